Background: an optimization exercise with open tools, aiming at a short achievable clock period and few clock cycles. Do not read the settings as production practice.
Only simulation tests tie the RTL to the original design; equivalence was not proved.
Runs are listed by start time; runs that overlapped did not see each other's results, and the first one shown may already differ from the original design.
Not every run is shown, and edits may drop behaviour that the tests do not exercise.
Power is estimated from default activity; no workload was simulated.

### config.mk
export PLATFORM = sky130hd
export DESIGN_NAME = weird64
export DESIGN_NICKNAME = weird64
export VERILOG_FILES = /design/flow/design.v
export SDC_FILE = /design/flow/constraint.sdc
export NUM_CORES = 4
export LEC_CHECK = 0
export CAP_MARGIN = 20
export CORE_MARGIN = 2
export CORE_UTILIZATION = 40
export SLEW_MARGIN = 20
### constraint.sdc
create_clock -name core_clock -period 15.0 [get_ports {clk}]
set_input_delay 3.0000 -clock core_clock [delete_from_list [all_inputs] [get_ports {clk}]]
set_output_delay 3.0000 -clock core_clock [all_outputs]
set_load 0.01 [all_outputs]
### design.v
module w64_canon_idx (
    input  wire [7:0] c,
    output reg        valid,
    output reg  [4:0] k
);
    always @(*) begin
        valid = 1'b1;
        k     = 5'd0;
        if (c >= 8'h30 && c <= 8'h39)      k = c - 8'h30;           
        else if (c >= 8'h41 && c <= 8'h48) k = c - 8'h41 + 5'd10;   
        else if (c == 8'h4A || c == 8'h4B) k = c - 8'h4A + 5'd18;   
        else if (c == 8'h4D || c == 8'h4E) k = c - 8'h4D + 5'd20;   
        else if (c >= 8'h50 && c <= 8'h54) k = c - 8'h50 + 5'd22;   
        else if (c >= 8'h56 && c <= 8'h5A) k = c - 8'h56 + 5'd27;   
        else valid = 1'b0;
    end
endmodule
module w64_d0 (
    input  wire [7:0] b,
    output reg        is_digit,
    output reg        is_check,
    output reg  [4:0] k
);
    wire [7:0] ub = (b >= 8'h61 && b <= 8'h7A) ? b - 8'h20 : b;
    wire       cv;
    wire [4:0] ck;
    w64_canon_idx u_ci (.c(ub), .valid(cv), .k(ck));
    always @(*) begin
        is_digit = 1'b0;
        is_check = 1'b0;
        k        = 5'd0;
        if (ub == 8'h4F) begin                          
            is_digit = 1'b1; k = 5'd0;
        end else if (ub == 8'h49 || ub == 8'h4C) begin  
            is_digit = 1'b1; k = 5'd1;
        end else if (cv) begin
            is_digit = 1'b1; k = ck;
        end else if (b == 8'h24 || b == 8'h2A || b == 8'h3D ||
                     b == 8'h55 || b == 8'h75 || b == 8'h7E) begin
            is_check = 1'b1;
        end
    end
endmodule
module weird64 (
    input  wire        clk,
    input  wire        rst,
    input  wire        bus_valid,
    input  wire        bus_write,
    input  wire [7:0]  bus_addr,
    input  wire [2:0]  bus_size,
    input  wire [31:0] bus_wdata,
    output reg  [31:0] bus_rdata,
    output wire        bus_err,
    output wire        irq
);
    localparam [1:0] CMD_ENC = 2'd0, CMD_DEC = 2'd1, CMD_CFG = 2'd2, CMD_ILL = 2'd3;
    localparam [2:0] S_IDLE  = 3'd0,
                     S_START = 3'd1,
                     S_ESKIP = 3'd2,
                     S_ELOOP = 3'd3,
                     S_DLOOP = 3'd4,
                     S_CLOOP = 3'd5,
                     S_CFIN  = 3'd6;
    localparam [63:0] STOP = 64'h8000_0000_0000_0000;
    reg        busy, done, errf, drop, done_ie;
    reg [7:0]  ei_code, ei_pos, ei_byte;
    reg [31:0] val_lo, val_hi, res_lo, res_hi, in_len, salt_len;
    reg [3:0]  out_len;
    reg [31:0] in_text  [0:3];
    reg [31:0] out_text [0:3];
    reg [31:0] salt     [0:3];
    reg [31:0] perm     [0:7];
    reg [7:0]  a_perm [0:31];    
    reg [4:0]  a_inv  [0:31];    
    reg [7:0]  a_salt [0:12];
    reg [31:0] a_salt_len;
    reg [1:0]  cmd;
    reg [2:0]  state;
    reg [63:0] w_reg;            
    reg [3:0]  j_cnt;            
    reg [3:0]  kidx;             
    reg [63:0] acc, place;       
    reg [7:0]  obuf [0:15];      
    reg [4:0]  ci;               
    reg [31:0] seen;             
    reg [4:0]  t_inv [0:31];     
    integer i;
    wire [7:0] in_byte   [0:15];
    wire [7:0] perm_byte [0:31];
    wire [7:0] salt_byte [0:15];
    genvar g;
    generate
        for (g = 0; g < 16; g = g + 1) begin : g_in
            assign in_byte[g]   = in_text[g/4][8*(g%4) +: 8];
            assign salt_byte[g] = salt[g/4][8*(g%4) +: 8];
        end
        for (g = 0; g < 32; g = g + 1) begin : g_perm
            assign perm_byte[g] = perm[g/4][8*(g%4) +: 8];
        end
    endgenerate
    wire bad_access = (bus_size != 3'd4) || (bus_addr[1:0] != 2'b00);
    assign bus_err  = bus_valid & bad_access;
    wire rd = bus_valid & ~bus_write & ~bad_access;
    wire wr = bus_valid &  bus_write & ~bad_access;
    always @(*) begin
        bus_rdata = 32'h0;
        if (rd) begin
            case (bus_addr)
                8'h00: bus_rdata = 32'h5745_0007;
                8'h08: bus_rdata = {28'h0, drop, errf, done, busy};
                8'h0C: bus_rdata = {31'h0, done_ie};
                8'h10: bus_rdata = {8'h0, ei_byte, ei_pos, ei_code};
                8'h14: bus_rdata = val_lo;
                8'h18: bus_rdata = val_hi;
                8'h1C: bus_rdata = res_lo;
                8'h20: bus_rdata = res_hi;
                8'h24: bus_rdata = in_len;
                8'h28: bus_rdata = {28'h0, out_len};
                8'h2C: bus_rdata = salt_len;
                8'h30, 8'h34, 8'h38, 8'h3C: bus_rdata = in_text[bus_addr[3:2]];
                8'h40, 8'h44, 8'h48, 8'h4C: bus_rdata = out_text[bus_addr[3:2]];
                8'h50, 8'h54, 8'h58, 8'h5C: bus_rdata = salt[bus_addr[3:2]];
                8'h60, 8'h64, 8'h68, 8'h6C,
                8'h70, 8'h74, 8'h78, 8'h7C: bus_rdata = perm[bus_addr[4:2]];
                default: bus_rdata = 32'h0;
            endcase
        end
    end
    assign irq = done & done_ie;
    wire is_data_reg = (bus_addr == 8'h14) || (bus_addr == 8'h18) ||
                       (bus_addr == 8'h24) || (bus_addr == 8'h2C) ||
                       (bus_addr[7:4] == 4'h3) || (bus_addr[7:4] == 4'h5) ||
                       (bus_addr[7:5] == 3'b011);
    wire wr_ctrl   = wr && (bus_addr == 8'h04);
    wire wr_data   = wr && is_data_reg;
    wire wr_status = wr && (bus_addr == 8'h08);
    wire accept    = wr_ctrl && !busy && (bus_wdata != 32'h0);
    wire [4:0] key = a_salt[kidx][4:0];
    wire       kwrap = ({28'h0, kidx} + 32'd1) == a_salt_len;
    wire [3:0] kidx_next = kwrap ? 4'd0 : kidx + 4'd1;
    wire [63:0] v = {val_hi, val_lo};
    reg  [4:0] e_digit;
    always @(*) begin
        if (state == S_START) e_digit = (v == 64'h0) ? 5'd0 : {1'b0, v[63:60]};
        else                  e_digit = w_reg[63:59];
    end
    wire [7:0] e_sym = a_perm[e_digit ^ key];
    wire [7:0] d_byte = in_byte[j_cnt];
    wire       d_is_digit, d_is_check;
    wire [4:0] d_k;
    w64_d0 u_d0 (.b(d_byte), .is_digit(d_is_digit), .is_check(d_is_check), .k(d_k));
    wire [4:0]  d_true = a_inv[d_k] ^ key;
    wire [63:0] d_acc  = acc + ({59'h0, d_true} * place);
    wire [7:0] c_raw = perm_byte[ci];
    wire [7:0] c_up  = (c_raw >= 8'h61 && c_raw <= 8'h7A) ? c_raw - 8'h20 : c_raw;
    wire       c_valid;
    wire [4:0] c_k;
    w64_canon_idx u_cfg (.c(c_up), .valid(c_valid), .k(c_k));
    reg        cmpl, cmpl_err;
    reg [7:0]  cmpl_code, cmpl_pos, cmpl_byte;
    always @(*) begin
        cmpl = 1'b0; cmpl_err = 1'b0;
        cmpl_code = 8'h0; cmpl_pos = 8'h0; cmpl_byte = 8'h0;
        case (state)
            S_START: begin
                if (cmd == CMD_DEC && in_len == 32'h0) begin
                    cmpl = 1'b1; cmpl_err = 1'b1; cmpl_code = 8'd1;
                end else if (cmd == CMD_DEC && in_len > 32'd13) begin
                    cmpl = 1'b1; cmpl_err = 1'b1; cmpl_code = 8'd2;
                end else if (cmd == CMD_ILL) begin
                    cmpl = 1'b1; cmpl_err = 1'b1; cmpl_code = 8'd7;
                end
            end
            S_ELOOP: if (w_reg == STOP) cmpl = 1'b1;
            S_DLOOP: begin
                if (!d_is_digit && !d_is_check) begin
                    cmpl = 1'b1; cmpl_err = 1'b1; cmpl_code = 8'd3;
                    cmpl_pos = {4'h0, j_cnt}; cmpl_byte = d_byte;
                end else if (d_is_check) begin
                    cmpl = 1'b1; cmpl_err = 1'b1; cmpl_code = 8'd4;
                    cmpl_pos = {4'h0, j_cnt}; cmpl_byte = d_byte;
                end else if ({28'h0, j_cnt} + 32'd1 == in_len) begin
                    cmpl = 1'b1;
                end
            end
            S_CLOOP: begin
                if (!c_valid || seen[c_k]) begin
                    cmpl = 1'b1; cmpl_err = 1'b1; cmpl_code = 8'd5;
                    cmpl_pos = {3'h0, ci}; cmpl_byte = c_raw;
                end
            end
            S_CFIN: begin
                cmpl = 1'b1;
                if (salt_len == 32'h0) begin
                    cmpl_err = 1'b1; cmpl_code = 8'd6;
                end
            end
            default: ;
        endcase
    end
    always @(posedge clk) begin
        if (rst) begin
            busy <= 1'b0; done <= 1'b0; errf <= 1'b0; drop <= 1'b0; done_ie <= 1'b0;
            ei_code <= 8'h0; ei_pos <= 8'h0; ei_byte <= 8'h0;
            val_lo <= 32'h0; val_hi <= 32'h0; res_lo <= 32'h0; res_hi <= 32'h0;
            in_len <= 32'h0; salt_len <= 32'h1; out_len <= 4'h0;
            for (i = 0; i < 4; i = i + 1) begin
                in_text[i] <= 32'h0; out_text[i] <= 32'h0; salt[i] <= 32'h0;
            end
            perm[0] <= 32'h3332_3130; perm[1] <= 32'h3736_3534;
            perm[2] <= 32'h4241_3938; perm[3] <= 32'h4645_4443;
            perm[4] <= 32'h4B4A_4847; perm[5] <= 32'h5150_4E4D;
            perm[6] <= 32'h5654_5352; perm[7] <= 32'h5A59_5857;
            for (i = 0; i < 32; i = i + 1) begin
                a_inv[i] <= i[4:0];
                t_inv[i] <= 5'd0;
            end
            a_perm[0]  <= "0"; a_perm[1]  <= "1"; a_perm[2]  <= "2"; a_perm[3]  <= "3";
            a_perm[4]  <= "4"; a_perm[5]  <= "5"; a_perm[6]  <= "6"; a_perm[7]  <= "7";
            a_perm[8]  <= "8"; a_perm[9]  <= "9"; a_perm[10] <= "A"; a_perm[11] <= "B";
            a_perm[12] <= "C"; a_perm[13] <= "D"; a_perm[14] <= "E"; a_perm[15] <= "F";
            a_perm[16] <= "G"; a_perm[17] <= "H"; a_perm[18] <= "J"; a_perm[19] <= "K";
            a_perm[20] <= "M"; a_perm[21] <= "N"; a_perm[22] <= "P"; a_perm[23] <= "Q";
            a_perm[24] <= "R"; a_perm[25] <= "S"; a_perm[26] <= "T"; a_perm[27] <= "V";
            a_perm[28] <= "W"; a_perm[29] <= "X"; a_perm[30] <= "Y"; a_perm[31] <= "Z";
            for (i = 0; i < 13; i = i + 1) a_salt[i] <= 8'h0;
            for (i = 0; i < 16; i = i + 1) obuf[i] <= 8'h0;
            a_salt_len <= 32'h1;
            cmd <= CMD_ENC; state <= S_IDLE;
            w_reg <= 64'h0; j_cnt <= 4'h0; kidx <= 4'h0;
            acc <= 64'h0; place <= 64'h0; ci <= 5'h0; seen <= 32'h0;
        end else begin
            if (wr && bus_addr == 8'h0C) done_ie <= bus_wdata[0];
            if (wr_status) begin
                if (bus_wdata[1]) done <= 1'b0;
                if (bus_wdata[3]) drop <= 1'b0;
            end
            if ((wr_ctrl || wr_data) && busy) drop <= 1'b1;
            if (wr_data && !busy) begin
                case (bus_addr)
                    8'h14: val_lo   <= bus_wdata;
                    8'h18: val_hi   <= bus_wdata;
                    8'h24: in_len   <= bus_wdata;
                    8'h2C: salt_len <= bus_wdata;
                    default: begin
                        if (bus_addr[7:4] == 4'h3)   in_text[bus_addr[3:2]] <= bus_wdata;
                        if (bus_addr[7:4] == 4'h5)   salt[bus_addr[3:2]]    <= bus_wdata;
                        if (bus_addr[7:5] == 3'b011) perm[bus_addr[4:2]]    <= bus_wdata;
                    end
                endcase
            end
            if (accept) begin
                busy  <= 1'b1;
                done  <= 1'b0;
                errf  <= 1'b0;
                state <= S_START;
                j_cnt <= 4'd0;
                kidx  <= 4'd0;
                if (bus_wdata == 32'h1)      cmd <= CMD_ENC;
                else if (bus_wdata == 32'h2) cmd <= CMD_DEC;
                else if (bus_wdata == 32'h3) cmd <= CMD_CFG;
                else                         cmd <= CMD_ILL;
            end
            case (state)
                S_START: begin
                    case (cmd)
                        CMD_ENC: begin
                            for (i = 0; i < 16; i = i + 1) obuf[i] <= 8'h0;
                            w_reg <= {v[59:0], 4'b1000};
                            if (v == 64'h0 || v[63:60] != 4'h0) begin
                                obuf[0] <= e_sym;
                                j_cnt   <= 4'd1;
                                kidx    <= kidx_next;
                                state   <= S_ELOOP;
                                if (v == 64'h0) w_reg <= STOP;
                            end else begin
                                state   <= S_ESKIP;
                            end
                        end
                        CMD_DEC: begin
                            acc   <= 64'h0;
                            place <= 64'h1 << (5 * (in_len[3:0] - 4'd1));
                            state <= S_DLOOP;
                        end
                        CMD_CFG: begin
                            ci    <= 5'd0;
                            seen  <= 32'h0;
                            state <= S_CLOOP;
                        end
                        default: ;
                    endcase
                end
                S_ESKIP: begin
                    if (w_reg[63:59] == 5'd0) w_reg <= w_reg << 5;
                    else                      state <= S_ELOOP;
                end
                S_ELOOP: begin
                    if (w_reg == STOP) begin
                        out_len <= j_cnt;
                        for (i = 0; i < 4; i = i + 1)
                            out_text[i] <= {obuf[4*i+3], obuf[4*i+2], obuf[4*i+1], obuf[4*i]};
                    end else begin
                        obuf[j_cnt] <= e_sym;
                        j_cnt <= j_cnt + 4'd1;
                        kidx  <= kidx_next;
                        w_reg <= w_reg << 5;
                    end
                end
                S_DLOOP: begin
                    acc   <= d_acc;
                    place <= place >> 5;
                    j_cnt <= j_cnt + 4'd1;
                    kidx  <= kidx_next;
                    if (cmpl && !cmpl_err) begin
                        res_lo <= d_acc[31:0];
                        res_hi <= d_acc[63:32];
                    end
                end
                S_CLOOP: begin
                    seen[c_k]  <= 1'b1;
                    t_inv[c_k] <= ci;
                    ci <= ci + 5'd1;
                    if (ci == 5'd31) state <= S_CFIN;
                end
                S_CFIN: begin
                    if (!cmpl_err) begin
                        for (i = 0; i < 32; i = i + 1) begin
                            a_perm[i] <= (perm_byte[i] >= 8'h61 && perm_byte[i] <= 8'h7A) ?
                                         perm_byte[i] - 8'h20 : perm_byte[i];
                            a_inv[i]  <= t_inv[i];
                        end
                        for (i = 0; i < 13; i = i + 1) a_salt[i] <= salt_byte[i];
                        a_salt_len <= salt_len;
                    end
                end
                default: ;
            endcase
            if (cmpl) begin
                busy    <= 1'b0;
                done    <= 1'b1;
                errf    <= cmpl_err;
                ei_code <= cmpl_code;
                ei_pos  <= cmpl_pos;
                ei_byte <= cmpl_byte;
                state   <= S_IDLE;
                if (cmd == CMD_DEC && cmpl_err) begin
                    res_lo <= 32'h0;
                    res_hi <= 32'h0;
                end
            end
        end
    end
endmodule
### run.sh
#!/bin/bash
# synth_recipe.tcl (not shown) runs the flow's synth.tcl, then flattens the netlist and writes it again
# the make line also repeats each setting of config.mk as NAME=value (left out here)
make -C /OpenROAD-flow-scripts/flow DESIGN_CONFIG=/design/flow/config.mk WORK_HOME=/design/flow/orfs CLKGATE_MAP_FILE= SYNTH_SCRIPT=/design/flow/synth_recipe.tcl finish
==> metrics.md, run 1 <==
| Metric | Value |
|---|---|
| Synth top area share | 24.34% |
| Leading registers by flop count | a_perm: 256 flops, perm: 256 flops |
| Largest net degree at the start of global routing | 223 |
| Net count after synthesis | 10990 |
| Initial antenna violation count | 43 |
| First-pass GRT wire length | 608800 um |
| Reg2Reg Depth | 49 |
| Post-layout util | 44.99% |
| Clock slew at reported path FFs | 60 ps |
| CTS tree | built |
| Endpoints failing setup | 0 |
| Most frequent cells in the layout | nand2_1 (2058), dfxtp_1 (1092), a21oi_1 (862) |
| Root Buffer | clkbuf_16 |
| Critical path class | reg2reg |
| Seq/Total Area, Yosys | 46.59% |
| Hold Crit Class | reg2reg |
| Startpoint of the worst register-to-register path | j_cnt[1] |
| DR pass1 iterations | 14 |
| Core box area | 245700 sq um |
| I/O pin count | 81 |
| Worst EP arrival | 14870 ps |
| Pleak | 39.82 nW |
| Synth warn | 7 |
| Post-synth EDFFs | 800 |
| Slew @ Worst Pin | 1298 ps |
| WHS Endpoint | out_text[3][21] |
| Die area | 250700 sq um |
| Routed len/inst | 31.24 um |
| CP max-delay cell | fa_1 |
| Share of layout cells above drive strength 1 | 9.745% |
| Tmin final | 14170 ps |
| Initial cell density of the core | 40.17% |
| Most frequent CP cell | a21oi_1 |
| Crit start category | flop |
| # nets final | 10790 |
| CP Capture Type | flop |
| DIE HEIGHT | 500.7 um |
| Pwr Density | 105.2 nW/um^2 |
| Outcome | complete, no violations |
| Vias | 85570 |
| Hold_sp | out_text[3][21] |
| Worst path max stage delay | 560 ps |
| Row count | 182 |
| P&R area growth vs syn | 12.02% |
| Relative slew slack | 13.49% |
| Gr ovfl total | 0 |
| Vias/cell | 6.214 |
| Worst hold path stage count | 2 |
| Vias in the first global route | 81670 |
| Final hold viol count | 0 |
| Clock tree sinks | 1897 |
| Total track usage | 33.53% |
| Die X | 500.7 um |
| R2R Path End | acc[62] |
| Final Max Tran Viols | 0 |
| Htree depth | 4 |
| Residual DRC | 0 |
| Peak VDD IR | 0.1249 mV |
| Max-cap viol count | 0 |
| Max Clk Rate | 70.59 MHz |
| Yosys reg bits | 1897 |
| R2R Setup Slk | 830 ps |
| Worst-skew pair later-pin latency | 910 ps |
| HPWL after DPL | 301900 um |
| Post-route antenna net violation count | 0 |
| Final setup TNS | 0 ps |
| Unrepaired setup endpoints after global routing | no |
| DR top layer | met5 |
| Port bufs | 80 |
| Final worst-path cycle share | 94.44% |
| FFs w/ async S/R, synth | 0% |
| Post-synth cell types | 110 |
| Num CTS Buffers | 209 |
| Post-Route M1 WL | 162800 um |
| Initial drt markers | 11700 |
| Syn Area/Cell | 9.359 sq um |
| Syn Inst Count | 10550 |
| Routed WL | 430200 um |
| Primary FF master, synth | dfxtp_1 |
| Met2 WL | 187700 um |
| Yosys top cell by area | edfxtp_1 |
| GP Congestion | 0.9981 |
| # hold bufs at CTS | 0 |
| Metal3 WL | 43280 um |
| Crit path max fanout | 25 |
| Synth area leaders | edfxtp_1 (24%), dfxtp_1 (22%), nand2_1 (7.9%) |
| Most common cell after layout, fill and taps aside | nand2_1 |
| Data required, critical path | 15710 ps |
| Post-Syn Area | 98690 sq um |
| Skew final | 73.44 ps |
| Largest buffer count on any clock path | 3 |
how the worst max path moves through the flow:
stage	startpoint	to	slack [ps]
4_1_cts	j_cnt[1]	res_hi[31]	520
2_1_floorplan	j_cnt[0]	res_hi[31]	2610
6_report	j_cnt[1]	acc[62]	830
3_5_place_dp	j_cnt[1]	res_hi[31]	600
3_3_place_gp	j_cnt[1]	res_hi[31]	700
5_1_grt	j_cnt[1]	res_hi[31]	100
per-layer routing:
layer / vias to the layer above / global-route usage, %
met5: - / 0
met3: 1222 / 7.865
met2: 4989 / 50.78
met1: 42380 / 42.06
li1: 36960 / -
met4: 18 / 23.91
per-stage QoR:
stage               setup slack (ps)  instance area [sq um]  hold WS [ps]  instances  power (mW)
finish                         834.1                 110600         447.8      13770       11.63
global route                   97.38                 110500         462.5      13760       11.88
CTS                            522.9                 110400         446.7      13740       11.63
detailed placement             603.5                 103300         440.1      13350       6.316
global placement               700.4                 103200         434.1      13340       6.309
floorplan                       2606                  98690         416.7      10550       5.959
cell type report:
class / instances / area (sq um)
antenna: 23 / 57.56
clock buffer: 301 / 5899
clock inverter: 94 / 1220
fill: 23320 / 135200
inverter: 420 / 1589
multi-input combinational: 7422 / 48490
sequential: 1897 / 45990
tap: 3220 / 4029
timing repair buffer: 395 / 3281
synthesized netlist by cell type, drive strengths merged (30+ instances only):
master  instances
a21oi         874
mux4          166
a31oi          51
nor2b          40
a22o          128
nor2          562
and2          577
nand2b         52
a221oi         93
ha            159
mux2           47
o21ai         235
nand3         306
a222oi         60
nand3b         30
a221o          30
fa            242
dfxtp        1097
xor2           32
inv           415
nor3          310
a311oi         61
nor4          120
and3          154
nand4          62
nand2        2068
or3           132
buf           116
a211oi         72
edfxtp        800
a21o           43
a22oi         254
clkbuf        690
mux2i          85
xnor2          58
what timing repair did:
item | 4_1_cts | 5_1_grt
setup buffers | 0 | 0
endpoints found under the hold margin | 0 | 0
resized for setup | 0 | 10
setup endpoints to repair | 0 | 13
worst max-delay path, delay by kind of cell (launching register included):
| family | cells | cell delay, ps |
|---|---|---|
| simple gates | 15 | 4320 |
| buf+inv | 7 | 1280 |
| compound gates | 20 | 4890 |
| mux | 1 | 200 |
| fa+ha+maj | 6 | 2760 |
| flops | 1 | 480 |
cells by family after synthesis:
| logic type | synth area share (%) |
|---|---|
| buffers and inverters | 4.900 |
| adders and majority gates | 6.925 |
| muxes | 5.187 |
| and+or+nand+nor | 21.10 |
| AOI/OAI and AO/OA | 14.47 |
| DFF | 46.59 |
| xor gates and xnor gates | 0.8215 |
where the power goes:
| part | internal [mW] | switching (mW) |
|---|---|---|
| combinational | 0.173 | 0.482 |
| clock | 3.09 | 2.29 |
| sequential | 5.47 | 0.116 |
| total | 8.74 | 2.89 |
Testbench counts, summed over its fixed seeds: cycles 83,576.
==> run 2: changes to the inputs <==
==> design.v (replaced) <==
module weird64 (
    input  wire        clk,
    input  wire        rst,
    input  wire        bus_valid,
    input  wire        bus_write,
    input  wire [7:0]  bus_addr,
    input  wire [2:0]  bus_size,
    input  wire [31:0] bus_wdata,
    output reg  [31:0] bus_rdata,
    output wire        bus_err,
    output wire        irq
);
    localparam [1:0] CMD_ENC = 2'd1, CMD_DEC = 2'd2, CMD_CFG = 2'd3, CMD_ILL = 2'd0;
    integer i, j;
    function [7:0] fold;
        input [7:0] b;
        fold = (b >= 8'h61 && b <= 8'h7A) ? b - 8'h20 : b;
    endfunction
    function [5:0] canon_idx;
        input [7:0] c;
        reg [7:0] t;
        begin
            t = 8'd0;
            canon_idx = 6'd0;
            if (c >= 8'h30 && c <= 8'h39)      begin t = c - 8'h30;          canon_idx = {1'b1, t[4:0]}; end
            else if (c >= 8'h41 && c <= 8'h48) begin t = c - 8'h41 + 8'd10; canon_idx = {1'b1, t[4:0]}; end
            else if (c == 8'h4A || c == 8'h4B) begin t = c - 8'h4A + 8'd18; canon_idx = {1'b1, t[4:0]}; end
            else if (c == 8'h4D || c == 8'h4E) begin t = c - 8'h4D + 8'd20; canon_idx = {1'b1, t[4:0]}; end
            else if (c >= 8'h50 && c <= 8'h54) begin t = c - 8'h50 + 8'd22; canon_idx = {1'b1, t[4:0]}; end
            else if (c >= 8'h56 && c <= 8'h5A) begin t = c - 8'h56 + 8'd27; canon_idx = {1'b1, t[4:0]}; end
        end
    endfunction
    function [6:0] dec_class;
        input [7:0] b;
        reg [7:0] ub;
        reg [5:0] ci;
        begin
            ub = fold(b);
            ci = canon_idx(ub);
            if (ub == 8'h4F)                    dec_class = {2'b10, 5'd0};
            else if (ub == 8'h49 || ub == 8'h4C) dec_class = {2'b10, 5'd1};
            else if (ci[5])                     dec_class = {2'b10, ci[4:0]};
            else if (b == 8'h24 || b == 8'h2A || b == 8'h3D ||
                     b == 8'h55 || b == 8'h75 || b == 8'h7E)
                                                dec_class = {2'b01, 5'd0};
            else                                dec_class = {2'b00, 5'd0};
        end
    endfunction
    reg        busy, done, errf, drop, done_ie;
    reg [2:0]  ei_code;
    reg [4:0]  ei_pos;
    reg [7:0]  ei_byte;
    reg [31:0] val_lo, val_hi, res_lo, res_hi, in_len, salt_len;
    reg [3:0]  out_len;
    reg [6:0]  out_sym [0:12];   
    reg [31:0] in_text  [0:3];
    reg [31:0] salt     [0:3];
    reg [31:0] perm     [0:7];
    reg [1:0]  cmd;
    reg [6:0]  a_perm [0:31];    
    reg [4:0]  a_inv  [0:31];    
    reg [4:0]  a_ks   [0:12];    
    wire [7:0] in_byte   [0:15];
    wire [7:0] perm_byte [0:31];
    wire [7:0] salt_byte [0:15];
    genvar g;
    generate
        for (g = 0; g < 16; g = g + 1) begin : g_in
            assign in_byte[g]   = in_text[g/4][8*(g%4) +: 8];
            assign salt_byte[g] = salt[g/4][8*(g%4) +: 8];
        end
        for (g = 0; g < 32; g = g + 1) begin : g_perm
            assign perm_byte[g] = perm[g/4][8*(g%4) +: 8];
        end
    endgenerate
    wire ok_access = (bus_size == 3'd4) && (bus_addr[1:0] == 2'b00);
    assign bus_err = bus_valid & ~ok_access;
    wire wr = bus_valid & bus_write & ok_access;
    wire [31:0] out_word [0:3];
    generate
        for (g = 0; g < 4; g = g + 1) begin : g_ow
            if (g < 3) begin : full
                assign out_word[g] = {1'b0, out_sym[4*g+3], 1'b0, out_sym[4*g+2],
                                      1'b0, out_sym[4*g+1], 1'b0, out_sym[4*g]};
            end else begin : last
                assign out_word[g] = {25'h0, out_sym[12]};
            end
        end
    endgenerate
    always @(*) begin
        case (bus_addr[7:2])
            6'h00: bus_rdata = 32'h5745_0007;
            6'h02: bus_rdata = {28'h0, drop, errf, done, busy};
            6'h03: bus_rdata = {31'h0, done_ie};
            6'h04: bus_rdata = {8'h0, ei_byte, 3'h0, ei_pos, 5'h0, ei_code};
            6'h05: bus_rdata = val_lo;
            6'h06: bus_rdata = val_hi;
            6'h07: bus_rdata = res_lo;
            6'h08: bus_rdata = res_hi;
            6'h09: bus_rdata = in_len;
            6'h0A: bus_rdata = {28'h0, out_len};
            6'h0B: bus_rdata = salt_len;
            6'h0C: bus_rdata = in_text[0];
            6'h0D: bus_rdata = in_text[1];
            6'h0E: bus_rdata = in_text[2];
            6'h0F: bus_rdata = in_text[3];
            6'h10: bus_rdata = out_word[0];
            6'h11: bus_rdata = out_word[1];
            6'h12: bus_rdata = out_word[2];
            6'h13: bus_rdata = out_word[3];
            6'h14: bus_rdata = salt[0];
            6'h15: bus_rdata = salt[1];
            6'h16: bus_rdata = salt[2];
            6'h17: bus_rdata = salt[3];
            6'h18: bus_rdata = perm[0];
            6'h19: bus_rdata = perm[1];
            6'h1A: bus_rdata = perm[2];
            6'h1B: bus_rdata = perm[3];
            6'h1C: bus_rdata = perm[4];
            6'h1D: bus_rdata = perm[5];
            6'h1E: bus_rdata = perm[6];
            6'h1F: bus_rdata = perm[7];
            default: bus_rdata = 32'h0;
        endcase
        if (!ok_access) bus_rdata = 32'h0;
    end
    assign irq = done & done_ie;
    wire is_data_reg = (bus_addr == 8'h14) || (bus_addr == 8'h18) ||
                       (bus_addr == 8'h24) || (bus_addr == 8'h2C) ||
                       (bus_addr[7:4] == 4'h3) || (bus_addr[7:4] == 4'h5) ||
                       (bus_addr[7:5] == 3'b011);
    wire wr_ctrl   = wr && (bus_addr == 8'h04);
    wire wr_data   = wr && is_data_reg;
    wire wr_status = wr && (bus_addr == 8'h08);
    wire accept    = wr_ctrl && !busy && (bus_wdata != 32'h0);
    wire [63:0] v = {val_hi, val_lo};
    reg  [4:0]  e_dig [0:12];    
    reg  [3:0]  e_lz;            
    reg  [4:0]  e_nd  [0:12];    
    reg  [3:0]  e_n_c;
    reg  [4:0]  e_x_c [0:12];    
    reg  [12:0] e_v_c;           
    always @(*) begin
        e_dig[0] = {1'b0, v[63:60]};
        for (i = 1; i < 13; i = i + 1) e_dig[i] = v[64 - 5*i -: 5];
        e_lz = 4'd12;
        for (i = 11; i >= 0; i = i - 1) if (e_dig[i] != 5'd0) e_lz = i[3:0];
        for (i = 0; i < 13; i = i + 1) begin
            e_nd[i] = 5'd0;
            for (j = 0; j < 13; j = j + 1)
                if (j >= i && e_lz == (j - i)) e_nd[i] = e_dig[j];
            e_x_c[i] = e_nd[i] ^ a_ks[i];
            e_v_c[i] = (i + e_lz) < 13;
        end
        e_n_c = 4'd13 - e_lz;
    end
    reg  [6:0]  d_cls [0:12];
    reg  [4:0]  d_dig [0:12];
    reg  [64:0] d_cat;
    reg  [63:0] d_res_c;
    reg         d_short;         
    reg  [3:0]  d_n;
    reg         d_fail_c;
    reg  [2:0]  d_code_c;
    reg  [3:0]  d_pos_c;
    reg  [7:0]  d_byte_c;
    always @(*) begin
        d_short = (in_len != 32'h0) && (in_len < 32'd14);
        d_n = in_len[3:0];
        for (i = 0; i < 13; i = i + 1) begin
            d_cls[i] = dec_class(in_byte[i]);
            d_dig[i] = a_inv[d_cls[i][4:0]] ^ a_ks[i];
            d_cat[64 - 5*i -: 5] = d_dig[i];
        end
        d_res_c = 64'h0;
        for (i = 1; i < 14; i = i + 1)
            if (d_n == i) d_res_c = d_cat >> (5 * (13 - i));
        d_fail_c = 1'b0; d_code_c = 3'd0; d_pos_c = 4'd0; d_byte_c = 8'd0;
        if (in_len == 32'h0) begin
            d_fail_c = 1'b1; d_code_c = 3'd1;
        end else if (!d_short) begin
            d_fail_c = 1'b1; d_code_c = 3'd2;
        end else begin
            for (i = 12; i >= 0; i = i - 1)
                if (i < d_n && !d_cls[i][6]) begin
                    d_fail_c = 1'b1;
                    d_code_c = d_cls[i][5] ? 3'd4 : 3'd3;
                    d_pos_c  = i[3:0];
                    d_byte_c = in_byte[i];
                end
        end
    end
    reg  [5:0]  c_ci   [0:31];
    reg  [31:0] c_bad;
    reg         c_fail_c;
    reg  [2:0]  c_code_c;
    reg  [4:0]  c_pos_c;
    reg  [7:0]  c_byte_c;
    reg  [6:0]  c_perm_c [0:31];
    reg  [4:0]  c_inv_c  [0:31];
    reg  [4:0]  c_ks_c   [0:12];
    reg  [7:0]  c_fb;
    always @(*) begin
        for (i = 0; i < 32; i = i + 1) begin
            c_fb = fold(perm_byte[i]);
            c_perm_c[i] = c_fb[6:0];
            c_ci[i] = canon_idx(c_fb);
        end
        for (i = 0; i < 32; i = i + 1) begin
            c_bad[i] = !c_ci[i][5];
            for (j = 0; j < i; j = j + 1)
                if (c_ci[j][4:0] == c_ci[i][4:0]) c_bad[i] = 1'b1;
        end
        c_fail_c = 1'b0; c_code_c = 3'd0; c_pos_c = 5'd0; c_byte_c = 8'd0;
        if (c_bad != 32'h0) begin
            c_fail_c = 1'b1; c_code_c = 3'd5;
            for (i = 31; i >= 0; i = i - 1)
                if (c_bad[i]) begin
                    c_pos_c  = i[4:0];
                    c_byte_c = perm_byte[i];
                end
        end else if (salt_len == 32'h0) begin
            c_fail_c = 1'b1; c_code_c = 3'd6;
        end
        for (i = 0; i < 32; i = i + 1) begin
            c_inv_c[i] = 5'd0;
            for (j = 0; j < 32; j = j + 1)
                if (c_ci[j][4:0] == i) c_inv_c[i] = c_inv_c[i] | j[4:0];
        end
        for (i = 0; i < 13; i = i + 1) begin
            c_ks_c[i] = salt_byte[i][4:0];
            for (j = 1; j <= 12; j = j + 1)
                if (salt_len == j && i >= j) c_ks_c[i] = salt_byte[i % j][4:0];
        end
    end
    reg [3:0]  e_n;
    reg [4:0]  e_x [0:12];
    reg [12:0] e_v;
    reg [63:0] d_res;
    reg        d_fail;
    reg [2:0]  d_code;
    reg [3:0]  d_pos;
    reg [7:0]  d_byte;
    reg        c_fail;
    reg [2:0]  c_code;
    reg [4:0]  c_pos;
    reg [7:0]  c_byte;
    reg [6:0]  c_perm [0:31];
    reg [4:0]  c_inv  [0:31];
    reg [4:0]  c_ks   [0:12];
    always @(posedge clk) begin
        e_n <= e_n_c;
        e_v <= e_v_c;
        for (i = 0; i < 13; i = i + 1) e_x[i] <= e_x_c[i];
        d_res <= d_res_c; d_fail <= d_fail_c; d_code <= d_code_c;
        d_pos <= d_pos_c; d_byte <= d_byte_c;
        c_fail <= c_fail_c; c_code <= c_code_c; c_pos <= c_pos_c; c_byte <= c_byte_c;
        for (i = 0; i < 32; i = i + 1) begin
            c_perm[i] <= c_perm_c[i];
            c_inv[i]  <= c_inv_c[i];
        end
        for (i = 0; i < 13; i = i + 1) c_ks[i] <= c_ks_c[i];
    end
    always @(posedge clk) begin
        if (rst) begin
            busy <= 1'b0; done <= 1'b0; errf <= 1'b0; drop <= 1'b0; done_ie <= 1'b0;
            ei_code <= 3'h0; ei_pos <= 5'h0; ei_byte <= 8'h0;
            val_lo <= 32'h0; val_hi <= 32'h0; res_lo <= 32'h0; res_hi <= 32'h0;
            in_len <= 32'h0; salt_len <= 32'h1; out_len <= 4'h0;
            cmd <= CMD_ILL;
            for (i = 0; i < 4; i = i + 1) begin
                in_text[i] <= 32'h0; salt[i] <= 32'h0;
            end
            for (i = 0; i < 13; i = i + 1) out_sym[i] <= 7'h0;
            perm[0] <= 32'h3332_3130; perm[1] <= 32'h3736_3534;
            perm[2] <= 32'h4241_3938; perm[3] <= 32'h4645_4443;
            perm[4] <= 32'h4B4A_4847; perm[5] <= 32'h5150_4E4D;
            perm[6] <= 32'h5654_5352; perm[7] <= 32'h5A59_5857;
            for (i = 0; i < 32; i = i + 1) a_inv[i] <= i[4:0];
            a_perm[0]  <= "0"; a_perm[1]  <= "1"; a_perm[2]  <= "2"; a_perm[3]  <= "3";
            a_perm[4]  <= "4"; a_perm[5]  <= "5"; a_perm[6]  <= "6"; a_perm[7]  <= "7";
            a_perm[8]  <= "8"; a_perm[9]  <= "9"; a_perm[10] <= "A"; a_perm[11] <= "B";
            a_perm[12] <= "C"; a_perm[13] <= "D"; a_perm[14] <= "E"; a_perm[15] <= "F";
            a_perm[16] <= "G"; a_perm[17] <= "H"; a_perm[18] <= "J"; a_perm[19] <= "K";
            a_perm[20] <= "M"; a_perm[21] <= "N"; a_perm[22] <= "P"; a_perm[23] <= "Q";
            a_perm[24] <= "R"; a_perm[25] <= "S"; a_perm[26] <= "T"; a_perm[27] <= "V";
            a_perm[28] <= "W"; a_perm[29] <= "X"; a_perm[30] <= "Y"; a_perm[31] <= "Z";
            for (i = 0; i < 13; i = i + 1) a_ks[i] <= 5'h0;
        end else begin
            if (wr && bus_addr == 8'h0C) done_ie <= bus_wdata[0];
            if (wr_status) begin
                if (bus_wdata[1]) done <= 1'b0;
                if (bus_wdata[3]) drop <= 1'b0;
            end
            if ((wr_ctrl || wr_data) && busy) drop <= 1'b1;
            if (wr_data && !busy) begin
                case (bus_addr)
                    8'h14: val_lo   <= bus_wdata;
                    8'h18: val_hi   <= bus_wdata;
                    8'h24: in_len   <= bus_wdata;
                    8'h2C: salt_len <= bus_wdata;
                    default: begin
                        if (bus_addr[7:4] == 4'h3)   in_text[bus_addr[3:2]] <= bus_wdata;
                        if (bus_addr[7:4] == 4'h5)   salt[bus_addr[3:2]]    <= bus_wdata;
                        if (bus_addr[7:5] == 3'b011) perm[bus_addr[4:2]]    <= bus_wdata;
                    end
                endcase
            end
            if (accept) begin
                busy <= 1'b1;
                done <= 1'b0;
                errf <= 1'b0;
                if (bus_wdata == 32'h1)      cmd <= CMD_ENC;
                else if (bus_wdata == 32'h2) cmd <= CMD_DEC;
                else if (bus_wdata == 32'h3) cmd <= CMD_CFG;
                else                         cmd <= CMD_ILL;
            end
            if (busy) begin
                busy <= 1'b0;
                done <= 1'b1;
                case (cmd)
                    CMD_ENC: begin
                        errf    <= 1'b0;
                        ei_code <= 3'd0; ei_pos <= 5'd0; ei_byte <= 8'd0;
                        out_len <= e_n;
                        for (i = 0; i < 13; i = i + 1)
                            out_sym[i] <= e_v[i] ? a_perm[e_x[i]] : 7'h0;
                    end
                    CMD_DEC: begin
                        errf    <= d_fail;
                        ei_code <= d_code; ei_pos <= {1'b0, d_pos}; ei_byte <= d_byte;
                        res_lo  <= d_fail ? 32'h0 : d_res[31:0];
                        res_hi  <= d_fail ? 32'h0 : d_res[63:32];
                    end
                    CMD_CFG: begin
                        errf    <= c_fail;
                        ei_code <= c_code; ei_pos <= c_pos; ei_byte <= c_byte;
                        if (!c_fail) begin
                            for (i = 0; i < 32; i = i + 1) begin
                                a_perm[i] <= c_perm[i];
                                a_inv[i]  <= c_inv[i];
                            end
                            for (i = 0; i < 13; i = i + 1) a_ks[i] <= c_ks[i];
                        end
                    end
                    default: begin
                        errf    <= 1'b1;
                        ei_code <= 3'd7; ei_pos <= 5'd0; ei_byte <= 8'd0;
                    end
                endcase
            end
        end
    end
endmodule
==> flow/run.sh (new file) <==
#!/bin/bash
set -euo pipefail
bash standard.sh SETUP_SLACK_MARGIN=7.5 finish > standard_flow.log 2>&1
==> standard.sh (new file) <==
#!/bin/bash
# synth_recipe.tcl (not shown) runs the flow's synth.tcl, then flattens the netlist and writes it again
# the make line also repeats each setting of config.mk as NAME=value (left out here)
make -C /OpenROAD-flow-scripts/flow DESIGN_CONFIG=/design/flow/config.mk WORK_HOME=/design/flow/orfs CLKGATE_MAP_FILE= SYNTH_SCRIPT=/design/flow/synth_recipe.tcl "${@:-finish}"
removed: run.sh
==> run 2 against run 1 <==
  * Area after synthesis increased by 100%
  * The flow now stops in global routing (5_1_grt)
  * Synthesized cell count increased to 2.6 times the previous value
==> metrics.md, run 2 <==
| Metric | Value |
|---|---|
| XOR/XNOR Fraction of Synth Area | 10.49% (+9.7 points) |
| Count leader, synth | nand2_1 |
| Post-synthesis simple-gate area fraction | 25.90% (+4.8 points) |
| I/O pin count | 81 (unchanged) |
| HPWL after DPL | 1233000 um (+310%) |
| Synth area leaders | dfxtp_1 (14%), xnor2_1 (8.3%), edfxtp_1 (7.7%) |
| Synth top area share | 13.94% (-10 points) |
| First-pass GRT wire length | 2429000 um |
| Die X | 709.5 um (+42%) |
| Post-synth cell types | 148 (+35%) |
| Post-synthesis adder-cell area fraction | 3.771% (-3.2 points) |
| Primary FF master, synth | dfxtp_1 |
| Initial cell density of the core | 40.07% (-0.092 points) |
| Num CTS Buffers | 207 (-0.96%) |
| Clock tree sinks | 1898 (+0.053%) |
| Port bufs | 80 (unchanged) |
| Compound-gate portion of the synthesized area | 31.08% (+17 points) |
| DIE HEIGHT | 709.5 um (+42%) |
| Err | [ERROR GRT-0116] Global routing finished with congestion. Check the congestion regions in the DRC Viewer. |
| Syn Inst Count | 27100 (+160%) |
| Placed cells | 32770 (+150%) |
| Placed inst area | 211000 sq um (+100%) |
| Placement Setup Slack | 3884 ps (+3280 ps) |
| Outcome | stopped before the end |
| Largest net degree at the start of global routing | 168 |
| Seq/Total Area, Yosys | 21.66% (-25 points) |
| Yosys reg bits | 1898 (+0.053%) |
| Vias in the first global route | 253300 |
| Mux share of post-synthesis cell area | 0.8705% (-4.3 points) |
| Yosys top cell by area | dfxtp_1 |
| Net count after synthesis | 27750 (+150%) |
| Row count | 259 (+42%) |
| Largest buffer count on any clock path | 4 (+1) |
| Total track usage | 71.08% |
| FFs w/ async S/R, synth | 0% (unchanged) |
| Post-Syn Area | 199100 sq um (+100%) |
| Htree depth | 4 (unchanged) |
| Most frequent cells after synthesis | nand2_1 (3259), nor2_1 (2354), xnor2_1 (1895) |
| GP Congestion | 1.229 (+23%) |
| Synth warn | 18 (+11) |
| Gr ovfl total | 5 |
| Post-synth EDFFs | 512 (-36%) |
| Root Buffer | clkbuf_16 |
| Syn Area/Cell | 7.346 sq um (-22%) |
| Failed at | global routing (5_1_grt) |
| Main combinational cell family by area after synthesis | compound AO/OA/AOI/OAI gates |
==> run 2: cell count changes after synthesis, sizes merged, moves of 458 or more <==
cell and change:
xnor2 +1837, nor2 +1818, nand2 +1197, clkbuf +1043
o21ai +912, a221oi +905, a21oi +762, nand4 +686
a22o +675, buf +590, nand3 +545, a22oi +491
xor2 +458
==> run 2: cells by family after synthesis <==
| family | count (synthesis) |
|---|---|
| buffers and inverters | 3003 |
| adders and majority gates | 600 |
| DFF | 1898 |
| and+or+nand+nor | 10530 |
| AOI/OAI and AO/OA | 8513 |
| xor gates and xnor gates | 2385 |
| muxes | 167 |
==> run 2: worst min path at each step <==
stage,start,to,cells after the start
4_1_cts,c_perm[25][3],a_perm[25][3],2
3_5_place_dp,c_perm[2][3],a_perm[2][3],2
3_3_place_gp,c_perm[0][1],a_perm[0][1],2
2_1_floorplan,salt[0][2],c_ks[0][2],0
==> run 2: timing repair <==
| action | CTS |
|---|---|
| hold buffers | 0 |
| endpoints found under the hold margin | 0 |
| setup endpoints to repair | 1005 |
| setup buffers | 173 |
| pin swaps | 131 |
| gates resized for setup | 635 |
| gates cloned | 30 |
==> run 2: power groups by stage <==
stage	clock network, mW	logic, mW	registers (mW)
global placement	0	6.29	5.89
floorplan	0	3.63	5.66
CTS	5.43	6.48	5.75
detailed placement	0	6.31	5.89
==> run 2: layer usage <==
layer,overflow,track usage [%]
met1,1,75.05
met4,2,66.44
met5,0,25.67
met2,2,83.12
met3,0,57.67
Testbench counts for the RTL of run 2, summed over its fixed seeds: cycles 45,992.
==> run 3: changes to the inputs <==
--- a/design.v
+++ b/design.v
@@ -14,20 +14,87 @@
     integer i, j;
     function [7:0] fold;
         input [7:0] b;
-        fold = (b >= 8'h61 && b <= 8'h7A) ? b - 8'h20 : b;
+        fold = {b[7:6], b[5] & ~(b[7:5] == 3'b011 && b[4:0] != 5'd0 &&
+                                !(b[4] & b[3] & (b[2] | (b[1] & b[0])))), b[4:0]};
     endfunction
     function [5:0] canon_idx;
         input [7:0] c;
-        reg [7:0] t;
         begin
-            t = 8'd0;
-            canon_idx = 6'd0;
-            if (c >= 8'h30 && c <= 8'h39)      begin t = c - 8'h30;          canon_idx = {1'b1, t[4:0]}; end
-            else if (c >= 8'h41 && c <= 8'h48) begin t = c - 8'h41 + 8'd10; canon_idx = {1'b1, t[4:0]}; end
-            else if (c == 8'h4A || c == 8'h4B) begin t = c - 8'h4A + 8'd18; canon_idx = {1'b1, t[4:0]}; end
-            else if (c == 8'h4D || c == 8'h4E) begin t = c - 8'h4D + 8'd20; canon_idx = {1'b1, t[4:0]}; end
-            else if (c >= 8'h50 && c <= 8'h54) begin t = c - 8'h50 + 8'd22; canon_idx = {1'b1, t[4:0]}; end
-            else if (c >= 8'h56 && c <= 8'h5A) begin t = c - 8'h56 + 8'd27; canon_idx = {1'b1, t[4:0]}; end
+            case (c)
+                8'h30: canon_idx = {1'b1, 5'd0};
+                8'h31: canon_idx = {1'b1, 5'd1};
+                8'h32: canon_idx = {1'b1, 5'd2};
+                8'h33: canon_idx = {1'b1, 5'd3};
+                8'h34: canon_idx = {1'b1, 5'd4};
+                8'h35: canon_idx = {1'b1, 5'd5};
+                8'h36: canon_idx = {1'b1, 5'd6};
+                8'h37: canon_idx = {1'b1, 5'd7};
+                8'h38: canon_idx = {1'b1, 5'd8};
+                8'h39: canon_idx = {1'b1, 5'd9};
+                8'h41: canon_idx = {1'b1, 5'd10};
+                8'h42: canon_idx = {1'b1, 5'd11};
+                8'h43: canon_idx = {1'b1, 5'd12};
+                8'h44: canon_idx = {1'b1, 5'd13};
+                8'h45: canon_idx = {1'b1, 5'd14};
+                8'h46: canon_idx = {1'b1, 5'd15};
+                8'h47: canon_idx = {1'b1, 5'd16};
+                8'h48: canon_idx = {1'b1, 5'd17};
+                8'h4A: canon_idx = {1'b1, 5'd18};
+                8'h4B: canon_idx = {1'b1, 5'd19};
+                8'h4D: canon_idx = {1'b1, 5'd20};
+                8'h4E: canon_idx = {1'b1, 5'd21};
+                8'h50: canon_idx = {1'b1, 5'd22};
+                8'h51: canon_idx = {1'b1, 5'd23};
+                8'h52: canon_idx = {1'b1, 5'd24};
+                8'h53: canon_idx = {1'b1, 5'd25};
+                8'h54: canon_idx = {1'b1, 5'd26};
+                8'h56: canon_idx = {1'b1, 5'd27};
+                8'h57: canon_idx = {1'b1, 5'd28};
+                8'h58: canon_idx = {1'b1, 5'd29};
+                8'h59: canon_idx = {1'b1, 5'd30};
+                8'h5A: canon_idx = {1'b1, 5'd31};
+                default: canon_idx = 6'd0;
+            endcase
+        end
+    endfunction
+    function [6:0] canon_chr;
+        input [4:0] k;
+        begin
+            case (k)
+                5'd0: canon_chr = 7'h30;
+                5'd1: canon_chr = 7'h31;
+                5'd2: canon_chr = 7'h32;
+                5'd3: canon_chr = 7'h33;
+                5'd4: canon_chr = 7'h34;
+                5'd5: canon_chr = 7'h35;
+                5'd6: canon_chr = 7'h36;
+                5'd7: canon_chr = 7'h37;
+                5'd8: canon_chr = 7'h38;
+                5'd9: canon_chr = 7'h39;
+                5'd10: canon_chr = 7'h41;
+                5'd11: canon_chr = 7'h42;
+                5'd12: canon_chr = 7'h43;
+                5'd13: canon_chr = 7'h44;
+                5'd14: canon_chr = 7'h45;
+                5'd15: canon_chr = 7'h46;
+                5'd16: canon_chr = 7'h47;
+                5'd17: canon_chr = 7'h48;
+                5'd18: canon_chr = 7'h4A;
+                5'd19: canon_chr = 7'h4B;
+                5'd20: canon_chr = 7'h4D;
+                5'd21: canon_chr = 7'h4E;
+                5'd22: canon_chr = 7'h50;
+                5'd23: canon_chr = 7'h51;
+                5'd24: canon_chr = 7'h52;
+                5'd25: canon_chr = 7'h53;
+                5'd26: canon_chr = 7'h54;
+                5'd27: canon_chr = 7'h56;
+                5'd28: canon_chr = 7'h57;
+                5'd29: canon_chr = 7'h58;
+                5'd30: canon_chr = 7'h59;
+                5'd31: canon_chr = 7'h5A;
+                default: canon_chr = 7'h00;
+            endcase
         end
     endfunction
     function [6:0] dec_class;
@@ -57,7 +124,7 @@
     reg [31:0] salt     [0:3];
     reg [31:0] perm     [0:7];
     reg [1:0]  cmd;
-    reg [6:0]  a_perm [0:31];    
+    reg [4:0]  a_perm [0:31];    
     reg [4:0]  a_inv  [0:31];    
     reg [4:0]  a_ks   [0:12];    
     wire [7:0] in_byte   [0:15];
@@ -150,26 +217,58 @@
             for (j = 0; j < 13; j = j + 1)
                 if (j >= i && e_lz == (j - i)) e_nd[i] = e_dig[j];
             e_x_c[i] = e_nd[i] ^ a_ks[i];
-            e_v_c[i] = (i + e_lz) < 13;
         end
-        e_n_c = 4'd13 - e_lz;
+        e_v_c[0] = 1'b1;
+        for (i = 1; i < 13; i = i + 1) begin
+            e_v_c[i] = 1'b0;
+            for (j = 0; j <= 12 - i; j = j + 1)
+                if (e_dig[j] != 5'd0) e_v_c[i] = 1'b1;
+        end
+        e_n_c = 4'd1;
+        for (i = 1; i < 13; i = i + 1) if (e_v_c[i]) e_n_c = i[3:0] + 4'd1;
     end
     reg  [6:0]  d_cls [0:12];
+    always @(*)
+        for (i = 0; i < 13; i = i + 1) d_cls[i] = dec_class(in_byte[i]);
+    wire        lk_dec = busy ? (cmd == CMD_DEC) : (bus_wdata[1:0] == 2'b10);
+    reg  [4:0]  lk_tab [0:31];
+    reg  [4:0]  lk_idx [0:6];
+    reg  [4:0]  lk_out [0:6];
+    reg  [4:0]  lk_q   [0:6];
+    reg  [4:0]  lk     [0:12];
+    always @(*) begin
+        for (i = 0; i < 32; i = i + 1) lk_tab[i] = lk_dec ? a_inv[i] : a_perm[i];
+        for (i = 0; i < 7; i = i + 1) begin
+            if (!busy)      lk_idx[i] = lk_dec ? d_cls[i][4:0] : e_x_c[i];
+            else if (i < 6) lk_idx[i] = lk_dec ? d_cls[i+7][4:0] : e_x_c[i+7];
+            else            lk_idx[i] = 5'd0;
+            lk_out[i] = lk_tab[lk_idx[i]];
+        end
+        for (i = 0; i < 7; i = i + 1) lk[i] = lk_q[i];
+        for (i = 7; i < 13; i = i + 1) lk[i] = lk_out[i-7];
+    end
+    always @(posedge clk)
+        for (i = 0; i < 7; i = i + 1) lk_q[i] <= lk_out[i];
     reg  [4:0]  d_dig [0:12];
     reg  [64:0] d_cat;
     reg  [63:0] d_res_c;
     reg         d_short;         
     reg  [3:0]  d_n;
+    reg  [12:0] d_in;            
     reg         d_fail_c;
     reg  [2:0]  d_code_c;
     reg  [3:0]  d_pos_c;
     reg  [7:0]  d_byte_c;
     always @(*) begin
-        d_short = (in_len != 32'h0) && (in_len < 32'd14);
         d_n = in_len[3:0];
+        d_short = (in_len[31:4] == 28'h0) && (in_len[3:0] != 4'd0) &&
+                  (in_len[3:0] != 4'd14) && (in_len[3:0] != 4'd15);
+        for (i = 0; i < 13; i = i + 1) d_in[i] = 1'b0;
+        for (i = 0; i < 13; i = i + 1)
+            for (j = 1; j <= 13; j = j + 1)
+                if (d_n == j && i < j) d_in[i] = 1'b1;
         for (i = 0; i < 13; i = i + 1) begin
-            d_cls[i] = dec_class(in_byte[i]);
-            d_dig[i] = a_inv[d_cls[i][4:0]] ^ a_ks[i];
+            d_dig[i] = lk[i] ^ a_ks[i];
             d_cat[64 - 5*i -: 5] = d_dig[i];
         end
         d_res_c = 64'h0;
@@ -182,7 +281,7 @@
             d_fail_c = 1'b1; d_code_c = 3'd2;
         end else begin
             for (i = 12; i >= 0; i = i - 1)
-                if (i < d_n && !d_cls[i][6]) begin
+                if (d_in[i] && !d_cls[i][6]) begin
                     d_fail_c = 1'b1;
                     d_code_c = d_cls[i][5] ? 3'd4 : 3'd3;
                     d_pos_c  = i[3:0];
@@ -192,25 +291,27 @@
     end
     reg  [5:0]  c_ci   [0:31];
     reg  [31:0] c_bad;
+    reg  [31:0] c_hot  [0:31];
+    reg  [31:0] c_seen [0:31];
     reg         c_fail_c;
     reg  [2:0]  c_code_c;
     reg  [4:0]  c_pos_c;
     reg  [7:0]  c_byte_c;
-    reg  [6:0]  c_perm_c [0:31];
     reg  [4:0]  c_inv_c  [0:31];
     reg  [4:0]  c_ks_c   [0:12];
     reg  [7:0]  c_fb;
     always @(*) begin
         for (i = 0; i < 32; i = i + 1) begin
             c_fb = fold(perm_byte[i]);
-            c_perm_c[i] = c_fb[6:0];
             c_ci[i] = canon_idx(c_fb);
         end
-        for (i = 0; i < 32; i = i + 1) begin
-            c_bad[i] = !c_ci[i][5];
-            for (j = 0; j < i; j = j + 1)
-                if (c_ci[j][4:0] == c_ci[i][4:0]) c_bad[i] = 1'b1;
-        end
+        for (i = 0; i < 32; i = i + 1)
+            for (j = 0; j < 32; j = j + 1)
+                c_hot[i][j] = (c_ci[i][4:0] == j);
+        c_seen[0] = 32'h0;
+        for (i = 1; i < 32; i = i + 1) c_seen[i] = c_seen[i-1] | c_hot[i-1];
+        for (i = 0; i < 32; i = i + 1)
+            c_bad[i] = !c_ci[i][5] || c_seen[i][c_ci[i][4:0]];
         c_fail_c = 1'b0; c_code_c = 3'd0; c_pos_c = 5'd0; c_byte_c = 8'd0;
         if (c_bad != 32'h0) begin
             c_fail_c = 1'b1; c_code_c = 3'd5;
@@ -225,7 +326,7 @@
         for (i = 0; i < 32; i = i + 1) begin
             c_inv_c[i] = 5'd0;
             for (j = 0; j < 32; j = j + 1)
-                if (c_ci[j][4:0] == i) c_inv_c[i] = c_inv_c[i] | j[4:0];
+                if (c_hot[j][i]) c_inv_c[i] = c_inv_c[i] | j[4:0];
         end
         for (i = 0; i < 13; i = i + 1) begin
             c_ks_c[i] = salt_byte[i][4:0];
@@ -233,34 +334,6 @@
                 if (salt_len == j && i >= j) c_ks_c[i] = salt_byte[i % j][4:0];
         end
     end
-    reg [3:0]  e_n;
-    reg [4:0]  e_x [0:12];
-    reg [12:0] e_v;
-    reg [63:0] d_res;
-    reg        d_fail;
-    reg [2:0]  d_code;
-    reg [3:0]  d_pos;
-    reg [7:0]  d_byte;
-    reg        c_fail;
-    reg [2:0]  c_code;
-    reg [4:0]  c_pos;
-    reg [7:0]  c_byte;
-    reg [6:0]  c_perm [0:31];
-    reg [4:0]  c_inv  [0:31];
-    reg [4:0]  c_ks   [0:12];
-    always @(posedge clk) begin
-        e_n <= e_n_c;
-        e_v <= e_v_c;
-        for (i = 0; i < 13; i = i + 1) e_x[i] <= e_x_c[i];
-        d_res <= d_res_c; d_fail <= d_fail_c; d_code <= d_code_c;
-        d_pos <= d_pos_c; d_byte <= d_byte_c;
-        c_fail <= c_fail_c; c_code <= c_code_c; c_pos <= c_pos_c; c_byte <= c_byte_c;
-        for (i = 0; i < 32; i = i + 1) begin
-            c_perm[i] <= c_perm_c[i];
-            c_inv[i]  <= c_inv_c[i];
-        end
-        for (i = 0; i < 13; i = i + 1) c_ks[i] <= c_ks_c[i];
-    end
     always @(posedge clk) begin
         if (rst) begin
             busy <= 1'b0; done <= 1'b0; errf <= 1'b0; drop <= 1'b0; done_ie <= 1'b0;
@@ -276,15 +349,10 @@
             perm[2] <= 32'h4241_3938; perm[3] <= 32'h4645_4443;
             perm[4] <= 32'h4B4A_4847; perm[5] <= 32'h5150_4E4D;
             perm[6] <= 32'h5654_5352; perm[7] <= 32'h5A59_5857;
-            for (i = 0; i < 32; i = i + 1) a_inv[i] <= i[4:0];
-            a_perm[0]  <= "0"; a_perm[1]  <= "1"; a_perm[2]  <= "2"; a_perm[3]  <= "3";
-            a_perm[4]  <= "4"; a_perm[5]  <= "5"; a_perm[6]  <= "6"; a_perm[7]  <= "7";
-            a_perm[8]  <= "8"; a_perm[9]  <= "9"; a_perm[10] <= "A"; a_perm[11] <= "B";
-            a_perm[12] <= "C"; a_perm[13] <= "D"; a_perm[14] <= "E"; a_perm[15] <= "F";
-            a_perm[16] <= "G"; a_perm[17] <= "H"; a_perm[18] <= "J"; a_perm[19] <= "K";
-            a_perm[20] <= "M"; a_perm[21] <= "N"; a_perm[22] <= "P"; a_perm[23] <= "Q";
-            a_perm[24] <= "R"; a_perm[25] <= "S"; a_perm[26] <= "T"; a_perm[27] <= "V";
-            a_perm[28] <= "W"; a_perm[29] <= "X"; a_perm[30] <= "Y"; a_perm[31] <= "Z";
+            for (i = 0; i < 32; i = i + 1) begin
+                a_inv[i]  <= i[4:0];
+                a_perm[i] <= i[4:0];
+            end
             for (i = 0; i < 13; i = i + 1) a_ks[i] <= 5'h0;
         end else begin
             if (wr && bus_addr == 8'h0C) done_ie <= bus_wdata[0];
@@ -322,25 +390,25 @@
                     CMD_ENC: begin
                         errf    <= 1'b0;
                         ei_code <= 3'd0; ei_pos <= 5'd0; ei_byte <= 8'd0;
-                        out_len <= e_n;
+                        out_len <= e_n_c;
                         for (i = 0; i < 13; i = i + 1)
-                            out_sym[i] <= e_v[i] ? a_perm[e_x[i]] : 7'h0;
+                            out_sym[i] <= e_v_c[i] ? canon_chr(lk[i]) : 7'h0;
                     end
                     CMD_DEC: begin
-                        errf    <= d_fail;
-                        ei_code <= d_code; ei_pos <= {1'b0, d_pos}; ei_byte <= d_byte;
-                        res_lo  <= d_fail ? 32'h0 : d_res[31:0];
-                        res_hi  <= d_fail ? 32'h0 : d_res[63:32];
+                        errf    <= d_fail_c;
+                        ei_code <= d_code_c; ei_pos <= {1'b0, d_pos_c}; ei_byte <= d_byte_c;
+                        res_lo  <= d_fail_c ? 32'h0 : d_res_c[31:0];
+                        res_hi  <= d_fail_c ? 32'h0 : d_res_c[63:32];
                     end
                     CMD_CFG: begin
-                        errf    <= c_fail;
-                        ei_code <= c_code; ei_pos <= c_pos; ei_byte <= c_byte;
-                        if (!c_fail) begin
+                        errf    <= c_fail_c;
+                        ei_code <= c_code_c; ei_pos <= c_pos_c; ei_byte <= c_byte_c;
+                        if (!c_fail_c) begin
                             for (i = 0; i < 32; i = i + 1) begin
-                                a_perm[i] <= c_perm[i];
-                                a_inv[i]  <= c_inv[i];
+                                a_perm[i] <= c_ci[i][4:0];
+                                a_inv[i]  <= c_inv_c[i];
                             end
-                            for (i = 0; i < 13; i = i + 1) a_ks[i] <= c_ks[i];
+                            for (i = 0; i < 13; i = i + 1) a_ks[i] <= c_ks_c[i];
                         end
                     end
                     default: begin
--- a/config.mk
+++ b/config.mk
@@ -7,5 +7,5 @@
 export LEC_CHECK = 0
 export CAP_MARGIN = 20
 export CORE_MARGIN = 2
-export CORE_UTILIZATION = 40
+export CORE_UTILIZATION = 35
 export SLEW_MARGIN = 20
==> run 3 against run 2 <==
  * The flow again stops in global routing (5_1_grt)
  * Synthesized cell count decreased by 27%
  * Area after synthesis decreased by 31%
==> metrics.md, run 3 <==
| Metric | Value |
|---|---|
| Most frequent cells after synthesis | nand2_1 (2508), nor2_1 (2002), a21oi_1 (1405) |
| First-pass GRT wire length | 2315000 um |
| Largest net degree at the start of global routing | 91 |
| DIE HEIGHT | 631.4 um (-11%) |
| Num CTS Buffers | 164 (-21%) |
| Seq/Total Area, Yosys | 22.38% (+0.72 points) |
| Port bufs | 80 (unchanged) |
| Primary FF master, synth | dfxtp_1 |
| Syn Inst Count | 19710 (-27%) |
| Err | [ERROR GRT-0116] Global routing finished with congestion. Check the congestion regions in the DRC Viewer. |
| Count leader, synth | nand2_1 |
| Post-synth EDFFs | 512 (unchanged) |
| I/O pin count | 81 (unchanged) |
| Synth warn | 20 (+2) |
| FFs w/ async S/R, synth | 0% (unchanged) |
| Yosys reg bits | 1284 (-32%) |
| Post-synth cell types | 138 (-6.8%) |
| Synth area leaders | dfxtp_1 (11%), edfxtp_1 (11%), nand2_1 (6.8%) |
| Initial cell density of the core | 35.12% (-5.0 points) |
| HPWL after DPL | 1187000 um (-3.7%) |
| Net count after synthesis | 20060 (-28%) |
| Failed at | global routing (5_1_grt) |
| Yosys top cell by area | dfxtp_1 |
| Synth top area share | 11.22% (-2.7 points) |
| Largest buffer count on any clock path | 4 (unchanged) |
| GP Congestion | 1.407 (+14%) |
| Total track usage | 83.49% |
| Row count | 230 (-11%) |
| Clock tree sinks | 1284 (-32%) |
| Placement Setup Slack | 3166 ps (-718.3 ps) |
| Gr ovfl total | 2417 |
| Die X | 631.4 um (-11%) |
| Syn Area/Cell | 6.988 sq um (-4.9%) |
| Vias in the first global route | 220500 |
| Root Buffer | clkbuf_16 |
| Htree depth | 4 (unchanged) |
| Post-Syn Area | 137800 sq um (-31%) |
| Outcome | stopped before the end |
run 3: repair_timing:
item | CTS
pin swaps | 598
setup endpoints to repair | 846
cloned | 143
gates resized for setup | 2730
setup buffers | 1086
endpoints found under the hold margin | 0
hold buffers | 0
run 3: cell families after synthesis:
| logic type | after synthesis | synth area share [%] |
|---|---|---|
| xor+xnor | 153 | 0.9728 |
| flops | 1284 | 22.38 |
| buf+inv | 2139 | 6.135 |
| compound gates | 6388 | 32.10 |
| fa+ha+maj | 303 | 2.752 |
| simple gates | 9068 | 32.76 |
| mux | 378 | 2.904 |
run 3: worst max-delay path by stage:
stage / to / cells past startpoint
after global placement: a_inv[10][3] / 25
after CTS: bus_rdata[13] / 12
after detailed placement: a_inv[10][3] / 25
after floorplan: bus_rdata[18] / 10
run 3: per-stage QoR:
step	cell area (sq um)	util (%)	hold WS, ps	std cells
2_1_floorplan	138200	-	416.5	19710
3_3_place_gp	152300	38.82	439.1	24780
3_5_place_dp	152800	38.96	443.2	24810
4_1_cts	182400	46.51	440.9	26340
run 3: metal layers:
metal | global-route usage (%) | overflow
met5 | 55.58 | 27
met4 | 75.89 | 844
met3 | 76.08 | 179
met2 | 92.49 | 1267
met1 | 85.88 | 100
run 3: power by group through the flow:
stage	Clock (mW)	Combinational, mW	Sequential (mW)
floorplan	0	1.25	3.77
global placement	0	2.90	3.87
detailed placement	0	2.89	3.87
CTS	4.28	3.35	3.75
Testbench counts for the RTL of run 3, summed over its fixed seeds: cycles 45,992.
==> run 4: changes to the inputs <==
--- a/design.v
+++ b/design.v
@@ -289,44 +289,63 @@
                 end
         end
     end
-    reg  [5:0]  c_ci   [0:31];
-    reg  [31:0] c_bad;
-    reg  [31:0] c_hot  [0:31];
-    reg  [31:0] c_seen [0:31];
-    reg         c_fail_c;
-    reg  [2:0]  c_code_c;
-    reg  [4:0]  c_pos_c;
-    reg  [7:0]  c_byte_c;
-    reg  [4:0]  c_inv_c  [0:31];
+    reg  [1:0]  cb;              
+    wire [1:0]  c_b = (busy && cmd == CMD_CFG) ? cb : 2'd0;
+    wire        cmpl = busy && (cmd != CMD_CFG || cb == 2'd3);
+    reg  [31:0] t_seen;          
+    reg         t_fail;          
+    reg  [4:0]  t_pos;
+    reg  [7:0]  t_byte;
+    reg  [4:0]  t_inv  [0:31];   
+    reg  [4:0]  t_perm [0:31];   
+    reg  [63:0] c_w;             
+    reg  [7:0]  c_raw [0:7];
+    reg  [5:0]  c_ci  [0:7];
+    reg  [31:0] c_hot [0:7];
+    reg  [7:0]  c_bad;
+    reg  [31:0] c_seen_in, c_seen_out;
+    reg         c_fail_in, c_fail_out;
+    reg  [4:0]  c_pos_out;
+    reg  [7:0]  c_byte_out;
+    reg  [4:0]  c_inv_n  [0:31];
+    reg  [4:0]  c_perm_n [0:31];
     reg  [4:0]  c_ks_c   [0:12];
-    reg  [7:0]  c_fb;
     always @(*) begin
-        for (i = 0; i < 32; i = i + 1) begin
-            c_fb = fold(perm_byte[i]);
-            c_ci[i] = canon_idx(c_fb);
+        case (c_b)
+            2'd0: c_w = {perm[1], perm[0]};
+            2'd1: c_w = {perm[3], perm[2]};
+            2'd2: c_w = {perm[5], perm[4]};
+            default: c_w = {perm[7], perm[6]};
+        endcase
+        c_seen_in = (c_b == 2'd0) ? 32'h0 : t_seen;
+        c_fail_in = (c_b == 2'd0) ? 1'b0  : t_fail;
+        for (i = 0; i < 8; i = i + 1) begin
+            c_raw[i] = c_w[8*i +: 8];
+            c_ci[i]  = canon_idx(fold(c_raw[i]));
+            for (j = 0; j < 32; j = j + 1) c_hot[i][j] = (c_ci[i][4:0] == j);
+        end
+        for (i = 0; i < 8; i = i + 1) begin
+            c_bad[i] = !c_ci[i][5] || c_seen_in[c_ci[i][4:0]];
+            for (j = 0; j < i; j = j + 1)
+                if (c_ci[j][4:0] == c_ci[i][4:0]) c_bad[i] = 1'b1;
         end
-        for (i = 0; i < 32; i = i + 1)
-            for (j = 0; j < 32; j = j + 1)
-                c_hot[i][j] = (c_ci[i][4:0] == j);
-        c_seen[0] = 32'h0;
-        for (i = 1; i < 32; i = i + 1) c_seen[i] = c_seen[i-1] | c_hot[i-1];
-        for (i = 0; i < 32; i = i + 1)
-            c_bad[i] = !c_ci[i][5] || c_seen[i][c_ci[i][4:0]];
-        c_fail_c = 1'b0; c_code_c = 3'd0; c_pos_c = 5'd0; c_byte_c = 8'd0;
-        if (c_bad != 32'h0) begin
-            c_fail_c = 1'b1; c_code_c = 3'd5;
-            for (i = 31; i >= 0; i = i - 1)
+        c_seen_out = c_seen_in;
+        for (i = 0; i < 8; i = i + 1) c_seen_out = c_seen_out | c_hot[i];
+        c_fail_out = c_fail_in; c_pos_out = t_pos; c_byte_out = t_byte;
+        if (!c_fail_in && c_bad != 8'h0) begin
+            c_fail_out = 1'b1;
+            for (i = 7; i >= 0; i = i - 1)
                 if (c_bad[i]) begin
-                    c_pos_c  = i[4:0];
-                    c_byte_c = perm_byte[i];
+                    c_pos_out  = {c_b, i[2:0]};
+                    c_byte_out = c_raw[i];
                 end
-        end else if (salt_len == 32'h0) begin
-            c_fail_c = 1'b1; c_code_c = 3'd6;
         end
         for (i = 0; i < 32; i = i + 1) begin
-            c_inv_c[i] = 5'd0;
-            for (j = 0; j < 32; j = j + 1)
-                if (c_hot[j][i]) c_inv_c[i] = c_inv_c[i] | j[4:0];
+            c_inv_n[i]  = t_inv[i];
+            c_perm_n[i] = t_perm[i];
+            for (j = 0; j < 8; j = j + 1)
+                if (c_hot[j][i]) c_inv_n[i] = {c_b, j[2:0]};
+            if (i[4:3] == c_b) c_perm_n[i] = c_ci[i % 8][4:0];
         end
         for (i = 0; i < 13; i = i + 1) begin
             c_ks_c[i] = salt_byte[i][4:0];
@@ -335,12 +354,23 @@
         end
     end
     always @(posedge clk) begin
+        t_seen <= c_seen_out;
+        t_fail <= c_fail_out;
+        t_pos  <= c_pos_out;
+        t_byte <= c_byte_out;
+        for (i = 0; i < 32; i = i + 1) begin
+            t_inv[i]  <= c_inv_n[i];
+            t_perm[i] <= c_perm_n[i];
+        end
+    end
+    always @(posedge clk) begin
         if (rst) begin
             busy <= 1'b0; done <= 1'b0; errf <= 1'b0; drop <= 1'b0; done_ie <= 1'b0;
             ei_code <= 3'h0; ei_pos <= 5'h0; ei_byte <= 8'h0;
             val_lo <= 32'h0; val_hi <= 32'h0; res_lo <= 32'h0; res_hi <= 32'h0;
             in_len <= 32'h0; salt_len <= 32'h1; out_len <= 4'h0;
             cmd <= CMD_ILL;
+            cb  <= 2'd0;
             for (i = 0; i < 4; i = i + 1) begin
                 in_text[i] <= 32'h0; salt[i] <= 32'h0;
             end
@@ -378,12 +408,14 @@
                 busy <= 1'b1;
                 done <= 1'b0;
                 errf <= 1'b0;
+                cb   <= 2'd1;
                 if (bus_wdata == 32'h1)      cmd <= CMD_ENC;
                 else if (bus_wdata == 32'h2) cmd <= CMD_DEC;
                 else if (bus_wdata == 32'h3) cmd <= CMD_CFG;
                 else                         cmd <= CMD_ILL;
             end
-            if (busy) begin
+            if (busy && !cmpl) cb <= cb + 2'd1;
+            if (cmpl) begin
                 busy <= 1'b0;
                 done <= 1'b1;
                 case (cmd)
@@ -401,12 +433,14 @@
                         res_hi  <= d_fail_c ? 32'h0 : d_res_c[63:32];
                     end
                     CMD_CFG: begin
-                        errf    <= c_fail_c;
-                        ei_code <= c_code_c; ei_pos <= c_pos_c; ei_byte <= c_byte_c;
-                        if (!c_fail_c) begin
+                        errf    <= c_fail_out || salt_len == 32'h0;
+                        ei_code <= c_fail_out ? 3'd5 : (salt_len == 32'h0) ? 3'd6 : 3'd0;
+                        ei_pos  <= c_fail_out ? c_pos_out : 5'd0;
+                        ei_byte <= c_fail_out ? c_byte_out : 8'd0;
+                        if (!c_fail_out && salt_len != 32'h0) begin
                             for (i = 0; i < 32; i = i + 1) begin
-                                a_perm[i] <= c_ci[i][4:0];
-                                a_inv[i]  <= c_inv_c[i];
+                                a_perm[i] <= c_perm_n[i];
+                                a_inv[i]  <= c_inv_n[i];
                             end
                             for (i = 0; i < 13; i = i + 1) a_ks[i] <= c_ks_c[i];
                         end
--- a/config.mk
+++ b/config.mk
@@ -7,5 +7,5 @@
 export LEC_CHECK = 0
 export CAP_MARGIN = 20
 export CORE_MARGIN = 2
-export CORE_UTILIZATION = 35
+export CORE_UTILIZATION = 30
 export SLEW_MARGIN = 20
==> run 4 against run 3 <==
  * The run now finishes clean
  * Synthesized cell count decreased by 24%
  * Area after synthesis shrank 17%
==> metrics.md, run 4 <==
| Metric | Value |
|---|---|
| Primary FF master, synth | dfxtp_1 |
| Port bufs | 80 (unchanged) |
| Combinational share of power | 15.2% |
| Die area | 386400 sq um |
| FFs w/ async S/R, synth | 0% (unchanged) |
| Final hold viol count | 0 |
| Max-cap viol count | 0 |
| Total track usage | 41.54% |
| Tmin final | 8867 ps |
| Worst-skew pair later-pin latency | 990 ps |
| Placement Setup Slack | 4275 ps (+1109 ps) |
| Data required, critical path | 12000 ps |
| Pwr Density | 84.56 nW/um^2 |
| M1 GR Usage | 50.39% |
| Most frequent cells in the layout | nand2_1 (2356), nor2_1 (1250), dfxtp_1 (1131) |
| Pleak | 49.92 nW |
| P&R area growth vs syn | 20.86% |
| Synth top area share | 19.94% (+8.7 points) |
| Sw frac | 30.85% |
| Max Clk Rate | 112.8 MHz |
| Row count | 226 (-1.7%) |
| Post-synth cell types | 109 (-21%) |
| Yosys top cell by area | dfxtp_1 |
| Unrepaired setup endpoints after global routing | yes |
| I/O pin count | 81 (unchanged) |
| Residual DRC | 0 |
| # hold bufs at CTS | 0 (unchanged) |
| Syn Area/Cell | 7.636 sq um (+9.3%) |
| Initial drt markers | 27900 |
| Gr ovfl total | 0 |
| Initial antenna violation count | 116 |
| Crit path max-delay family | simple AND/OR/NAND/NOR gates |
| Seq/Total Area, Yosys | 33.38% (+11 points) |
| Worst path max stage delay | 740 ps |
| Most common cell after layout, fill and taps aside | nand2_1 |
| Htree depth | 4 (unchanged) |
| # nets final | 15230 |
| Clock Power Share | 42.6% |
| Crit start category | input port |
| Hold Crit Class | reg2reg |
| Post-synth EDFFs | 512 (unchanged) |
| CP max-delay cell | nor3_4 |
| Crit path buf inv count | 6 |
| Busiest grt layer | met2 |
| Power Total | 11.70 mW |
| Peak VDD IR | 0.09850 mV |
| Count leader, synth | nand2_1 |
| Crit path max fanout | 8 |
| Crit-path cells | buf_8, nor2b_4, buf_4, buf_6, nand2_8, buf_12, nor2_4, buf_12, a22oi_2, nand4_1, nor3_4, nor2_1, buf_2 |
| Psw | 3.609 mW |
| Vias in the first global route | 123100 |
| Vias | 141600 |
| Sequential Power Share | 42.2% |
| CTS tree | built |
| Most flop-heavy register | perm |
| Yosys reg bits | 1652 (+29%) |
| Met2 Resource Use GR | 54.15% |
| M3 GR Usage | 22.55% |
| Largest buffer count on any clock path | 4 (unchanged) |
| Skew final | 170.7 ps |
| Most frequent CP cell | buf_12 |
| Post-Syn Area | 114400 sq um (-17%) |
| Endpoints failing setup | 0 |
| Die X | 621.6 um (-1.5%) |
| Final setup TNS | 0 ps |
| Relative slew slack | 9.914% |
| Share of layout cells above drive strength 1 | 15.79% |
| Root Buffer | clkbuf_16 |
| Syn Inst Count | 14990 (-24%) |
| Vias/cell | 6.991 |
| CP Capture Type | output pin |
| Routed len/inst | 42.15 um |
| Worst EP arrival | 5870 ps |
| Max reg flops | 256 |
| Clock tree sinks | 1652 (+29%) |
| Core box area | 379500 sq um |
| DR pass1 iterations | 22 |
| Most frequent cells after synthesis | nand2_1 (2417), nor2_1 (1332), dfxtp_1 (1140) |
| Placed inst area | 122900 sq um (-20%) |
| Net count after synthesis | 15200 (-24%) |
| First-pass GRT wire length | 1116000 um |
| Critical path class | in2out |
| HPWL after DPL | 608900 um (-49%) |
| Final worst-path cycle share | 59.12% |
| Routed WL | 853900 um |
| Final Max Tran Viols | 0 |
| DIE HEIGHT | 621.6 um (-1.5%) |
| Largest net degree at the start of global routing | 126 |
| Slew @ Worst Pin | 1314 ps |
| Clock slew at reported path FFs | 60 ps |
| Synth warn | 23 (+15%) |
| Area of all placed cells without fillers | 138300 sq um |
| Outcome | complete, no violations |
| Cell-internal power | 8.087 mW |
| Worst Setup Slack, final | 6133 ps |
| Initial cell density of the core | 30.16% (-5.0 points) |
| Synth area leaders | dfxtp_1 (20%), edfxtp_1 (13%), nand2_1 (7.9%) |
| Post-route antenna net violation count | 0 |
| Num CTS Buffers | 189 (+15%) |
| GP Congestion | 1.154 (-18%) |
==> run 4: final cells by class <==
cell class	instances	area [sq um]
Clock buffer	262	5385
Inverter	284	1090
Fill cell	39340	241200
Antenna cell	70	175.2
Timing Repair Buffer	1166	11310
Sequential cell	1652	38220
Multi-Input combinational cell	11720	74800
Tap cell	5016	6276
Clock inverter	84	1062
==> run 4: power by group through the flow <==
stage,Sequential (mW),Clock [mW],Combinational (mW)
2_1_floorplan,4.89,0,0.841
3_3_place_gp,5.00,0,1.51
3_5_place_dp,5.00,0,1.50
4_1_cts,4.91,4.94,1.62
5_1_grt,4.92,5.11,1.79
6_report,4.93,4.99,1.78
==> run 4: layer usage <==
layer,routed length (um),vias up
li1,-,55820
met1,305300,68540
met2,315200,13640
met3,149600,3541
met4,80860,90
met5,2995,-
==> run 4: metrics by stage <==
step	util [%]	cells	hold slack [ps]
6_report	36.45	20260	442.6
5_1_grt	36.41	20210	452.7
4_1_cts	35.79	20090	444.6
3_5_place_dp	32.39	19460	428.9
3_3_place_gp	32.38	19460	425.1
2_1_floorplan	-	14990	411.5
==> run 4: path summary, 6_finish.rpt <==
kind | startpoint | end | slack [ps] | cells past startpoint
max | bus_addr[6] | bus_rdata[8] | 6130 | 13
min | t_inv[28][2] | t_inv[28][2] | 440 | 1
max reg2reg | val_hi[19] | out_sym[8][1] | 7340 | 19
min reg2reg | t_inv[28][2] | t_inv[28][2] | 440 | 1
==> run 4: kinds of logic (layout without fill, tap and decap cells) <==
group                    count (synthesis)  count (layout)  share of synthesized area [%]
buffers and inverters                 1621            1796                          5.555
AO/OA/AOI/OAI                         4762            4764                          28.32
flip-flops                            1652            1652                          33.38
XOR/XNOR                               232             232                          1.782
AND/OR/NAND/NOR                       6003            6011                          24.06
other                                    0              70                              0
adder cells (fa/ha/maj)                164             164                          1.793
multiplexers                           553             553                          5.112
==> run 4: repair_timing <==
item,CTS,global route
setup buffers,244,86
pin swaps,189,111
resized for setup,886,285
endpoints found under the setup margin,887,764
cloned,37,10
==> run 4: worst register-to-register path, stage by stage, from the launching register on <==
cell      delay (ps)
dfxtp_1          530
or4_4            670
nand2b_2         390
nor2_1           450
nand2_1          100
a31oi_1         1070
a21oi_1          310
a31oi_1          330
mux2_4           360
o21a_1           120
buf_4            230
nand3_4          250
o32ai_1          120
or4_1            530
or4_4            540
o31a_4           480
buf_4            230
mux2i_1          110
mux4_2           540
a22o_1           220
Testbench counts for the RTL of run 4, summed over its fixed seeds: cycles 46,516.
==> run 5: changes to the inputs <==
--- a/config.mk
+++ b/config.mk
@@ -7,5 +7,5 @@
 export LEC_CHECK = 0
 export CAP_MARGIN = 20
 export CORE_MARGIN = 2
-export CORE_UTILIZATION = 30
+export CORE_UTILIZATION = 55
 export SLEW_MARGIN = 20
==> run 5 against run 4 <==
  * The run now fails in global routing (5_1_grt)
  * Synthesized cell count is the same
  * Area after synthesis did not move
==> metrics.md, run 5 <==
| Metric | Value |
|---|---|
| Outcome | stopped before the end |
| Failed at | global routing (5_1_grt) |
| Err | [ERROR GRT-0116] Global routing finished with congestion. Check the congestion regions in the DRC Viewer. |
| Syn Area/Cell | 7.636 sq um (unchanged) |
| Post-synth cell types | 109 (unchanged) |
| Clock tree sinks | 1652 (unchanged) |
| Synth warn | 23 (unchanged) |
| Largest net degree at the start of global routing | 131 |
| Primary FF master, synth | dfxtp_1 |
| Largest buffer count on any clock path | 3 (-1) |
| Yosys top cell by area | dfxtp_1 |
| Vias in the first global route | 152300 |
| Syn Inst Count | 14990 (unchanged) |
| Most frequent cells after synthesis | nand2_1 (2417), nor2_1 (1332), dfxtp_1 (1140) |
| Gr ovfl total | 458 |
| GP Congestion | 1.372 (+19%) |
| Synth area leaders | dfxtp_1 (20%), edfxtp_1 (13%), nand2_1 (7.9%) |
| Die X | 460.2 um (-26%) |
| Post-synth EDFFs | 512 (unchanged) |
| Seq/Total Area, Yosys | 33.38% (unchanged) |
| Post-Syn Area | 114400 sq um (unchanged) |
| Htree depth | 4 (unchanged) |
| Placed cells | 17130 (-12%) |
| Num CTS Buffers | 178 (-5.8%) |
| Yosys reg bits | 1652 (unchanged) |
| First-pass GRT wire length | 1302000 um |
| Row count | 167 (-26%) |
| I/O pin count | 81 (unchanged) |
| DIE HEIGHT | 460.2 um (-26%) |
| Root Buffer | clkbuf_16 |
| Synth top area share | 19.94% (unchanged) |
| HPWL after DPL | 548100 um (-10%) |
| Count leader, synth | nand2_1 |
| Initial cell density of the core | 55.27% (+25 points) |
| Net count after synthesis | 15200 (unchanged) |
| Placement Setup Slack | 2772 ps (-1503 ps) |
| Port bufs | 80 (unchanged) |
| FFs w/ async S/R, synth | 0% (unchanged) |
| Total track usage | 84.37% |
| # hold bufs at CTS | 0 (unchanged) |
==> run 5: cell counts after synthesis <==
No cell type changed its count.
==> run 5: layer usage <==
layer	overflow	global-route usage, %
met4	174	81.37
met1	35	85.07
met2	203	93.95
met5	10	50.86
met3	36	76.92
==> run 5: worst max path at each step <==
stage	end	slack, ps	cells past startpoint
after floorplan	bus_rdata[1]	7500	9
after global placement	a_perm[7][3]	3230	23
after detailed placement	a_inv[1][4]	2770	23
after CTS	bus_rdata[18]	6640	15
==> run 5: power groups by stage <==
stage | sequential, mW | combinational [mW] | clock [mW]
4_1_cts | 4.91 | 1.57 | 4.80
3_5_place_dp | 5.00 | 1.44 | 0
3_3_place_gp | 5.00 | 1.40 | 0
2_1_floorplan | 4.89 | 0.841 | 0
==> run 5: logic make-up after synthesis <==
group	synth area share (%)
flip-flops	33.38
AND/OR/NAND/NOR	24.06
multiplexers	5.112
AO/OA/AOI/OAI	28.32
XOR/XNOR	1.782
adder cells (fa/ha/maj)	1.793
buffers and inverters	5.555
==> run 5: through the flow <==
step,cell area [sq um],hold slack (ps),power (mW)
floorplan,114900,411.5,5.734
CTS,132800,450.4,11.29
global placement,119300,422.9,6.397
detailed placement,119500,436.9,6.439
==> run 5: timing repair <==
| action | in CTS |
|---|---|
| setup buffers | 249 |
| gates resized for setup | 908 |
| pin swaps | 183 |
| setup endpoints to repair | 1294 |
| cloned | 43 |
==> run 6: changes to the inputs <==
--- a/config.mk
+++ b/config.mk
@@ -7,5 +7,5 @@
 export LEC_CHECK = 0
 export CAP_MARGIN = 20
 export CORE_MARGIN = 2
-export CORE_UTILIZATION = 55
+export CORE_UTILIZATION = 38
 export SLEW_MARGIN = 20
==> run 6 against run 5 <==
  * The run now finishes clean
  * Area after synthesis did not move
  * Synthesized cell count did not move
==> metrics.md, run 6 <==
| Metric | Value |
|---|---|
| R2R Setup Slk | 7180 ps |
| Clock tree sinks | 1652 (unchanged) |
| P&R area growth vs syn | 21.10% |
| Data required, critical path | 12000 ps |
| Post-synth cell types | 109 (unchanged) |
| Port bufs | 80 (unchanged) |
| Critical path class | in2out |
| Startpoint of the worst register-to-register path | in_len[3] |
| Initial drt markers | 29620 |
| Post-route antenna net violation count | 0 |
| Vias/cell | 7.520 |
| Max-cap viol count | 0 |
| Htree depth | 4 (unchanged) |
| Initial antenna violation count | 117 |
| Area of all placed cells without fillers | 138600 sq um |
| Hold Crit Class | reg2reg |
| Largest net degree at the start of global routing | 133 |
| Total track usage | 53.53% |
| Root Buffer | clkbuf_16 |
| Gr ovfl total | 0 |
| DR top layer | met5 |
| Syn Area/Cell | 7.636 sq um (unchanged) |
| CP startpoint | bus_addr[6] |
| Pleak | 50.61 nW |
| Final hold viol count | 0 |
| Final Max Tran Viols | 0 |
| Clock Power Share | 43.1% |
| Count leader, synth | nand2_1 |
| Most frequent cells after synthesis | nand2_1 (2417), nor2_1 (1332), dfxtp_1 (1140) |
| Die X | 552.8 um (+20%) |
| # hold bufs at CTS | 0 (unchanged) |
| Power Total | 11.76 mW |
| Post-Route M1 WL | 301700 um |
| Skew final | 158.0 ps |
| First-pass GRT wire length | 1134000 um |
| CP Capture Type | output pin |
| Residual DRC | 0 |
| Psw | 3.605 mW |
| Final setup TNS | 0 ps |
| Clock slew at reported path FFs | 60 ps |
| GP Congestion | 1.176 (-14%) |
| Multi-input gate area | 75390 sq um |
| Synth top area share | 19.94% (unchanged) |
| HPWL after DPL | 615900 um (+12%) |
| Post-synth EDFFs | 512 (unchanged) |
| Row count | 201 (+20%) |
| Yosys reg bits | 1652 (unchanged) |
| Peak VDD IR | 0.1079 mV |
| Max Clk Rate | 116.5 MHz |
| Sw frac | 30.67% |
| Most flop-heavy register | perm |
| R2R Path End | res_lo[13] |
| Net count after synthesis | 15200 (unchanged) |
| Worst Setup Slack, final | 6420 ps |
| Crit path max fanout | 8 |
| Post-layout util | 46.23% |
| Synth warn | 23 (unchanged) |
| Vias in the first global route | 125400 |
| Syn Inst Count | 14990 (unchanged) |
| Crit path buf inv count | 5 |
| Share of layout cells above drive strength 1 | 16.75% |
| Post-Syn Area | 114400 sq um (unchanged) |
| Combinational share of power | 15.0% |
| Synth area leaders | dfxtp_1 (20%), edfxtp_1 (13%), nand2_1 (7.9%) |
| Crit path max-delay family | simple AND/OR/NAND/NOR gates |
| Tmin final | 8580 ps |
| Most common cell after layout, fill and taps aside | nand2_1 |
| Worst-skew pair later-pin latency | 990 ps |
| FFs w/ async S/R, synth | 0% (unchanged) |
| Sequential Power Share | 41.9% |
| Seq/Total Area, Yosys | 33.38% (unchanged) |
| Crit start category | input port |
| Die area | 305600 sq um |
| DR pass1 iterations | 15 |
| Relative slew slack | 8.571% |
| Worst hold path stage count | 2 |
| # nets final | 15300 |
| Num CTS Buffers | 189 (+6.2%) |
| Yosys top cell by area | dfxtp_1 |
| Endpoints failing setup | 0 |
| Most frequent cells in the layout | nand2_1 (2359), nor2_1 (1251), dfxtp_1 (1134) |
| Vias | 145300 |
| DIE HEIGHT | 552.8 um (+20%) |
| Cell-internal power | 8.150 mW |
| Met2 WL | 313300 um |
| Final worst-path cycle share | 57.20% |
| Placed inst area | 121800 sq um (+1.9%) |
| Routed len/inst | 44.83 um |
| CP max-delay cell | nor3_4 |
| Reg2Reg Depth | 17 |
| Max reg flops | 256 |
| Outcome | complete, no violations |
| Pwr Density | 84.82 nW/um^2 |
| Fill count | 29990 |
| Placement Setup Slack | 4086 ps (+1314 ps) |
| Worst EP arrival | 5580 ps |
| Core box area | 299800 sq um |
| I/O pin count | 81 (unchanged) |
| Primary FF master, synth | dfxtp_1 |
| WHS Endpoint | out_sym[3][1] |
| Unrepaired setup endpoints after global routing | yes |
| CTS tree | built |
| Metal3 WL | 156900 um |
| Slew @ Worst Pin | 1367 ps |
| Seq. cell area | 38210 sq um |
| Routed WL | 866000 um |
| Crit-path cells | buf_8, nor2b_4, buf_6, nand2_8, nor2_4, buf_12, buf_16, a22oi_2, nand4_1, nor3_4, nor2_1, buf_2 |
| Initial cell density of the core | 38.18% (-17 points) |
| Largest buffer count on any clock path | 4 (+1) |
| Worst path max stage delay | 800 ps |
run 6: cell counts after synthesis:
Identical to the previous run, type by type.
run 6: power groups by stage:
stage	Clock (mW)	Combinational [mW]	Sequential, mW
2_1_floorplan	0	0.841	4.89
3_3_place_gp	0	1.49	5.00
3_5_place_dp	0	1.49	4.99
4_1_cts	5.02	1.59	4.90
5_1_grt	5.18	1.76	4.92
6_report	5.07	1.76	4.93
run 6: metal layers:
metal	GRT usage [%]	vias to the layer above
met1	62.80	70120
met3	32.27	4425
met4	41.72	74
li1	-	56060
met5	5.954	-
met2	68.61	14610
run 6: worst max path at each step:
stage / end / slack (ps) / cells past startpoint
after floorplan: bus_rdata[1] / 7500 / 9
final: bus_rdata[3] / 6420 / 12
after detailed placement: a_inv[10][2] / 4090 / 22
after global placement: a_perm[20][0] / 3940 / 22
after CTS: bus_rdata[4] / 6740 / 13
after global routing: bus_rdata[3] / 6560 / 13
run 6: repair_timing:
item                                    in CTS  in global routing
endpoints found under the setup margin     877                531
hold endpoints to repair                     0                  0
pin swaps                                  198                135
cloned                                      46                  9
gates resized for setup                    926                374
setup buffers                              260                112
run 6: layout make-up:
class                           count  area share, %
Multi-Input combinational cell  11730          54.40
Sequential cell                  1652          27.57
Timing Repair Buffer             1235          8.728
Clock buffer                      252          3.786
Tap cell                         3958          3.573
Clock inverter                     94         0.9425
Inverter                          284         0.7864
Antenna cell                      118         0.2131
run 6: cell families (layout without fill, tap and decap cells):
group	Yosys count	count (layout)	share of synthesized area (%)
AO/OA/AOI/OAI	4762	4766	28.32
XOR/XNOR	232	232	1.782
adder cells (fa/ha/maj)	164	164	1.793
buffers and inverters	1621	1865	5.555
flip-flops	1652	1652	33.38
multiplexers	553	553	5.112
other	0	118	0
AND/OR/NAND/NOR	6003	6012	24.06
run 6: worst min-delay path, cell delays in order (launching register included):
cell     delay (ps)
dfxtp_1         300
nand3_1          60
a21oi_1          60
run 6: metrics by stage:
stage	cells	hold WS [ps]
2_1_floorplan	14990	411.5
3_3_place_gp	18420	426.6
3_5_place_dp	18420	431.4
4_1_cts	19070	439.5
5_1_grt	19230	449.3
6_report	19320	439.1
==> run 7: changes to the inputs <==
==> config.mk (replaced) <==
export PLATFORM = sky130hd
export DESIGN_NAME = weird64
export DESIGN_NICKNAME = weird64
export VERILOG_FILES = /design/flow/design.v
export SDC_FILE = /design/flow/constraint.sdc
export NUM_CORES = 4
export LEC_CHECK = 0
export CAP_MARGIN = 25
export CORE_MARGIN = 2
export CORE_UTILIZATION = 35
export SLEW_MARGIN = 35
==> run 7 against run 6 <==
  * Cell area rose by 0.72%
  * First-iteration DRC count is 4.0% lower
  * Global-route usage shrank 2.6 points
  * Core utilization decreased by 3.3 points
  * Die area up 8.5%
  * Count of clock-buffer cells in the layout is 8 higher
  * Combinational power about the same
  * Maximum frequency down 0.49%
  * Critical path depth rose by 1
  * Sequential cell count unchanged
  * Critical endpoint is now bus_rdata[5]
==> metrics.md, run 7 <==
| Metric | Value |
|---|---|
| Outcome | complete, no violations |
| Relative slew slack | 24.39% (+16 points) |
| Most flop-heavy register | perm |
| P&R area growth vs syn | 21.96% |
| Most frequent cells in the layout | nand2_1 (2338), nor2_1 (1224), dfxtp_1 (1129) |
| Unrepaired setup endpoints after global routing | yes |
| Crit path max fanout | 7 (-1) |
| Max-cap viol count | 0 (unchanged) |
| Total track usage | 50.92% (-2.6 points) |
| Met2 Resource Use GR | 65.83% (-2.8 points) |
| Worst EP arrival | 5620 ps (+40 ps) |
| Crit start category | input port |
| Largest net degree at the start of global routing | 168 (+26%) |
| Post-route antenna net violation count | 0 (unchanged) |
| HPWL after DPL | 630900 um (+2.4%) |
| Data required, critical path | 12000 ps (about the same) |
| Share of layout cells above drive strength 1 | 17.07% (+0.32 points) |
| Synth warn | 23 (unchanged) |
| Slew @ Worst Pin | 1127 ps (-240.6 ps) |
| First-pass GRT wire length | 1156000 um (+1.9%) |
| FFs w/ async S/R, synth | 0% (unchanged) |
| Vias/cell | 7.263 (-3.4%) |
| Post-synth cell types | 109 (unchanged) |
| Max Clk Rate | 116.0 MHz (-0.49%) |
| Hold Crit Class | reg2reg |
| Core box area | 324800 sq um (+8.3%) |
| Num CTS Buffers | 194 (+2.6%) |
| GP Congestion | 1.135 (-3.5%) |
| Post-synth EDFFs | 512 (unchanged) |
| Worst path max stage delay | 640 ps (-160 ps) |
| Sw frac | 30.77% (+0.10 points) |
| Post-layout util | 42.98% (-3.3 points) |
| Most common cell after layout, fill and taps aside | nand2_1 |
| Htree depth | 4 (unchanged) |
| Yosys top cell by area | dfxtp_1 |
| Gr ovfl total | 0 (unchanged) |
| Crit-path cells | buf_8, buf_12, clkinvlp_4, nand2_8, buf_8, nor2_4, buf_12, buf_12, a221oi_2, nand4_1, nor3_4, nor2_1, buf_2 |
| Clock tree sinks | 1652 (unchanged) |
| Vias in the first global route | 124500 (-0.77%) |
| Crit path buf inv count | 7 (+2) |
| Sequential Power Share | 41.9% (about the same) |
| Final worst-path cycle share | 57.48% (+0.28 points) |
| Max reg flops | 256 (unchanged) |
| Row count | 209 (+4.0%) |
| Most frequent cells after synthesis | nand2_1 (2417), nor2_1 (1332), dfxtp_1 (1140) |
| Fill count | 33010 (+10%) |
| Root Buffer | clkbuf_16 |
| Synth top area share | 19.94% (unchanged) |
| # hold bufs at CTS | 0 (unchanged) |
| Psw | 3.626 mW (+0.58%) |
| Die area | 331600 sq um (+8.5%) |
| M3 GR Usage | 28.06% (-4.2 points) |
| Yosys reg bits | 1652 (unchanged) |
| Crit path max-delay family | simple AND/OR/NAND/NOR gates |
| DR pass1 iterations | 15 (unchanged) |
| Synth area leaders | dfxtp_1 (20%), edfxtp_1 (13%), nand2_1 (7.9%) |
| Worst-skew pair later-pin latency | 980 ps (about the same) |
| Tmin final | 8622 ps (+42.26 ps) |
| CP max-delay cell | nor3_4 |
| Critical path class | in2out |
| Die X | 575.8 um (+4.2%) |
| Endpoints failing setup | 0 (unchanged) |
| Count leader, synth | nand2_1 |
| # nets final | 15310 (+0.059%) |
| Clock slew at reported path FFs | 70 ps (about the same) |
| M1 GR Usage | 58.70% (-4.1 points) |
| I/O pin count | 81 (unchanged) |
| Routed len/inst | 45.09 um (+0.58%) |
| Net count after synthesis | 15200 (unchanged) |
| Residual DRC | 0 (unchanged) |
| R2R Setup Slk | 7240 ps (+60 ps) |
| Area of all placed cells without fillers | 139600 sq um (+0.72%) |
| DIE HEIGHT | 575.8 um (+4.2%) |
| Largest buffer count on any clock path | 4 (unchanged) |
| Vias | 143200 (-1.5%) |
| Busiest grt layer | met2 |
| Peak VDD IR | 0.09949 mV (-7.8%) |
| CTS tree | built |
| Placed inst area | 122900 sq um (+0.95%) |
| Syn Inst Count | 14990 (unchanged) |
| Syn Area/Cell | 7.636 sq um (unchanged) |
| Initial drt markers | 28420 (-4.0%) |
| Routed WL | 888800 um (+2.6%) |
| Pwr Density | 84.43 nW/um^2 (-0.46%) |
| Initial antenna violation count | 121 (+3.4%) |
| Pleak | 50.54 nW (-0.14%) |
| Cell-internal power | 8.159 mW (+0.11%) |
| Final Max Tran Viols | 0 (unchanged) |
| Port bufs | 80 (unchanged) |
| Most frequent CP cell | buf_12 |
| Skew final | 128.2 ps (-29.78 ps) |
| Final hold viol count | 0 (unchanged) |
| Clock Power Share | 42.9% (-0.2 points) |
| Power Total | 11.78 mW (+0.25%) |
| Initial cell density of the core | 35.24% (-2.9 points) |
| Combinational share of power | 15.2% (+0.2 points) |
| Post-Syn Area | 114400 sq um (unchanged) |
| CP Capture Type | output pin |
| Final setup TNS | 0 ps (unchanged) |
| Primary FF master, synth | dfxtp_1 |
| Seq/Total Area, Yosys | 33.38% (unchanged) |
run 7: cell types whose count changed in the layout (fill, tap and decap cells not counted), sizes merged, moves of 3 or more:
cell	previous run	this run
clkinvlp	10	13
dlymetal6s2s	0	4
clkdlybuf4s50	39	34
clkinv	61	67
clkbuf	265	274
buf	1165	1169
diode	118	126
bufinv	23	18
run 7: worst paths after layout:
path                                startpoint        endpoint  cells past startpoint
worst min register to register            flop   out_sym[2][5]                      2
worst min-delay path                      flop   out_sym[2][5]                      2
worst max-delay path               bus_addr[3]    bus_rdata[5]                     13
worst max register to register  in_text[2][25]  out_sym[11][3]                     21
run 7: layer usage:
| metal | share of wire, % | vias up |
|---|---|---|
| met2 | 37 | 13810 |
| met1 | 35 | 69230 |
| met3 | 16 | 3934 |
| li1 | - | 56110 |
| met4 | 12 | 74 |
| met5 | 0.30 | - |
run 7: cell type report:
cell class | instances | area (sq um) | area share, %
Antenna cell | 126 | 315.3 | 0.2259
Clock buffer | 260 | 5445 | 3.901
Clock inverter | 99 | 1131 | 0.8103
Inverter | 284 | 1094 | 0.7835
Multi-Input combinational cell | 11730 | 75810 | 54.31
Sequential cell | 1652 | 38230 | 27.39
Tap cell | 4325 | 5411 | 3.877
Timing Repair Buffer | 1239 | 12150 | 8.706
run 7: power groups by stage:
stage               registers, mW  clock network [mW]  logic (mW)
finish                       4.94                5.05        1.79
global route                 4.93                5.18        1.79
CTS                          4.91                5.01        1.63
detailed placement           5.01                   0        1.50
global placement             5.01                   0        1.50
floorplan                    4.89                   0       0.841
run 7: cell families after synthesis:
family                     after synthesis  share of synthesized area [%]
AOI/OAI and AO/OA                     4762                          28.32
and+or+nand+nor                       6003                          24.06
adders and majority gates              164                          1.793
muxes                                  553                          5.112
xor gates and xnor gates               232                          1.782
buffers and inverters                 1621                          5.555
DFF                                   1652                          33.38
run 7: worst reg2reg max path, delay by kind of cell (launching register included):
kind / cells / cell delay [ps]
compound gates: 10 / 3320
simple gates: 8 / 2440
flops: 1 / 940
buf+inv: 2 / 540
fa+ha+maj: 1 / 320
run 7: timing repair:
action | in CTS | in global routing
endpoints found under the setup margin | 1274 | 693
cloned | 41 | 13
setup buffers | 264 | 122
gates resized for setup | 948 | 292
pin swaps | 181 | 123
run 7: stage by stage:
stage | std cells | setup slack (ps) | hold WS [ps]
final | 19710 | 6378 | 415.0
after CTS | 19440 | 6680 | 423.1
after global routing | 19610 | 6500 | 463.2
after detailed placement | 18780 | 3685 | 431.5
after floorplan | 14990 | 7499 | 411.5
after global placement | 18770 | 3831 | 425.8

afterwards: timing with drivers on the ports:
In the flow no input, the clock included, has a driving cell. The finished layouts below were timed again as built, in two steps. Step 1 assumes that a clkbuf_16 drives the clock port and a buf_2 every other input. Step 2, shift: input delay + t, output delay - t, t = (earliest + latest rising clock arrival at the registers) / 2. This alone moves slack from input paths to output paths. a / b / c = ideal ports / drivers / drivers and shift; a / b = the first two.
run | shift t [ns] | slack for setup (ns) | hold slack, ns
run 1 | 0.975 | 0.834 / 0.834 / 0.834 | 0.448 / 0.448 / 0.448
run 4 | 1.028 | 6.133 / 6.024 / 6.024 | 0.443 / 0.443 / 0.443
run 6 | 1.011 | 6.420 / 6.365 / 6.365 | 0.439 / 0.439 / 0.439
run 7 | 1.034 | 6.378 / 6.325 / 6.325 | 0.415 / 0.415 / 0.415
After both steps setup and hold are still met in every run listed. For run 4, which loses most, drivers alone change the setup slack by -0.109 ns; drivers and shift together by -0.109 ns.
